What follows belongs to an exercise in optimizing a design on an open flow for small area, a short achievable clock period and few clock cycles; a production flow would make more cautious choices.
RTL that was checked went through simulation tests only; none was proved equivalent to the original.
Runs are listed by start time; runs that overlapped did not see each other's results, and the first one shown may already differ from the original design.
Some runs may be left out. An edit can pass the tests and still lose a function that they never use.
Function not checked in runs 4 and 5: the RTL went through the layout flow alone.

**flow/design.v**
```verilog
module rnc_decoder (
    input  wire        clk,
    input  wire        rst,           
    input  wire        start,         
    input  wire [15:0] in_len,        
    output reg  [1:0]  status,        
    output reg  [2:0]  err,           
    output reg  [3:0]  fcause,        
    output reg  [15:0] out_len,       
    output reg  [15:0] crc,           
    output reg         in_re,
    output reg  [15:0] in_addr,
    input  wire [7:0]  in_rdata,
    output reg         out_we,
    output reg  [15:0] out_waddr,
    output reg  [7:0]  out_wdata,
    output reg         out_re,
    output reg  [15:0] out_raddr,
    input  wire [7:0]  out_rdata
);
    localparam ST_IDLE  = 2'd0;
    localparam ST_BUSY  = 2'd1;
    localparam ST_DONE  = 2'd2;
    localparam ST_ERROR = 2'd3;
    localparam E_HEADER    = 3'd1;
    localparam E_METHOD    = 3'd2;
    localparam E_FORMAT    = 3'd3;
    localparam E_SIZE      = 3'd4;
    localparam E_INTEGRITY = 3'd5;
    localparam E_CAPACITY  = 3'd6;
    localparam C_TOO_SHORT      = 4'd1;
    localparam C_BAD_SIGNATURE  = 4'd2;
    localparam C_INVALID_SYMBOL = 4'd1;
    localparam C_ZERO_COUNT     = 4'd2;
    localparam C_ZERO_OFFSET    = 4'd3;
    localparam C_OFFSET_RANGE   = 4'd4;
    localparam C_TABLE_CAPACITY = 4'd5;
    localparam C_OVERSUBSCRIBED = 4'd6;
    localparam C_INPUT_EXHAUSTED= 4'd7;
    localparam C_OVERRUN        = 4'd1;
    localparam C_UNDERRUN       = 4'd2;
    localparam [31:0] SIG = 32'h00524E43;
    localparam T_RAW = 2'd0;
    localparam T_POS = 2'd1;
    localparam T_LEN = 2'd2;
    localparam S_IDLE    = 4'd0;
    localparam S_HDR     = 4'd1;    
    localparam S_HDRCHK  = 4'd2;    
    localparam S_TDF     = 4'd3;    
    localparam S_TDD     = 4'd4;    
    localparam S_CANON   = 4'd5;    
    localparam S_TOKEN   = 4'd6;    
    localparam S_LITSYM  = 4'd7;    
    localparam S_LITCOPY = 4'd8;    
    localparam S_LENSYM  = 4'd9;    
    localparam S_LENEXT  = 4'd10;   
    localparam S_POSSYM  = 4'd11;   
    localparam S_OFFRAW  = 4'd12;   
    localparam S_SUBSYM  = 4'd13;   
    localparam S_MCHECK  = 4'd14;   
    localparam S_COPY    = 4'd15;   
    reg [3:0]  state;
    reg [4:0]  hdr_idx;
    reg        hdr_wait;
    reg [31:0] hdr_sig;
    reg [7:0]  hdr_method;
    reg [31:0] hdr_usize;
    reg [15:0] hdr_ucrc;
    reg [15:0] cur;
    reg [7:0]  acc;
    reg [3:0]  cnt;
    reg        fetch;        
    reg [15:0] opos;
    reg [15:0] lastoff;
    reg [3:0]  tdepth [0:47];
    reg [14:0] tcode  [0:47];
    reg [1:0]  tsel;
    reg [4:0]  idx;
    reg [4:0]  cl;           
    reg [3:0]  ci;           
    reg [16:0] cv;           
    reg [4:0]  gl;           
    reg [15:0] ga;           
    reg [4:0]  nbits;        
    reg [15:0] sh;           
    reg [3:0]  nlit;
    reg [8:0]  mlen;
    reg [15:0] moff;
    reg [3:0]  psym;
    reg        phase;        
    integer i, j;
    function [15:0] crc_byte;
        input [15:0] c;
        input [7:0]  x;
        integer k;
        reg [15:0] r;
        begin
            r = c ^ {8'h00, x};
            for (k = 0; k < 8; k = k + 1)
                r = r[0] ? ((r >> 1) ^ 16'hA001) : (r >> 1);
            crc_byte = r;
        end
    endfunction
    wire bit_state = (state == S_TDF)    || (state == S_TDD)    ||
                     (state == S_TOKEN)  || (state == S_LITSYM) ||
                     (state == S_LENSYM) || (state == S_LENEXT) ||
                     (state == S_POSSYM) || (state == S_OFFRAW) ||
                     (state == S_SUBSYM);
    wire have_bit  = (cnt != 4'd0);
    wire bit_in    = acc[7];
    wire exhausted = (cur >= in_len);
    reg [1:0]  gtab;
    always @* begin
        case (state)
            S_LENSYM: gtab = T_LEN;
            S_POSSYM: gtab = T_POS;
            default:  gtab = T_RAW;
        endcase
    end
    wire [15:0] ga_next = {ga[14:0], bit_in};
    wire [4:0]  gl_next = gl + 5'd1;
    reg        ghit;
    reg [3:0]  gsym;
    always @* begin
        ghit = 1'b0;
        gsym = 4'd0;
        for (j = 15; j >= 0; j = j - 1) begin
            if ({1'b0, tdepth[{gtab, j[3:0]}]} == gl_next && tcode[{gtab, j[3:0]}] == ga_next[14:0]) begin
                ghit = 1'b1;
                gsym = j[3:0];
            end
        end
    end
    wire gfail = !ghit && (gl_next == 5'd16);
    wire [15:0] canon_code = cv[15:0] >> (5'd16 - cl);
    always @* begin
        in_re     = 1'b0;
        in_addr   = cur;
        out_re    = 1'b0;
        out_raddr = opos - moff;
        out_we    = 1'b0;
        out_waddr = opos;
        out_wdata = in_rdata;
        if (status == ST_BUSY) begin
            if (state == S_HDR) begin
                in_addr = {11'd0, hdr_idx};
                in_re   = !hdr_wait && (in_len >= 16'd18);
            end
            if (bit_state && !have_bit && !fetch && !exhausted)
                in_re = 1'b1;
            if (state == S_LITCOPY) begin
                in_re  = !phase;
                out_we = phase;
            end
            if (state == S_COPY) begin
                out_re    = !phase;
                out_we    = phase;
                out_wdata = out_rdata;
            end
        end
    end
    task fail;
        input [2:0] kind;
        input [3:0] cause;
        begin
            status  <= ST_ERROR;
            err     <= kind;
            fcause  <= cause;
            out_len <= 16'd0;
            state   <= S_IDLE;
        end
    endtask
    task begin_table;
        input [1:0] which;
        begin
            tsel <= which;
            idx  <= 5'd0;
            for (i = 0; i < 16; i = i + 1)
                tdepth[{which, i[3:0]}] <= 4'd0;
            state <= S_TDF;
        end
    endtask
    task begin_symbol;
        input [3:0] next;
        begin
            gl    <= 5'd0;
            ga    <= 16'd0;
            state <= next;
        end
    endtask
    task take_bit;
        begin
            acc <= {acc[6:0], acc[7]};
            cnt <= cnt - 4'd1;
        end
    endtask
    always @(posedge clk) begin
        if (rst) begin
            state      <= S_IDLE;
            status     <= ST_IDLE;
            err        <= 3'd0;
            fcause     <= 4'd0;
            out_len    <= 16'd0;
            crc        <= 16'd0;
            cur        <= 16'd0;
            acc        <= 8'd0;
            cnt        <= 4'd0;
            fetch      <= 1'b0;
            opos       <= 16'd0;
            lastoff    <= 16'd0;
            hdr_idx    <= 5'd0;
            hdr_wait   <= 1'b0;
            hdr_sig    <= 32'd0;
            hdr_method <= 8'd0;
            hdr_usize  <= 32'd0;
            hdr_ucrc   <= 16'd0;
            for (i = 0; i < 48; i = i + 1)
                tdepth[i] <= 4'd0;
        end else if (status != ST_BUSY) begin
            if (start) begin
                status     <= ST_BUSY;
                err        <= 3'd0;
                fcause     <= 4'd0;
                out_len    <= 16'd0;
                crc        <= 16'd0;
                cur        <= 16'd0;
                acc        <= 8'd0;
                cnt        <= 4'd0;
                fetch      <= 1'b0;
                opos       <= 16'd0;
                lastoff    <= 16'd0;
                hdr_idx    <= 5'd0;
                hdr_wait   <= 1'b0;
                hdr_sig    <= 32'd0;
                hdr_method <= 8'd0;
                hdr_usize  <= 32'd0;
                hdr_ucrc   <= 16'd0;
                state      <= S_HDR;
            end
        end else if (bit_state && !have_bit) begin
            if (fetch) begin
                acc   <= in_rdata;
                cnt   <= 4'd8;
                cur   <= cur + 16'd1;
                fetch <= 1'b0;
            end else if (exhausted) begin
                fail(E_FORMAT, C_INPUT_EXHAUSTED);
            end else begin
                fetch <= 1'b1;
            end
        end else begin
            case (state)
                S_HDR: begin
                    if (in_len < 16'd18) begin
                        fail(E_HEADER, C_TOO_SHORT);
                    end else if (!hdr_wait) begin
                        hdr_wait <= 1'b1;
                    end else begin
                        hdr_wait <= 1'b0;
                        hdr_idx  <= hdr_idx + 5'd1;
                        case (hdr_idx)
                            5'd0, 5'd1, 5'd2, 5'd3:
                                hdr_sig <= {hdr_sig[23:0], in_rdata};
                            5'd4:
                                hdr_method <= in_rdata;
                            5'd5, 5'd6, 5'd7, 5'd8:
                                hdr_usize <= {hdr_usize[23:0], in_rdata};
                            5'd13, 5'd14:
                                hdr_ucrc <= {hdr_ucrc[7:0], in_rdata};
                            default: ;
                        endcase
                        if (hdr_idx == 5'd17)
                            state <= S_HDRCHK;
                    end
                end
                S_HDRCHK: begin
                    if (hdr_sig != SIG)
                        fail(E_HEADER, C_BAD_SIGNATURE);
                    else if (hdr_method != 8'd1 && hdr_method != 8'd2)
                        fail(E_METHOD, 4'd0);
                    else if (hdr_usize[31:16] != 16'd0)
                        fail(E_CAPACITY, 4'd0);
                    else begin
                        cur  <= 16'd18;
                        acc  <= 8'd0;
                        cnt  <= 4'd0;
                        opos <= 16'd0;
                        begin_table(T_RAW);
                    end
                end
                S_TDF: begin
                    take_bit;
                    if (bit_in == 1'b0) begin
                        if (idx == 5'd16)
                            fail(E_FORMAT, C_TABLE_CAPACITY);
                        else
                            idx <= idx + 5'd1;
                    end else begin
                        nbits <= 5'd4;
                        sh    <= 16'd0;
                        state <= S_TDD;
                    end
                end
                S_TDD: begin
                    take_bit;
                    sh    <= {sh[14:0], bit_in};
                    nbits <= nbits - 5'd1;
                    if (nbits == 5'd1) begin
                        if ({sh[2:0], bit_in} == 4'd15) begin
                            cl    <= 5'd1;
                            ci    <= 4'd0;
                            cv    <= 17'd0;
                            state <= S_CANON;
                        end else if (idx == 5'd16) begin
                            fail(E_FORMAT, C_TABLE_CAPACITY);
                        end else begin
                            tdepth[{tsel, idx[3:0]}] <= {sh[2:0], bit_in} + 4'd1;
                            idx   <= idx + 5'd1;
                            state <= S_TDF;
                        end
                    end
                end
                S_CANON: begin
                    if ({1'b0, tdepth[{tsel, ci}]} == cl && cv[16]) begin
                        fail(E_FORMAT, C_OVERSUBSCRIBED);
                    end else begin
                        if ({1'b0, tdepth[{tsel, ci}]} == cl) begin
                            tcode[{tsel, ci}] <= canon_code[14:0];
                            cv <= cv + (17'h10000 >> cl);
                        end
                        ci <= ci + 4'd1;
                        if (ci == 4'd15) begin
                            cl <= cl + 5'd1;
                            if (cl == 5'd15) begin
                                if (tsel == T_LEN) begin
                                    lastoff <= 16'd0;
                                    state   <= S_TOKEN;
                                end else begin
                                    begin_table(tsel + 2'd1);
                                end
                            end
                        end
                    end
                end
                S_TOKEN: begin
                    take_bit;
                    if (bit_in == 1'b0)
                        begin_symbol(S_LITSYM);
                    else
                        begin_symbol(S_LENSYM);
                end
                S_LITSYM: begin
                    take_bit;
                    gl <= gl_next;
                    ga <= ga_next;
                    if (ghit) begin
                        if (gsym == 4'd0)
                            fail(E_FORMAT, C_ZERO_COUNT);
                        else if (gsym == 4'd2)
                            begin_table(T_RAW);
                        else if ({1'b0, opos} + {13'd0, gsym} > {1'b0, hdr_usize[15:0]})
                            fail(E_SIZE, C_OVERRUN);
                        else if ({1'b0, cur} + {13'd0, gsym} > {1'b0, in_len})
                            fail(E_FORMAT, C_INPUT_EXHAUSTED);
                        else begin
                            nlit  <= gsym;
                            phase <= 1'b0;
                            state <= S_LITCOPY;
                        end
                    end else if (gfail) begin
                        fail(E_FORMAT, C_INVALID_SYMBOL);
                    end
                end
                S_LITCOPY: begin
                    phase <= !phase;
                    if (phase) begin
                        crc  <= crc_byte(crc, in_rdata);
                        cur  <= cur + 16'd1;
                        opos <= opos + 16'd1;
                        nlit <= nlit - 4'd1;
                        if (nlit == 4'd1)
                            state <= S_TOKEN;
                    end
                end
                S_LENSYM: begin
                    take_bit;
                    gl <= gl_next;
                    ga <= ga_next;
                    if (ghit) begin
                        if (gsym == 4'd2) begin
                            if (opos != hdr_usize[15:0])
                                fail(E_SIZE, C_UNDERRUN);
                            else if (crc != hdr_ucrc)
                                fail(E_INTEGRITY, 4'd0);
                            else begin
                                status  <= ST_DONE;
                                out_len <= hdr_usize[15:0];
                                state   <= S_IDLE;
                            end
                        end else if (gsym == 4'd1) begin
                            nbits <= 5'd8;
                            sh    <= 16'd0;
                            state <= S_LENEXT;
                        end else begin
                            mlen <= {5'd0, gsym} + 9'd2;
                            begin_symbol(S_POSSYM);
                        end
                    end else if (gfail) begin
                        fail(E_FORMAT, C_INVALID_SYMBOL);
                    end
                end
                S_LENEXT: begin
                    take_bit;
                    sh    <= {sh[14:0], bit_in};
                    nbits <= nbits - 5'd1;
                    if (nbits == 5'd1) begin
                        mlen <= {1'b0, sh[6:0], bit_in} + 9'd2;
                        begin_symbol(S_POSSYM);
                    end
                end
                S_POSSYM: begin
                    take_bit;
                    gl <= gl_next;
                    ga <= ga_next;
                    if (ghit) begin
                        if (gsym >= 4'd13) begin
                            nbits <= {1'b0, gsym} + 5'd1;
                            sh    <= 16'd0;
                            state <= S_OFFRAW;
                        end else begin
                            psym <= gsym;
                            begin_symbol(S_SUBSYM);
                        end
                    end else if (gfail) begin
                        fail(E_FORMAT, C_INVALID_SYMBOL);
                    end
                end
                S_OFFRAW: begin
                    take_bit;
                    sh    <= {sh[14:0], bit_in};
                    nbits <= nbits - 5'd1;
                    if (nbits == 5'd1) begin
                        moff  <= {sh[14:0], bit_in};
                        state <= S_MCHECK;
                    end
                end
                S_SUBSYM: begin
                    take_bit;
                    gl <= gl_next;
                    ga <= ga_next;
                    if (ghit) begin
                        moff  <= {lastoff[15:8], psym, gsym};
                        state <= S_MCHECK;
                    end else if (gfail) begin
                        fail(E_FORMAT, C_INVALID_SYMBOL);
                    end
                end
                S_MCHECK: begin
                    if (moff == 16'd0)
                        fail(E_FORMAT, C_ZERO_OFFSET);
                    else if (moff > opos || moff > 16'd32768)
                        fail(E_FORMAT, C_OFFSET_RANGE);
                    else if ({1'b0, opos} + {8'd0, mlen} > {1'b0, hdr_usize[15:0]})
                        fail(E_SIZE, C_OVERRUN);
                    else begin
                        lastoff <= moff;
                        phase   <= 1'b0;
                        state   <= S_COPY;
                    end
                end
                S_COPY: begin
                    phase <= !phase;
                    if (phase) begin
                        crc  <= crc_byte(crc, out_rdata);
                        opos <= opos + 16'd1;
                        mlen <= mlen - 9'd1;
                        if (mlen == 9'd1)
                            state <= S_TOKEN;
                    end
                end
                default: state <= S_IDLE;
            endcase
        end
    end
endmodule
```
**flow/run.sh**
```bash
#!/bin/bash
# synth_recipe.tcl (not shown) runs the flow's synth.tcl, then flattens the netlist and writes it again
# the make line also repeats each setting of config.mk as NAME=value (left out here)
make -C /OpenROAD-flow-scripts/flow DESIGN_CONFIG=/design/flow/config.mk WORK_HOME=/design/flow/orfs CLKGATE_MAP_FILE= SYNTH_SCRIPT=/design/flow/synth_recipe.tcl finish
```
**flow/config.mk**
```make
export PLATFORM = sky130hd
export DESIGN_NAME = rnc_decoder
export DESIGN_NICKNAME = rnc_decoder
export VERILOG_FILES = /design/flow/design.v
export SDC_FILE = /design/flow/constraint.sdc
export NUM_CORES = 4
export LEC_CHECK = 0
export CAP_MARGIN = 20
export CORE_MARGIN = 2
export CORE_UTILIZATION = 40
export SLEW_MARGIN = 20
```
**flow/constraint.sdc**
```tcl
create_clock -name core_clock -period 10.0 [get_ports {clk}]
set_input_delay 2.0000 -clock core_clock [delete_from_list [all_inputs] [get_ports {clk}]]
set_output_delay 2.0000 -clock core_clock [all_outputs]
set_load 0.01 [all_outputs]
```
==> impl_metrics.csv, run 1 <==
group,metric,value,unit
min_path,hold_start,"hdr_usize[31]",
critical_path,critPathSlowestCell,"nor4b_1",
yosys,ys_seq_area_share,53.91,%
critical_path,worstReg2RegEnd,"nlit[3]",
floorplanning,die_area,171800,um^2
yosys,synth_area,67400,um^2
sta,tightestPinTransition,1.278,ns
floorplanning,fp.dieW,414.5,um
sta,hold_viol_final,0,
drt,wl_per_cell,28.96,um
cts,cts_root_buf,"clkbuf_16",
floorplanning,boundaryPins,135,
run_status,status,"finished clean",
floorplanning,die_h,414.5,um
yosys,synth_top_area_share,48.21,%
sta,fin_crit,9.260,ns
cts,cts_sinks,1274,
sta,max_slew_margin,13.62,%
critical_path,timing.rr.start,"state[2]",
yosys,synthTopCellsByCount,"edfxtp_1 (1082), nor2_1 (657), nand2_1 (536)",
yosys,synth_cells,6307,
finish,drive_above_1_share,9.685,%
global_routing,track_usage,28.34,%
drt,ant_nets,0,
cts,cts_setup_buffers,0,
cts,numCtsBuffers,144,
placement,hpwl,170.0,mm
critical_path,worstPathArrival,9.72,ns
cts,htree_levels,4,
global_routing,antenna_found_initial,9,
drt,drt-initial-drc-count,7590,
yosys,synth_most_common_cell,"edfxtp_1",
critical_path,crit_path_end_kind,"flop",
sta,fin_setup_tns,0,ns
sta,slew_violations,0,
cts,hold_buffers,0,
critical_path,reg2reg_depth,33,
finish,finalNetCount,6549,
critical_path,reg2reg_slack,0.74,ns
yosys,ys_types,113,
yosys,synth_edf_count,1082,
critical_path,cpPeakStageDelay,0.81,ns
finish,syn_to_final_growth,13.17,%
global_routing,grt_max_degree,120,
yosys,avgSynthCellArea,10.69,um^2
yosys,synth-seq-cells,1274,
critical_path,path_buf_inv,2,
sta,max_freq,0.1080,GHz
critical_path,path_class,"flop to flop",
floorplanning,start_util,40.30,%
sta,fin_skew,0.04253,ns
sta,setup_viol,0,
cts,clock_path_buffers,3,
critical_path,worst-endpoint-required,10.46,ns
min_path,hold_path_end,"hdr_usize[31]",
drt,vias,54280,
finish,ff_latch_area,36340,um^2
sta,finalCritPeriodShare,92.60,%
yosys,async_flop_share,0,%
critical_path,critPathMaxFanout,44,
yosys,synthFlopType,"edfxtp_1",
drt,remaining_drc_errors,0,
yosys,synth_area_leaders,"edfxtp_1 (48%), dfxtp_1 (5.7%), nor2_1 (3.7%)",
job,drv_cap,0,
critical_path,crit_path_start_kind,"flop",
critical_path,crit_family,"compound AO/OA/AOI/OAI gates",
sta,rsz0062_at_grt,"false",
yosys,syn-num-nets,6494,
cts,clk_pin_slew,0.06,ns
cts,clock_latency,0.81,ns
drt,avgViaCountPerCell,6.252,
finish,fill_cells,15470,
finish,multi_input_area,28870,um^2
global_routing,grt_overflow,0,
yosys,synth_top_area_cell,"edfxtp_1",
global_routing,grt_pass1_wl,360.3,mm
critical_path,worst_path_most_repeated_cell,"o21a_1",
global_routing,first_global_vias,51060,
min_path,min_path_type,"flop to flop",
cts,ctsResizeCount,0,
min_path,holdPathStages,2,
drt,drt_pass1_iterations,8,
placement,place_congestion,1.004,
floorplanning,rows,150,
yosys,ys_warn_count,1,
drt,routed_wl,251.4,mm
floorplanning,coreArea,167200,um^2
cts,cts_tree,"built",
placement,port_buffers,134,
critical_path,cp.depth,33,
==> worst register-to-register path: cells and delay by family, from the launching register on <==
kind | cells | cell delay, ns
AO/OA/AOI/OAI | 20 | 4.24
AND/OR/NAND/NOR | 6 | 2.25
buffers and inverters | 2 | 0.92
adder cells (fa/ha/maj) | 3 | 0.76
flip-flops | 1 | 0.40
XOR/XNOR | 2 | 0.37
==> sequential cells by signal (all words and copies together), names as in the netlist, 5 cells and up <==
| signal | cells |
|---|---|
| cur | 16 |
| idx | 5 |
| hdr_usize | 32 |
| cv | 17 |
| sh | 15 |
| acc | 8 |
| lastoff | 8 |
| hdr_sig | 32 |
| moff | 16 |
| hdr_method | 8 |
| cl | 5 |
| tcode | 720 |
| hdr_ucrc | 16 |
| out_len | 16 |
| crc | 16 |
| hdr_idx | 5 |
| opos | 16 |
| tdepth | 256 |
| gl | 5 |
| mlen | 9 |
| ga | 14 |
| nbits | 5 |
==> placed cells by master, fill, tap and decap left out, types with 56 or more instances in the layout <==
cell             count
nand2_1            536
and2_1             128
nor2b_1             56
dfxtp_1            190
and3_1             144
a31oi_1             70
clkdlybuf4s50_1    133
o21ai_0            182
nand4_1             85
a21oi_1            379
nor4_1              87
xor2_1             101
nor2_1             645
a211oi_1            60
edfxtp_1          1082
a221oi_1            83
mux2i_1            221
xnor2_1            231
mux2_2              88
nand3_1            286
ha_1               149
inv_1              141
clkbuf_16          148
buf_4              198
nor3_1             127
==> per-layer routing <==
layer / GRT usage (%) / wire length (um) / vias to the layer above
met3: 5.607 / 24830 / 600
met4: 14.22 / 13330 / 4
met2: 44.44 / 113600 / 3057
met5: 0 / 30 / -
met1: 37.36 / 99580 / 26930
li1: - / - / 23690
==> worst max-delay path by stage <==
stage / start / endpoint / slack (ns)
after floorplan: state[3] / nlit[0] / 3.14
after global placement: state[3] / nlit[1] / 1.07
after detailed placement: state[3] / nlit[3] / 1.0
after CTS: state[3] / nlit[3] / 0.95
after global routing: state[3] / nlit[2] / 0.28
final: state[2] / nlit[3] / 0.74
==> logic make-up (layout without fill, tap and decap cells) <==
family	Yosys count	after routing	share of synthesized area, %
other	0	3	0
adders and majority gates	155	155	2.902
AOI/OAI and AO/OA	1283	1283	12.75
muxes	324	324	5.103
buffers and inverters	584	751	3.756
DFF	1274	1274	53.91
and+or+nand+nor	2349	2349	17.18
xor gates and xnor gates	338	338	4.404
==> through the flow <==
stage	util (%)	hold slack [ns]	cell area, um^2	worst slack (ns)	std cells
floorplan	-	0.4316	67400	3.140	6307
detailed placement	42.77	0.4462	71520	1.000	8420
global route	45.61	0.4745	76260	0.2834	8678
global placement	42.76	0.4407	71510	1.071	8420
CTS	45.58	0.4537	76230	0.9511	8678
finish	45.61	0.4487	76270	0.7397	8681
==> cell type report <==
type,count,share of cell area (%)
inverter,152,0.7480
clock inverter,74,1.071
sequential,1274,47.65
multi-input combinational,4449,37.85
timing repair buffer,341,3.957
clock buffer,184,5.099
antenna,3,0.009843
tap,2204,3.616
Testbench counts, summed over its fixed seeds: cycles 667,423.
Power of run 1 is not shown: the default activity estimate is doubtful for this run.
==> run 2, diff against run 1 <==
==> flow/design.v (replaced) <==
module rnc_decoder (
    input  wire        clk,
    input  wire        rst,           
    input  wire        start,         
    input  wire [15:0] in_len,        
    output reg  [1:0]  status,        
    output reg  [2:0]  err,           
    output reg  [3:0]  fcause,        
    output reg  [15:0] out_len,       
    output reg  [15:0] crc,           
    output reg         in_re,
    output reg  [15:0] in_addr,
    input  wire [7:0]  in_rdata,
    output wire        out_we,
    output wire [15:0] out_waddr,
    output wire [7:0]  out_wdata,
    output wire        out_re,
    output wire [15:0] out_raddr,
    input  wire [7:0]  out_rdata
);
    localparam ST_IDLE  = 2'd0;
    localparam ST_BUSY  = 2'd1;
    localparam ST_DONE  = 2'd2;
    localparam ST_ERROR = 2'd3;
    localparam E_HEADER    = 3'd1;
    localparam E_METHOD    = 3'd2;
    localparam E_FORMAT    = 3'd3;
    localparam E_SIZE      = 3'd4;
    localparam E_INTEGRITY = 3'd5;
    localparam E_CAPACITY  = 3'd6;
    localparam C_TOO_SHORT      = 4'd1;
    localparam C_BAD_SIGNATURE  = 4'd2;
    localparam C_INVALID_SYMBOL = 4'd1;
    localparam C_ZERO_COUNT     = 4'd2;
    localparam C_ZERO_OFFSET    = 4'd3;
    localparam C_OFFSET_RANGE   = 4'd4;
    localparam C_TABLE_CAPACITY = 4'd5;
    localparam C_OVERSUBSCRIBED = 4'd6;
    localparam C_INPUT_EXHAUSTED= 4'd7;
    localparam C_OVERRUN        = 4'd1;
    localparam C_UNDERRUN       = 4'd2;
    localparam D_IDLE  = 4'd0;
    localparam D_HDR   = 4'd1;    
    localparam D_HCHK  = 4'd2;    
    localparam D_TD    = 4'd3;    
    localparam D_TEND  = 4'd4;    
    localparam D_CTRL  = 4'd5;    
    localparam D_SYM   = 4'd6;    
    localparam D_LISS  = 4'd7;    
    localparam D_BITS  = 4'd8;    
    localparam D_MCHK  = 4'd9;    
    localparam D_FIN   = 4'd10;   
    localparam P_LIT = 2'd0;      
    localparam P_LEN = 2'd1;      
    localparam P_POS = 2'd2;      
    localparam P_SUB = 2'd3;      
    localparam EV_NONE = 2'd0;
    localparam EV_FAIL = 2'd1;    
    localparam EV_END  = 2'd2;    
    localparam EV_INS  = 2'd3;    
    reg [3:0]  dst;
    reg [15:0] in_len_r;
    reg [4:0]  hcnt;
    reg        sig_bad, meth_bad, cap_bad;
    reg [15:0] usize;
    reg [15:0] ucrc;
    reg [15:0] cur;          
    reg [15:0] rem_in;       
    reg [7:0]  acc;          
    reg [3:0]  cnt;
    reg [7:0]  nb;           
    reg        nbv;          
    reg        pend;         
    reg [74:0] leA, leB, leC;
    reg [63:0] srA, srB, srC;
    reg [1:0]  btab;
    reg [2:0]  tdep;         
    reg [2:0]  tsh;          
    reg [4:0]  idx;
    reg [17:0] ksum;         
    reg [3:0]  lmax;
    reg        ins_pend;
    reg [3:0]  ins_l;
    reg [3:0]  ins_sym;
    reg [1:0]  purp;
    reg [3:0]  gl;           
    reg [4:0]  gs;           
    reg        gdead;        
    reg [4:0]  le_lo;        
    reg [3:0]  gsym;
    reg [4:0]  nbits;
    reg [15:0] sh;
    reg        boff;         
    reg [8:0]  mlen;
    reg [15:0] moff;
    reg [3:0]  psym;
    reg [7:0]  lasthi;       
    reg [15:0] dopos;        
    reg [15:0] rem_out;      
    reg [8:0]  e_len;        
    reg [15:0] e_src;
    reg        e_lit, e_f1, e_f2;
    reg        r1_valid, r1_lit, r1_f1, r1_f2;
    reg        we_r;
    reg [15:0] waddr_r;
    reg [7:0]  wdata_r;
    reg [7:0]  h2;           
    integer i;
    function [15:0] crc_byte;
        input [15:0] c;
        input [7:0]  x;
        integer k;
        reg [15:0] r;
        begin
            r = c ^ {8'h00, x};
            for (k = 0; k < 8; k = k + 1)
                r = r[0] ? ((r >> 1) ^ 16'hA001) : (r >> 1);
            crc_byte = r;
        end
    endfunction
    function [4:0] le_get;
        input [74:0] le;
        input [3:0]  l;
        integer k;
        begin
            le_get = 5'd0;
            for (k = 1; k < 16; k = k + 1)
                if (l == k[3:0])
                    le_get = le[5*(k-1) +: 5];
        end
    endfunction
    function [3:0] sr_get;
        input [63:0] sr;
        input [3:0]  k;
        begin
            sr_get = sr[4*k +: 4];
        end
    endfunction
    function [16:0] td_step;
        input [2:0] dep;
        input [2:0] dsh;
        input [4:0] ix;
        input       b;
        reg [1:0] ev;
        reg [2:0] ndep;
        reg [2:0] nsh;
        reg [4:0] nix;
        reg [3:0] d;
        begin
            ev   = EV_NONE;
            ndep = dep;
            nsh  = dsh;
            nix  = ix;
            d    = {dsh, b};
            if (dep == 3'd0) begin
                if (!b) begin
                    if (ix == 5'd16) ev = EV_FAIL;
                    else nix = ix + 5'd1;
                end else
                    ndep = 3'd4;
            end else begin
                nsh  = {dsh[1:0], b};
                ndep = dep - 3'd1;
                if (dep == 3'd1) begin
                    if (d == 4'd15) ev = EV_END;
                    else if (ix == 5'd16) ev = EV_FAIL;
                    else begin
                        ev  = EV_INS;
                        nix = ix + 5'd1;
                    end
                end
            end
            td_step = {ev, ndep, nsh, nix, d + 4'd1};
        end
    endfunction
    wire busy     = (status == ST_BUSY);
    wire have_acc = (cnt != 4'd0);
    wire exh      = (rem_in == 16'd0);
    wire nb_ok    = nbv && !exh;
    wire av1      = have_acc || nb_ok;            
    wire f1       = !have_acc && exh;             
    wire two_ok   = (cnt >= 4'd2) || nb_ok;       
    wire b0       = have_acc ? acc[7] : nb[7];
    wire b1       = (cnt >= 4'd2) ? acc[6] : (cnt == 4'd1) ? nb[7] : nb[6];
    reg [74:0] le_t;
    reg [63:0] sr_t;
    always @* begin
        case (purp)
            P_LEN:   begin le_t = leC; sr_t = srC; end
            P_POS:   begin le_t = leB; sr_t = srB; end
            default: begin le_t = leA; sr_t = srA; end
        endcase
    end
    wire [4:0] le_h1 = le_get(le_t, gl + 4'd1);    
    wire [4:0] le_h2 = le_get(le_t, gl + 4'd2);
    wire [5:0] s1    = {gs, b0} - {1'b0, le_lo};
    wire       m1    = !gdead && (s1 < {1'b0, le_h1});
    wire       dead1 = gdead || (s1[5:4] != 2'b00);
    wire [5:0] s2    = {s1[4:0], b1} - {1'b0, le_h1};
    wire       m2    = !dead1 && (s2 < {1'b0, le_h2});
    wire       dead2 = dead1 || (s2[5:4] != 2'b00);
    wire       g_two = !m1 && two_ok && (gl != 4'd15);
    wire [3:0] g_sym = sr_get(sr_t, m1 ? s1[3:0] : s2[3:0]);
    wire       g_hit = m1 || (g_two && m2);
    wire [16:0] td1 = td_step(tdep, tsh, idx, b0);
    wire [1:0]  td1_ev = td1[16:15];
    wire [16:0] td2 = td_step(td1[14:12], td1[11:9], td1[8:4], b1);
    wire [1:0]  td2_ev = td2[16:15];
    wire        td_two = two_ok && (td1_ev == EV_NONE || td1_ev == EV_INS);
    wire [4:0]  ins_pos = le_get(leC, ins_l);
    wire e_issue   = (e_len != 9'd0);
    wire e_lit_rd  = e_issue && e_lit;
    wire eng_free  = (e_len[8:1] == 8'd0);
    wire drained   = !e_issue && !r1_valid && !we_r;
    wire pay_state = (dst != D_IDLE) && (dst != D_HDR);
    wire pf_issue  = pay_state && !nbv && !pend && !e_lit_rd;
    wire hdr_issue = (dst == D_HDR) && (hcnt <= 5'd17) && (in_len_r >= 16'd18);
    always @* begin
        in_re   = 1'b0;
        in_addr = cur;
        if (busy) begin
            if (dst == D_HDR) begin
                in_re   = hdr_issue;
                in_addr = {11'd0, hcnt};
            end else if (e_lit_rd) begin
                in_re   = 1'b1;
                in_addr = e_src;
            end else begin
                in_re   = pf_issue;
            end
        end
    end
    assign out_re    = busy && e_issue && !e_lit;
    assign out_raddr = e_src;
    assign out_we    = we_r;
    assign out_waddr = waddr_r;
    assign out_wdata = wdata_r;
    task stop_copy;
        begin
            e_len    <= 9'd0;
            r1_valid <= 1'b0;
            we_r     <= 1'b0;
        end
    endtask
    task fail;
        input [2:0] kind;
        input [3:0] cause;
        begin
            status  <= ST_ERROR;
            err     <= kind;
            fcause  <= cause;
            out_len <= 16'd0;
            dst     <= D_IDLE;
            stop_copy;
        end
    endtask
    task begin_table;
        input [1:0] which;
        begin
            btab <= which;
            tdep <= 3'd0;
            idx  <= 5'd0;
            ksum <= 18'd0;
            lmax <= 4'd0;
            leC  <= 75'd0;
            dst  <= D_TD;
        end
    endtask
    task begin_symbol;
        input [1:0] which;
        begin
            purp  <= which;
            gl    <= 4'd0;
            gs    <= 5'd0;
            gdead <= 1'b0;
            le_lo <= 5'd0;
            dst   <= D_SYM;
        end
    endtask
    task pull;
        begin
            cur    <= cur + 16'd1;
            rem_in <= rem_in - 16'd1;
            nbv    <= 1'b0;
        end
    endtask
    task take1;
        begin
            if (have_acc) begin
                acc <= {acc[6:0], acc[7]};
                cnt <= cnt - 4'd1;
            end else begin
                acc <= {nb[6:0], nb[7]};
                cnt <= 4'd7;
                pull;
            end
        end
    endtask
    task take2;
        begin
            if (cnt >= 4'd2) begin
                acc <= {acc[5:0], acc[7:6]};
                cnt <= cnt - 4'd2;
            end else if (cnt == 4'd1) begin
                acc <= {nb[6:0], nb[7]};
                cnt <= 4'd7;
                pull;
            end else begin
                acc <= {nb[5:0], nb[7:6]};
                cnt <= 4'd6;
                pull;
            end
        end
    endtask
    always @(posedge clk) in_len_r <= in_len;
    always @(posedge clk) begin
        if (rst) begin
            status   <= ST_IDLE;
            err      <= 3'd0;
            fcause   <= 4'd0;
            out_len  <= 16'd0;
            crc      <= 16'd0;
            dst      <= D_IDLE;
            nbv      <= 1'b0;
            pend     <= 1'b0;
            ins_pend <= 1'b0;
            stop_copy;
        end else if (!busy) begin
            if (start) begin
                status   <= ST_BUSY;
                err      <= 3'd0;
                fcause   <= 4'd0;
                out_len  <= 16'd0;
                crc      <= 16'd0;
                dst      <= D_HDR;
                hcnt     <= 5'd0;
                sig_bad  <= 1'b0;
                meth_bad <= 1'b0;
                cap_bad  <= 1'b0;
                cur      <= 16'd18;
                cnt      <= 4'd0;
                nbv      <= 1'b0;
                pend     <= 1'b0;
                ins_pend <= 1'b0;
                dopos    <= 16'd0;
                waddr_r  <= 16'hFFFF;
                stop_copy;
            end
        end else begin
            r1_valid <= e_issue;
            r1_lit   <= e_lit;
            r1_f1    <= e_f1;
            r1_f2    <= e_f2;
            if (e_issue) begin
                e_src <= e_src + 16'd1;
                e_len <= e_len - 9'd1;
            end
            we_r <= r1_valid;
            if (r1_valid) begin
                wdata_r <= r1_lit ? in_rdata : r1_f1 ? wdata_r : r1_f2 ? h2 : out_rdata;
                h2      <= wdata_r;
                waddr_r <= waddr_r + 16'd1;
            end
            if (we_r)
                crc <= crc_byte(crc, wdata_r);
            if (pend) begin
                nb   <= in_rdata;
                nbv  <= 1'b1;
                pend <= 1'b0;
            end else if (pf_issue) begin
                pend <= 1'b1;
            end
            if (ins_pend) begin
                ins_pend <= 1'b0;
                for (i = 1; i < 16; i = i + 1)
                    if (i[3:0] >= ins_l)
                        leC[5*(i-1) +: 5] <= leC[5*(i-1) +: 5] + 5'd1;
                for (i = 0; i < 16; i = i + 1) begin
                    if (i[4:0] > ins_pos)
                        srC[4*i +: 4] <= srC[4*(i-1) +: 4];
                    else if (i[4:0] == ins_pos)
                        srC[4*i +: 4] <= ins_sym;
                end
                if (!ksum[17])
                    ksum <= ksum + (18'h10000 >> ins_l);
                if (ins_l > lmax)
                    lmax <= ins_l;
            end
            case (dst)
                D_HDR: begin
                    if (in_len_r < 16'd18) begin
                        fail(E_HEADER, C_TOO_SHORT);
                    end else begin
                        hcnt <= hcnt + 5'd1;
                        case (hcnt)
                            5'd1: if (in_rdata != 8'h00) sig_bad <= 1'b1;
                            5'd2: if (in_rdata != 8'h52) sig_bad <= 1'b1;
                            5'd3: if (in_rdata != 8'h4E) sig_bad <= 1'b1;
                            5'd4: if (in_rdata != 8'h43) sig_bad <= 1'b1;
                            5'd5: if (in_rdata != 8'd1 && in_rdata != 8'd2) meth_bad <= 1'b1;
                            5'd6, 5'd7: if (in_rdata != 8'h00) cap_bad <= 1'b1;
                            5'd8, 5'd9: usize <= {usize[7:0], in_rdata};
                            5'd14, 5'd15: ucrc <= {ucrc[7:0], in_rdata};
                            default: ;
                        endcase
                        if (hcnt == 5'd18)
                            dst <= D_HCHK;
                    end
                end
                D_HCHK: begin
                    rem_in  <= in_len_r - 16'd18;
                    rem_out <= usize;
                    if (sig_bad)
                        fail(E_HEADER, C_BAD_SIGNATURE);
                    else if (meth_bad)
                        fail(E_METHOD, 4'd0);
                    else if (cap_bad)
                        fail(E_CAPACITY, 4'd0);
                    else
                        begin_table(2'd0);
                end
                D_TD: begin
                    if (f1) begin
                        fail(E_FORMAT, C_INPUT_EXHAUSTED);
                    end else if (av1) begin
                        if (td_two) begin
                            take2;
                            tdep <= td2[14:12];
                            tsh  <= td2[11:9];
                            idx  <= td2[8:4];
                            if (td1_ev == EV_INS) begin
                                ins_pend <= 1'b1;
                                ins_l    <= td1[3:0];
                                ins_sym  <= idx[3:0];
                            end
                            if (td2_ev == EV_INS) begin
                                ins_pend <= 1'b1;
                                ins_l    <= td2[3:0];
                                ins_sym  <= td1[7:4];
                            end
                            if (td2_ev == EV_FAIL)
                                fail(E_FORMAT, C_TABLE_CAPACITY);
                            else if (td2_ev == EV_END)
                                dst <= D_TEND;
                        end else begin
                            take1;
                            tdep <= td1[14:12];
                            tsh  <= td1[11:9];
                            idx  <= td1[8:4];
                            if (td1_ev == EV_INS) begin
                                ins_pend <= 1'b1;
                                ins_l    <= td1[3:0];
                                ins_sym  <= idx[3:0];
                            end
                            if (td1_ev == EV_FAIL)
                                fail(E_FORMAT, C_TABLE_CAPACITY);
                            else if (td1_ev == EV_END)
                                dst <= D_TEND;
                        end
                    end
                end
                D_TEND: begin
                    if (lmax != 4'd0 &&
                        ksum >= 18'h10000 + (18'h10000 >> lmax))
                        fail(E_FORMAT, C_OVERSUBSCRIBED);
                    else begin
                        if (btab != 2'd2) begin
                            leA <= leB;
                            srA <= srB;
                            leB <= leC;
                            srB <= srC;
                        end
                        if (btab == 2'd2) begin
                            lasthi <= 8'd0;
                            dst    <= D_CTRL;
                        end else
                            begin_table(btab + 2'd1);
                    end
                end
                D_CTRL: begin
                    if (f1)
                        fail(E_FORMAT, C_INPUT_EXHAUSTED);
                    else if (av1) begin
                        take1;
                        begin_symbol(b0 ? P_LEN : P_LIT);
                    end
                end
                D_SYM: begin
                    if (f1) begin
                        fail(E_FORMAT, C_INPUT_EXHAUSTED);
                    end else if (av1) begin
                        if (g_two) begin
                            take2;
                            gl    <= gl + 4'd2;
                            gs    <= s2[4:0];
                            gdead <= dead2;
                            le_lo <= le_h2;
                        end else begin
                            take1;
                            gl    <= gl + 4'd1;
                            gs    <= s1[4:0];
                            gdead <= dead1;
                            le_lo <= le_h1;
                        end
                        if (g_hit) begin
                            gsym <= g_sym;
                            case (purp)
                                P_LIT: dst <= D_LISS;
                                P_LEN: begin
                                    if (g_sym == 4'd2) begin
                                        if (rem_out != 16'd0)
                                            fail(E_SIZE, C_UNDERRUN);
                                        else
                                            dst <= D_FIN;
                                    end else if (g_sym == 4'd1) begin
                                        nbits <= 5'd8;
                                        boff  <= 1'b0;
                                        dst   <= D_BITS;
                                    end else begin
                                        mlen <= {5'd0, g_sym} + 9'd2;
                                        begin_symbol(P_POS);
                                    end
                                end
                                P_POS: begin
                                    if (g_sym >= 4'd13) begin
                                        nbits <= {1'b0, g_sym} + 5'd1;
                                        sh    <= 16'd0;
                                        boff  <= 1'b1;
                                        dst   <= D_BITS;
                                    end else begin
                                        psym <= g_sym;
                                        begin_symbol(P_SUB);
                                    end
                                end
                                default: begin
                                    moff <= {lasthi, psym, g_sym};
                                    dst  <= D_MCHK;
                                end
                            endcase
                        end else if (g_two ? (gl == 4'd14) : (gl == 4'd15)) begin
                            fail(E_FORMAT, C_INVALID_SYMBOL);
                        end
                    end
                end
                D_LISS: begin
                    if (gsym == 4'd0)
                        fail(E_FORMAT, C_ZERO_COUNT);
                    else if (gsym == 4'd2)
                        begin_table(2'd0);
                    else if (rem_out < {12'd0, gsym})
                        fail(E_SIZE, C_OVERRUN);
                    else if (rem_in < {12'd0, gsym})
                        fail(E_FORMAT, C_INPUT_EXHAUSTED);
                    else if (eng_free) begin
                        e_len   <= {5'd0, gsym};
                        e_src   <= cur;
                        e_lit   <= 1'b1;
                        e_f1    <= 1'b0;
                        e_f2    <= 1'b0;
                        cur     <= cur + {12'd0, gsym};
                        rem_in  <= rem_in - {12'd0, gsym};
                        nbv     <= 1'b0;
                        pend    <= 1'b0;
                        dopos   <= dopos + {12'd0, gsym};
                        rem_out <= rem_out - {12'd0, gsym};
                        if (have_acc) begin
                            acc <= {acc[6:0], acc[7]};
                            cnt <= cnt - 4'd1;
                            begin_symbol(acc[7] ? P_LEN : P_LIT);
                        end else
                            dst <= D_CTRL;
                    end
                end
                D_BITS: begin
                    if (f1) begin
                        fail(E_FORMAT, C_INPUT_EXHAUSTED);
                    end else if (av1) begin
                        if (nbits != 5'd1 && two_ok) begin
                            take2;
                            sh    <= {sh[13:0], b0, b1};
                            nbits <= nbits - 5'd2;
                            if (nbits == 5'd2) begin
                                if (boff) begin
                                    moff <= {sh[13:0], b0, b1};
                                    dst  <= D_MCHK;
                                end else begin
                                    mlen <= {1'b0, sh[5:0], b0, b1} + 9'd2;
                                    begin_symbol(P_POS);
                                end
                            end
                        end else begin
                            take1;
                            sh    <= {sh[14:0], b0};
                            nbits <= nbits - 5'd1;
                            if (nbits == 5'd1) begin
                                if (boff) begin
                                    moff <= {sh[14:0], b0};
                                    dst  <= D_MCHK;
                                end else begin
                                    mlen <= {1'b0, sh[6:0], b0} + 9'd2;
                                    begin_symbol(P_POS);
                                end
                            end
                        end
                    end
                end
                D_MCHK: begin
                    if (moff == 16'd0)
                        fail(E_FORMAT, C_ZERO_OFFSET);
                    else if (moff > dopos || moff > 16'd32768)
                        fail(E_FORMAT, C_OFFSET_RANGE);
                    else if (rem_out < {7'd0, mlen})
                        fail(E_SIZE, C_OVERRUN);
                    else if (eng_free) begin
                        e_len   <= mlen;
                        e_src   <= dopos - moff;
                        e_lit   <= 1'b0;
                        e_f1    <= (moff == 16'd1);
                        e_f2    <= (moff == 16'd2);
                        lasthi  <= moff[15:8];
                        dopos   <= dopos + {7'd0, mlen};
                        rem_out <= rem_out - {7'd0, mlen};
                        if (f1)
                            fail(E_FORMAT, C_INPUT_EXHAUSTED);
                        else if (av1) begin
                            take1;
                            begin_symbol(b0 ? P_LEN : P_LIT);
                        end else
                            dst <= D_CTRL;
                    end
                end
                D_FIN: begin
                    if (drained) begin
                        if (crc != ucrc)
                            fail(E_INTEGRITY, 4'd0);
                        else begin
                            status  <= ST_DONE;
                            out_len <= usize;
                            dst     <= D_IDLE;
                        end
                    end
                end
                default: dst <= D_IDLE;
            endcase
        end
    end
endmodule
==> run 2 against run 1 <==
  * Clock skew fell by 0.014 ns
  * Clock-buffer cell count fell by 85
  * Die area fell by 30%
  * Maximum frequency barely moved
  * Sequential share of layout area fell by 4.3 points
  * First-iteration DRC count fell by 53%
  * Critical endpoint is now out_len[8]
==> impl_metrics.csv, run 2 <==
group,metric,value,unit
drt,drt_pass1_iterations,8,
floorplanning,die_area,120000,um^2
floorplanning,start_util,40.37,%
sta,max_slew_margin,20.22,%
cts,clock_latency,0.68,ns
floorplanning,coreArea,116200,um^2
placement,place_congestion,0.9572,
floorplanning,fp.dieW,346.5,um
critical_path,worst_path_most_repeated_cell,"a21oi_1",
critical_path,worstPathArrival,9.87,ns
finish,diodes,0,
global_routing,grt_max_degree,189,
finish,stdcell_area,53110,um^2
yosys,synth_top_area_cell,"edfxtp_1",
floorplanning,die_h,346.5,um
drt,remaining_drc_errors,0,
yosys,syn-num-nets,4863,
finish,fill_cells,10960,
yosys,ys_warn_count,2,
sta,fin_ws,0.7477,ns
yosys,synth_edf_count,717,
yosys,synthFlopType,"edfxtp_1",
drt,wl_per_cell,23.25,um
drt,drt-initial-drc-count,3561,
min_path,min_path_type,"flop to flop",
cts,ctsResizeCount,0,
cts,htree_levels,3,
cts,cts_sinks,792,
cts,hold_buffers,0,
drt,routed_wl,146.5,mm
yosys,synth_area_leaders,"edfxtp_1 (46%), ha_1 (4.5%), nor2_1 (4.3%)",
global_routing,grt_pass1_wl,222.6,mm
placement,place_inst,6133,
run_status,status,"finished clean",
cts,numCtsBuffers,92,
global_routing,first_global_vias,35980,
drt,ant_nets,0,
yosys,synth_most_common_cell,"edfxtp_1",
sta,max_freq,0.1081,GHz
cts,cts_setup_buffers,0,
finish,finalNetCount,4916,
finish,top_regs,"leA: 75 flops, leB: 75 flops, leC: 75 flops",
drt,vias,37910,
sta,fin_setup_tns,0,ns
yosys,avgSynthCellArea,10.09,um^2
critical_path,crit_path_end_kind,"flop",
sta,slew_violations,0,
cts,cts_tree,"built",
yosys,synth-seq-cells,792,
critical_path,path_class,"flop to flop",
sta,finalCritPeriodShare,92.52,%
sta,tightestPinTransition,1.186,ns
min_path,holdPathStages,0,
placement,port_buffers,134,
yosys,ys_seq_area_share,49.10,%
sta,hold_viol_final,0,
critical_path,cpPeakStageDelay,0.77,ns
yosys,synth_cells,4650,
cts,clk_pin_slew,0.06,ns
drt,avgViaCountPerCell,6.015,
floorplanning,boundaryPins,135,
sta,setup_viol,0,
critical_path,reg2reg_depth,33,
yosys,async_flop_share,0,%
yosys,synth_top_area_share,45.90,%
cts,clock_path_buffers,3,
finish,layout_common_cells,"edfxtp_1 (717), nor2_1 (537), nand2_1 (475)",
global_routing,track_usage,23.71,%
yosys,synthTopCellsByCount,"edfxtp_1 (717), nor2_1 (540), nand2_1 (476)",
critical_path,critPathMaxFanout,44,
floorplanning,rows,125,
yosys,ys_types,89,
job,drv_cap,0,
critical_path,critPathSlowestCell,"nor2_1",
sta,fin_crit,9.252,ns
finish,syn_to_final_growth,13.21,%
sta,fin_skew,0.02816,ns
placement,hpwl,103.2,mm
critical_path,crit_path_start_kind,"flop",
yosys,synth_area,46910,um^2
finish,finalNonFillerCells,6303,
placement,placedInstanceArea,50010,um^2
global_routing,antenna_found_initial,1,
critical_path,worst-endpoint-required,10.62,ns
cts,cts_root_buf,"clkbuf_16",
sta,rsz0062_at_grt,"false",
placement,dp_slack,0.9074,ns
global_routing,grt_overflow,0,
finish,drive_above_1_share,8.391,%
finish,final_common_cell,"edfxtp_1",
## run 2: changes by cell type in the layout (fill, tap and decap cells not counted), moves of 97 or more
cell      change
buf_4       -106
nor2_1      -108
dfxtp_1     -115
edfxtp_1    -365
a22oi_1     +100
nand3_1     -204
and3_1      -110
mux2i_1     -124
and2_1       -97
## run 2: path summary, 6_finish.rpt
path / start / end / slack, ns
worst max register to register: purp[0] / out_len[8] / 0.75
worst min-delay path: leB[41] / leA[41] / 0.44
worst min register to register: leB[41] / leA[41] / 0.44
worst max-delay path: purp[0] / out_len[8] / 0.75
## run 2: layout make-up
type	instances	area (um^2)	area share, %
Clock inverter	71	701.9	1.322
Inverter	150	569.3	1.072
Sequential cell	792	23030	43.37
Clock buffer	99	2391	4.502
Multi-Input combinational cell	3440	22460	42.28
Tap cell	1524	1907	3.590
Timing Repair Buffer	227	2052	3.864
## run 2: cell families after synthesis
kind of cell	count (synthesis)	share of synthesized area [%]
flops	792	49.10
simple gates	1503	14.27
buf+inv	418	3.393
xor+xnor	298	5.564
fa+ha+maj	178	4.892
compound gates	1272	17.99
mux	189	4.790
## run 2: metal layers
metal,GRT usage (%),vias up,part of all wire (%)
li1,-,17550,-
met1,31.73,18480,42
met2,38.32,1572,47
met3,3.234,307,6.5
met4,10.49,2,4.5
met5,0,-,0.0075
## run 2: critical path: cells and delay by family, from the launching register on
kind | cells | cell delay (ns)
AO/OA/AOI/OAI | 17 | 4.34
adder cells (fa/ha/maj) | 3 | 1.10
buffers and inverters | 3 | 0.86
flip-flops | 1 | 0.42
multiplexers | 1 | 0.60
AND/OR/NAND/NOR | 9 | 1.84
## run 2: metrics by stage
step                hold WS (ns)  utilization [%]
finish                    0.4418            45.70
global route              0.4511            45.70
CTS                       0.4444            45.70
detailed placement        0.4335            43.04
global placement          0.4290            43.02
floorplan                 0.4003                -
Testbench counts for the RTL of run 2, summed over its fixed seeds: cycles 211,222.
Power of run 2 is not shown: the default activity estimate is doubtful for this run.
==> run 3, diff against run 2 <==
--- a/flow/design.v
+++ b/flow/design.v
@@ -8,3 +8,3 @@
     output reg  [3:0]  fcause,        
-    output reg  [15:0] out_len,       
+    output wire [15:0] out_len,       
     output reg  [15:0] crc,           
@@ -46,8 +46,9 @@
     localparam D_TEND  = 4'd4;    
-    localparam D_CTRL  = 4'd5;    
-    localparam D_SYM   = 4'd6;    
-    localparam D_LISS  = 4'd7;    
-    localparam D_BITS  = 4'd8;    
-    localparam D_MCHK  = 4'd9;    
-    localparam D_FIN   = 4'd10;   
+    localparam D_CTRL  = 4'd6;    
+    localparam D_SYM   = 4'd7;    
+    localparam D_ACT   = 4'd8;    
+    localparam D_LISS  = 4'd9;    
+    localparam D_BITS  = 4'd10;   
+    localparam D_MCHK  = 4'd11;   
+    localparam D_FIN   = 4'd12;   
     localparam P_LIT = 2'd0;      
@@ -56,11 +57,5 @@
     localparam P_SUB = 2'd3;      
-    localparam EV_NONE = 2'd0;
-    localparam EV_FAIL = 2'd1;    
-    localparam EV_END  = 2'd2;    
-    localparam EV_INS  = 2'd3;    
     reg [3:0]  dst;
-    reg [15:0] in_len_r;
     reg [4:0]  hcnt;
     reg        sig_bad, meth_bad, cap_bad;
-    reg [15:0] usize;
     reg [15:0] ucrc;
@@ -68,2 +63,3 @@
     reg [15:0] rem_in;       
+    reg        exh;          
     reg [7:0]  acc;          
@@ -76,7 +72,4 @@
     reg [1:0]  btab;
-    reg [2:0]  tdep;         
-    reg [2:0]  tsh;          
     reg [4:0]  idx;
-    reg [17:0] ksum;         
-    reg [3:0]  lmax;
+    reg [17:0] ksum;
     reg        ins_pend;
@@ -89,8 +82,9 @@
     reg [4:0]  le_lo;        
-    reg [3:0]  gsym;
+    reg [4:0]  le_h1;        
+    reg [4:0]  le_h2;        
+    reg [3:0]  gidx;         
     reg [4:0]  nbits;
-    reg [15:0] sh;
+    reg [15:0] sh;           
     reg        boff;         
     reg [8:0]  mlen;
-    reg [15:0] moff;
     reg [3:0]  psym;
@@ -102,2 +96,6 @@
     reg        e_lit, e_f1, e_f2;
+    reg        q_valid;      
+    reg [8:0]  q_len;
+    reg [15:0] q_src;
+    reg        q_lit, q_f1, q_f2;
     reg        r1_valid, r1_lit, r1_f1, r1_f2;
@@ -122,3 +120,3 @@
         input [74:0] le;
-        input [3:0]  l;
+        input [4:0]  l;
         integer k;
@@ -127,3 +125,3 @@
             for (k = 1; k < 16; k = k + 1)
-                if (l == k[3:0])
+                if (l == k[4:0])
                     le_get = le[5*(k-1) +: 5];
@@ -131,49 +129,4 @@
     endfunction
-    function [3:0] sr_get;
-        input [63:0] sr;
-        input [3:0]  k;
-        begin
-            sr_get = sr[4*k +: 4];
-        end
-    endfunction
-    function [16:0] td_step;
-        input [2:0] dep;
-        input [2:0] dsh;
-        input [4:0] ix;
-        input       b;
-        reg [1:0] ev;
-        reg [2:0] ndep;
-        reg [2:0] nsh;
-        reg [4:0] nix;
-        reg [3:0] d;
-        begin
-            ev   = EV_NONE;
-            ndep = dep;
-            nsh  = dsh;
-            nix  = ix;
-            d    = {dsh, b};
-            if (dep == 3'd0) begin
-                if (!b) begin
-                    if (ix == 5'd16) ev = EV_FAIL;
-                    else nix = ix + 5'd1;
-                end else
-                    ndep = 3'd4;
-            end else begin
-                nsh  = {dsh[1:0], b};
-                ndep = dep - 3'd1;
-                if (dep == 3'd1) begin
-                    if (d == 4'd15) ev = EV_END;
-                    else if (ix == 5'd16) ev = EV_FAIL;
-                    else begin
-                        ev  = EV_INS;
-                        nix = ix + 5'd1;
-                    end
-                end
-            end
-            td_step = {ev, ndep, nsh, nix, d + 4'd1};
-        end
-    endfunction
     wire busy     = (status == ST_BUSY);
     wire have_acc = (cnt != 4'd0);
-    wire exh      = (rem_in == 16'd0);
     wire nb_ok    = nbv && !exh;
@@ -193,4 +146,4 @@
     end
-    wire [4:0] le_h1 = le_get(le_t, gl + 4'd1);    
-    wire [4:0] le_h2 = le_get(le_t, gl + 4'd2);
+    wire [4:0] le_h3 = le_get(le_t, {1'b0, gl} + 5'd3);
+    wire [4:0] le_h4 = le_get(le_t, {1'b0, gl} + 5'd4);
     wire [5:0] s1    = {gs, b0} - {1'b0, le_lo};
@@ -202,17 +155,29 @@
     wire       g_two = !m1 && two_ok && (gl != 4'd15);
-    wire [3:0] g_sym = sr_get(sr_t, m1 ? s1[3:0] : s2[3:0]);
     wire       g_hit = m1 || (g_two && m2);
-    wire [16:0] td1 = td_step(tdep, tsh, idx, b0);
-    wire [1:0]  td1_ev = td1[16:15];
-    wire [16:0] td2 = td_step(td1[14:12], td1[11:9], td1[8:4], b1);
-    wire [1:0]  td2_ev = td2[16:15];
-    wire        td_two = two_ok && (td1_ev == EV_NONE || td1_ev == EV_INS);
-    wire [4:0]  ins_pos = le_get(leC, ins_l);
-    wire e_issue   = (e_len != 9'd0);
-    wire e_lit_rd  = e_issue && e_lit;
-    wire eng_free  = (e_len[8:1] == 8'd0);
-    wire drained   = !e_issue && !r1_valid && !we_r;
+    wire [3:0] gsym  = sr_t[4*gidx +: 4];
+    wire       liss    = (dst == D_LISS);
+    wire [3:0] cstep   = liss ? gsym : 4'd1;
+    wire [15:0] cur_nx = cur + {12'd0, cstep};
+    wire [15:0] rin_nx = rem_in - {12'd0, cstep};
+    wire       exh_nx  = (rem_in == {12'd0, cstep});
+    wire [8:0] ostep   = liss ? {5'd0, gsym} : mlen;
+    wire [15:0] dop_nx = dopos + {7'd0, ostep};
+    wire [15:0] rout_nx = rem_out - {7'd0, ostep};
+    wire [16:0] msrc   = {1'b0, dopos} - {1'b0, sh};    
+    wire       c5    = (cnt >= 4'd5);
+    wire       av5   = c5 || nb_ok;                   
+    wire       f5    = !c5 && exh;                    
+    wire [7:0] amask = ~(8'hFF >> cnt);               
+    wire [15:0] bwin = {acc & amask, 8'd0} | ({nb, 8'd0} >> cnt);    
+    wire [3:0] tdd   = bwin[14:11];                   
+    wire [15:0] nbr  = {nb, nb} << (4'd5 - cnt);      
+    wire [4:0]  ins_pos = le_get(leC, {1'b0, ins_l});
     wire pay_state = (dst != D_IDLE) && (dst != D_HDR);
-    wire pf_issue  = pay_state && !nbv && !pend && !e_lit_rd;
-    wire hdr_issue = (dst == D_HDR) && (hcnt <= 5'd17) && (in_len_r >= 16'd18);
+    wire pf_issue  = pay_state && !nbv && !pend;
+    wire e_issue   = (e_len != 9'd0);
+    wire e_go      = e_issue && !(e_lit && pf_issue);
+    wire e_lit_rd  = e_go && e_lit;
+    wire eng_free  = (e_len == 9'd0) || (e_len == 9'd1 && e_go);
+    wire drained   = !e_issue && !q_valid && !r1_valid && !we_r;
+    wire hdr_issue = (dst == D_HDR) && (hcnt <= 5'd10);
     always @* begin
@@ -223,3 +188,3 @@
                 in_re   = hdr_issue;
-                in_addr = {11'd0, hcnt};
+                in_addr = (hcnt <= 5'd8) ? {11'd0, hcnt} : {11'd0, hcnt + 5'd4};
             end else if (e_lit_rd) begin
@@ -232,3 +197,3 @@
     end
-    assign out_re    = busy && e_issue && !e_lit;
+    assign out_re    = busy && e_go && !e_lit;
     assign out_raddr = e_src;
@@ -237,2 +202,3 @@
     assign out_wdata = wdata_r;
+    assign out_len   = (status == ST_DONE) ? dopos : 16'd0;
     task stop_copy;
@@ -240,2 +206,3 @@
             e_len    <= 9'd0;
+            q_valid  <= 1'b0;
             r1_valid <= 1'b0;
@@ -251,3 +218,2 @@
             fcause  <= cause;
-            out_len <= 16'd0;
             dst     <= D_IDLE;
@@ -256,2 +222,25 @@
     endtask
+    task issue;
+        input        lit;
+        input [15:0] src;
+        input [8:0]  len;
+        input        f1;
+        input        f2;
+        begin
+            if (eng_free) begin
+                e_len <= len;
+                e_src <= src;
+                e_lit <= lit;
+                e_f1  <= f1;
+                e_f2  <= f2;
+            end else begin
+                q_valid <= 1'b1;
+                q_len   <= len;
+                q_src   <= src;
+                q_lit   <= lit;
+                q_f1    <= f1;
+                q_f2    <= f2;
+            end
+        end
+    endtask
     task begin_table;
@@ -260,6 +249,4 @@
             btab <= which;
-            tdep <= 3'd0;
             idx  <= 5'd0;
             ksum <= 18'd0;
-            lmax <= 4'd0;
             leC  <= 75'd0;
@@ -276,2 +263,16 @@
             le_lo <= 5'd0;
+            case (which)
+                P_LEN: begin
+                    le_h1 <= leC[4:0];
+                    le_h2 <= leC[9:5];
+                end
+                P_POS: begin
+                    le_h1 <= leB[4:0];
+                    le_h2 <= leB[9:5];
+                end
+                default: begin
+                    le_h1 <= leA[4:0];
+                    le_h2 <= leA[9:5];
+                end
+            endcase
             dst   <= D_SYM;
@@ -279,6 +280,18 @@
     endtask
+    task next_token;
+        begin
+            if (f1)
+                fail(E_FORMAT, C_INPUT_EXHAUSTED);
+            else if (av1) begin
+                take1;
+                begin_symbol(b0 ? P_LEN : P_LIT);
+            end else
+                dst <= D_CTRL;
+        end
+    endtask
     task pull;
         begin
-            cur    <= cur + 16'd1;
-            rem_in <= rem_in - 16'd1;
+            cur    <= cur_nx;
+            rem_in <= rin_nx;
+            exh    <= exh_nx;
             nbv    <= 1'b0;
@@ -314,3 +327,2 @@
     endtask
-    always @(posedge clk) in_len_r <= in_len;
     always @(posedge clk) begin
@@ -320,3 +332,2 @@
             fcause   <= 4'd0;
-            out_len  <= 16'd0;
             crc      <= 16'd0;
@@ -332,3 +343,2 @@
                 fcause   <= 4'd0;
-                out_len  <= 16'd0;
                 crc      <= 16'd0;
@@ -349,3 +359,3 @@
         end else begin
-            r1_valid <= e_issue;
+            r1_valid <= e_go;
             r1_lit   <= e_lit;
@@ -353,3 +363,3 @@
             r1_f2    <= e_f2;
-            if (e_issue) begin
+            if (e_go) begin
                 e_src <= e_src + 16'd1;
@@ -357,2 +367,10 @@
             end
+            if (q_valid && eng_free) begin
+                q_valid <= 1'b0;
+                e_len   <= q_len;
+                e_src   <= q_src;
+                e_lit   <= q_lit;
+                e_f1    <= q_f1;
+                e_f2    <= q_f2;
+            end
             we_r <= r1_valid;
@@ -385,4 +403,2 @@
                     ksum <= ksum + (18'h10000 >> ins_l);
-                if (ins_l > lmax)
-                    lmax <= ins_l;
             end
@@ -390,3 +406,3 @@
                 D_HDR: begin
-                    if (in_len_r < 16'd18) begin
+                    if (in_len < 16'd18) begin
                         fail(E_HEADER, C_TOO_SHORT);
@@ -401,7 +417,7 @@
                             5'd6, 5'd7: if (in_rdata != 8'h00) cap_bad <= 1'b1;
-                            5'd8, 5'd9: usize <= {usize[7:0], in_rdata};
-                            5'd14, 5'd15: ucrc <= {ucrc[7:0], in_rdata};
+                            5'd8, 5'd9: rem_out <= {rem_out[7:0], in_rdata};
+                            5'd10, 5'd11: ucrc <= {ucrc[7:0], in_rdata};
                             default: ;
                         endcase
-                        if (hcnt == 5'd18)
+                        if (hcnt == 5'd11)
                             dst <= D_HCHK;
@@ -410,4 +426,4 @@
                 D_HCHK: begin
-                    rem_in  <= in_len_r - 16'd18;
-                    rem_out <= usize;
+                    rem_in  <= in_len - 16'd18;
+                    exh     <= (in_len == 16'd18);
                     if (sig_bad)
@@ -425,35 +441,37 @@
                     end else if (av1) begin
-                        if (td_two) begin
-                            take2;
-                            tdep <= td2[14:12];
-                            tsh  <= td2[11:9];
-                            idx  <= td2[8:4];
-                            if (td1_ev == EV_INS) begin
-                                ins_pend <= 1'b1;
-                                ins_l    <= td1[3:0];
-                                ins_sym  <= idx[3:0];
+                        if (!b0) begin
+                            if (!b1 && two_ok) begin
+                                take2;
+                                if (idx[4:1] == 4'b1000 || idx == 5'd15)
+                                    fail(E_FORMAT, C_TABLE_CAPACITY);
+                                else
+                                    idx <= idx + 5'd2;
+                            end else begin
+                                take1;
+                                if (idx == 5'd16)
+                                    fail(E_FORMAT, C_TABLE_CAPACITY);
+                                else
+                                    idx <= idx + 5'd1;
                             end
-                            if (td2_ev == EV_INS) begin
-                                ins_pend <= 1'b1;
-                                ins_l    <= td2[3:0];
-                                ins_sym  <= td1[7:4];
+                        end else if (av5) begin
+                            if (c5) begin
+                                acc <= {acc[2:0], acc[7:3]};
+                                cnt <= cnt - 4'd5;
+                            end else begin
+                                acc <= nbr[15:8];
+                                cnt <= cnt + 4'd3;
+                                pull;
                             end
-                            if (td2_ev == EV_FAIL)
-                                fail(E_FORMAT, C_TABLE_CAPACITY);
-                            else if (td2_ev == EV_END)
+                            if (tdd == 4'd15)
                                 dst <= D_TEND;
-                        end else begin
-                            take1;
-                            tdep <= td1[14:12];
-                            tsh  <= td1[11:9];
-                            idx  <= td1[8:4];
-                            if (td1_ev == EV_INS) begin
+                            else if (idx == 5'd16)
+                                fail(E_FORMAT, C_TABLE_CAPACITY);
+                            else begin
                                 ins_pend <= 1'b1;
-                                ins_l    <= td1[3:0];
+                                ins_l    <= tdd + 4'd1;
                                 ins_sym  <= idx[3:0];
+                                idx      <= idx + 5'd1;
                             end
-                            if (td1_ev == EV_FAIL)
-                                fail(E_FORMAT, C_TABLE_CAPACITY);
-                            else if (td1_ev == EV_END)
-                                dst <= D_TEND;
+                        end else if (f5) begin
+                            fail(E_FORMAT, C_INPUT_EXHAUSTED);
                         end
@@ -462,4 +480,3 @@
                 D_TEND: begin
-                    if (lmax != 4'd0 &&
-                        ksum >= 18'h10000 + (18'h10000 >> lmax))
+                    if (ksum[17] || (ksum[16] && ksum[15:0] != 16'd0))
                         fail(E_FORMAT, C_OVERSUBSCRIBED);
@@ -480,8 +497,3 @@
                 D_CTRL: begin
-                    if (f1)
-                        fail(E_FORMAT, C_INPUT_EXHAUSTED);
-                    else if (av1) begin
-                        take1;
-                        begin_symbol(b0 ? P_LEN : P_LIT);
-                    end
+                    next_token;
                 end
@@ -497,2 +509,4 @@
                             le_lo <= le_h2;
+                            le_h1 <= le_h3;
+                            le_h2 <= le_h4;
                         end else begin
@@ -503,38 +517,8 @@
                             le_lo <= le_h1;
+                            le_h1 <= le_h2;
+                            le_h2 <= le_h3;
                         end
                         if (g_hit) begin
-                            gsym <= g_sym;
-                            case (purp)
-                                P_LIT: dst <= D_LISS;
-                                P_LEN: begin
-                                    if (g_sym == 4'd2) begin
-                                        if (rem_out != 16'd0)
-                                            fail(E_SIZE, C_UNDERRUN);
-                                        else
-                                            dst <= D_FIN;
-                                    end else if (g_sym == 4'd1) begin
-                                        nbits <= 5'd8;
-                                        boff  <= 1'b0;
-                                        dst   <= D_BITS;
-                                    end else begin
-                                        mlen <= {5'd0, g_sym} + 9'd2;
-                                        begin_symbol(P_POS);
-                                    end
-                                end
-                                P_POS: begin
-                                    if (g_sym >= 4'd13) begin
-                                        nbits <= {1'b0, g_sym} + 5'd1;
-                                        sh    <= 16'd0;
-                                        boff  <= 1'b1;
-                                        dst   <= D_BITS;
-                                    end else begin
-                                        psym <= g_sym;
-                                        begin_symbol(P_SUB);
-                                    end
-                                end
-                                default: begin
-                                    moff <= {lasthi, psym, g_sym};
-                                    dst  <= D_MCHK;
-                                end
-                            endcase
+                            gidx <= m1 ? s1[3:0] : s2[3:0];
+                            dst  <= (purp == P_LIT) ? D_LISS : D_ACT;
                         end else if (g_two ? (gl == 4'd14) : (gl == 4'd15)) begin
@@ -544,2 +528,36 @@
                 end
+                D_ACT: begin
+                    case (purp)
+                        P_LEN: begin
+                            if (gsym == 4'd2) begin
+                                if (rem_out != 16'd0)
+                                    fail(E_SIZE, C_UNDERRUN);
+                                else
+                                    dst <= D_FIN;
+                            end else if (gsym == 4'd1) begin
+                                nbits <= 5'd8;
+                                boff  <= 1'b0;
+                                dst   <= D_BITS;
+                            end else begin
+                                mlen <= {5'd0, gsym} + 9'd2;
+                                begin_symbol(P_POS);
+                            end
+                        end
+                        P_POS: begin
+                            if (gsym >= 4'd13) begin
+                                nbits <= {1'b0, gsym} + 5'd1;
+                                sh    <= 16'd0;
+                                boff  <= 1'b1;
+                                dst   <= D_BITS;
+                            end else begin
+                                psym <= gsym;
+                                begin_symbol(P_SUB);
+                            end
+                        end
+                        default: begin
+                            sh  <= {lasthi, psym, gsym};
+                            dst <= D_MCHK;
+                        end
+                    endcase
+                end
                 D_LISS: begin
@@ -553,14 +571,11 @@
                         fail(E_FORMAT, C_INPUT_EXHAUSTED);
-                    else if (eng_free) begin
-                        e_len   <= {5'd0, gsym};
-                        e_src   <= cur;
-                        e_lit   <= 1'b1;
-                        e_f1    <= 1'b0;
-                        e_f2    <= 1'b0;
-                        cur     <= cur + {12'd0, gsym};
-                        rem_in  <= rem_in - {12'd0, gsym};
+                    else if (!q_valid) begin
+                        issue(1'b1, cur, {5'd0, gsym}, 1'b0, 1'b0);
+                        cur     <= cur_nx;
+                        rem_in  <= rin_nx;
+                        exh     <= exh_nx;
                         nbv     <= 1'b0;
                         pend    <= 1'b0;
-                        dopos   <= dopos + {12'd0, gsym};
-                        rem_out <= rem_out - {12'd0, gsym};
+                        dopos   <= dop_nx;
+                        rem_out <= rout_nx;
                         if (have_acc) begin
@@ -582,6 +597,5 @@
                             if (nbits == 5'd2) begin
-                                if (boff) begin
-                                    moff <= {sh[13:0], b0, b1};
-                                    dst  <= D_MCHK;
-                                end else begin
+                                if (boff)
+                                    dst <= D_MCHK;
+                                else begin
                                     mlen <= {1'b0, sh[5:0], b0, b1} + 9'd2;
@@ -595,6 +609,5 @@
                             if (nbits == 5'd1) begin
-                                if (boff) begin
-                                    moff <= {sh[14:0], b0};
-                                    dst  <= D_MCHK;
-                                end else begin
+                                if (boff)
+                                    dst <= D_MCHK;
+                                else begin
                                     mlen <= {1'b0, sh[6:0], b0} + 9'd2;
@@ -607,5 +620,5 @@
                 D_MCHK: begin
-                    if (moff == 16'd0)
+                    if (sh == 16'd0)
                         fail(E_FORMAT, C_ZERO_OFFSET);
-                    else if (moff > dopos || moff > 16'd32768)
+                    else if (msrc[16] || sh > 16'd32768)
                         fail(E_FORMAT, C_OFFSET_RANGE);
@@ -613,18 +626,8 @@
                         fail(E_SIZE, C_OVERRUN);
-                    else if (eng_free) begin
-                        e_len   <= mlen;
-                        e_src   <= dopos - moff;
-                        e_lit   <= 1'b0;
-                        e_f1    <= (moff == 16'd1);
-                        e_f2    <= (moff == 16'd2);
-                        lasthi  <= moff[15:8];
-                        dopos   <= dopos + {7'd0, mlen};
-                        rem_out <= rem_out - {7'd0, mlen};
-                        if (f1)
-                            fail(E_FORMAT, C_INPUT_EXHAUSTED);
-                        else if (av1) begin
-                            take1;
-                            begin_symbol(b0 ? P_LEN : P_LIT);
-                        end else
-                            dst <= D_CTRL;
+                    else if (!q_valid) begin
+                        issue(1'b0, msrc[15:0], mlen, sh == 16'd1, sh == 16'd2);
+                        lasthi  <= sh[15:8];
+                        dopos   <= dop_nx;
+                        rem_out <= rout_nx;
+                        next_token;
                     end
@@ -636,5 +639,4 @@
                         else begin
-                            status  <= ST_DONE;
-                            out_len <= usize;
-                            dst     <= D_IDLE;
+                            status <= ST_DONE;
+                            dst    <= D_IDLE;
                         end
--- a/flow/config.mk
+++ b/flow/config.mk
@@ -7,2 +7,3 @@
 export LEC_CHECK = 0
+export ABC_CLOCK_PERIOD_IN_PS = 4500
 export CAP_MARGIN = 20
@@ -10,2 +11,3 @@
 export CORE_UTILIZATION = 40
+export SETUP_SLACK_MARGIN = 5
 export SLEW_MARGIN = 20
==> run 3 against run 2 <==
  * Core utilization is 3.2 points higher
  * Cell count rose by 4.9%
  * Routed wire length increased by 15%
  * First-iteration DRC count increased by 44%
  * Critical endpoint is now e_len[0]
  * Non-clock buffer count increased by 192
==> impl_metrics.csv, run 3 <==
group,metric,value,unit
finish,finalNetCount,5213,
yosys,synth_edf_count,715,
cts,cts_sinks,759,
yosys,ys_seq_area_share,47.73,%
cts,hold_buffers,0,
global_routing,grt_pass1_wl,247.8,mm
yosys,ys_warn_count,2,
sta,setup_viol,0,
yosys,synth_cells,4785,
global_routing,grt_overflow,0,
sta,fin_crit,5.189,ns
floorplanning,coreArea,116200,um^2
global_routing,first_global_vias,38570,
yosys,synth_most_common_cell,"edfxtp_1",
cts,cts_root_buf,"clkbuf_16",
yosys,synth_top_area_cell,"edfxtp_1",
cts,numCtsBuffers,90,
yosys,synth_area_leaders,"edfxtp_1 (46%), nor2_1 (4.4%), ha_1 (4.2%)",
yosys,synthFlopType,"edfxtp_1",
drt,vias,41460,
finish,top_regs,"leA: 75 flops, leB: 75 flops, leC: 75 flops",
critical_path,crit_path_start_kind,"flop",
sta,tightestPinTransition,1.253,ns
yosys,syn-num-nets,4987,
finish,finalNonFillerCells,6612,
sta,max_slew_margin,15.84,%
drt,ant_nets,0,
floorplanning,boundaryPins,135,
min_path,min_path_type,"flop to flop",
floorplanning,start_util,40.30,%
sta,fin_ws,4.811,ns
placement,dp_slack,2.817,ns
drt,drt_pass1_iterations,8,
finish,drive_above_1_share,16.36,%
floorplanning,fp.dieW,346.2,um
floorplanning,die_area,119800,um^2
floorplanning,rows,125,
critical_path,crit_path_end_kind,"flop",
drt,routed_wl,168.9,mm
job,drv_cap,0,
sta,fin_skew,0.03748,ns
finish,syn_to_final_growth,21.28,%
yosys,synth_top_area_share,45.84,%
cts,clock_latency,0.69,ns
cts,clk_pin_slew,0.06,ns
sta,hold_viol_final,0,
run_status,status,"finished clean",
finish,fill_cells,10520,
placement,hpwl,109.9,mm
critical_path,reg2reg_slack,4.81,ns
drt,remaining_drc_errors,0,
sta,finalCritPeriodShare,51.89,%
yosys,avgSynthCellArea,9.788,um^2
drt,drt-initial-drc-count,5126,
critical_path,path_class,"flop to flop",
cts,clock_path_buffers,3,
finish,final_common_cell,"edfxtp_1",
global_routing,grt_max_degree,162,
placement,place_congestion,0.9510,
placement,port_buffers,134,
critical_path,critPathMaxFanout,4,
sta,max_freq,0.1927,GHz
critical_path,worstPathArrival,5.74,ns
global_routing,track_usage,26.72,%
yosys,synth_area,46830,um^2
yosys,synthTopCellsByCount,"edfxtp_1 (715), nor2_1 (544), nand2_1 (447)",
yosys,synth-seq-cells,759,
yosys,ys_types,95,
cts,htree_levels,3,
finish,ff_latch_area,22360,um^2
drt,wl_per_cell,25.55,um
sta,rsz0062_at_grt,"true",
critical_path,worst-endpoint-required,10.56,ns
finish,layout_common_cells,"edfxtp_1 (715), nor2_1 (517), nand2_1 (426)",
yosys,async_flop_share,0,%
placement,place_inst,6234,
cts,cts_tree,"built",
floorplanning,die_h,346.2,um
drt,avgViaCountPerCell,6.271,
sta,fin_setup_tns,0,ns
finish,multi_input_area,24660,um^2
global_routing,antenna_found_initial,2,
sta,slew_violations,0,
## run 3: routing by layer
| layer | track usage [%] | vias to the layer above | wire (um) |
|---|---|---|---|
| li1 | - | 18510 | - |
| met1 | 38.22 | 20530 | 72520 |
| met2 | 40.19 | 2101 | 74980 |
| met3 | 5.640 | 322 | 16580 |
| met4 | 8.751 | 0 | 4834 |
| met5 | 0 | - | 0 |
## run 3: worst paths after layout
path                 from  cells after the start  endpoint
setup reg to reg   cnt[0]                     25  e_len[0]
hold reg to reg   leB[12]                      0   leA[12]
setup / recovery   cnt[0]                     25  e_len[0]
hold / removal    leB[12]                      0   leA[12]
## run 3: area by class of cell
type	instances	share of cell area (%)
Multi-Input combinational cell	3590	43.42
Sequential cell	759	39.36
Antenna cell	2	0.008811
Timing Repair inverter	2	0.02643
Clock buffer	112	4.166
Clock inverter	55	1.016
Inverter	149	1.077
Tap cell	1524	3.357
Timing Repair Buffer	419	7.571
## run 3: kinds of logic after synthesis
family / Yosys count / share of synthesized area, %
simple gates: 1589 / 15.73
flops: 759 / 47.73
fa+ha+maj: 167 / 4.590
xor+xnor: 255 / 4.769
buf+inv: 444 / 3.748
mux: 170 / 3.975
compound gates: 1401 / 19.46
## run 3: timing repair
action,in CTS,in global routing
resized for setup,228,240
setup buffers,126,59
gates cloned,16,8
endpoints found under the setup margin,429,403
pin swaps,62,128
## run 3: critical path, stage by stage, from the launching register on
cell and delay, ns:
edfxtp_1 0.51, inv_8 0.10, ha_4 0.14, nor3b_4 0.20
mux2_4 0.39, inv_12 0.07, ha_4 0.12, inv_2 0.03
fa_2 0.33, buf_4 0.16, xor2_4 0.23, buf_4 0.15
ha_1 0.17, a211oi_2 0.04, o31a_1 0.36, a21oi_4 0.18
buf_12 0.13, inv_8 0.03, ha_4 0.24, and4_4 0.25
a31oi_4 0.10, nor4b_2 0.26, buf_4 0.20, nand2_8 0.06
a32o_1 0.26, or3_1 0.29
## run 3: per-stage QoR
stage / hold slack, ns / util, % / area (um^2)
after global placement: 0.4283 / 42.93 / 49890
final: 0.4246 / 48.88 / 56800
after global routing: 0.4349 / 48.87 / 56790
after floorplan: 0.4257 / - / 47200
after CTS: 0.4356 / 47.41 / 55090
after detailed placement: 0.4329 / 42.97 / 49930
Testbench counts for the RTL of run 3, summed over its fixed seeds: cycles 180,433.
Power of run 3 is not shown: the default activity estimate is doubtful for this run.
==> run 4, diff against run 3 <==
--- a/flow/design.v
+++ b/flow/design.v
@@ -53,2 +53,3 @@
     localparam D_FIN   = 4'd12;   
+    localparam D_EOB   = 4'd13;   
     localparam P_LIT = 2'd0;      
@@ -148,7 +149,19 @@
     wire [4:0] le_h4 = le_get(le_t, {1'b0, gl} + 5'd4);
-    wire [5:0] s1    = {gs, b0} - {1'b0, le_lo};
-    wire       m1    = !gdead && (s1 < {1'b0, le_h1});
+    wire [5:0] s1c0  = {gs, 1'b0} - {1'b0, le_lo};       
+    wire [5:0] s1c1  = {gs, 1'b1} - {1'b0, le_lo};       
+    wire [5:0] s2c00 = {s1c0[4:0], 1'b0} - {1'b0, le_h1};
+    wire [5:0] s2c01 = {s1c0[4:0], 1'b1} - {1'b0, le_h1};
+    wire [5:0] s2c10 = {s1c1[4:0], 1'b0} - {1'b0, le_h1};
+    wire [5:0] s2c11 = {s1c1[4:0], 1'b1} - {1'b0, le_h1};
+    wire       m1c0  = (s1c0 < {1'b0, le_h1});
+    wire       m1c1  = (s1c1 < {1'b0, le_h1});
+    wire       m2c00 = (s2c00 < {1'b0, le_h2}) && (s1c0[5:4] == 2'b00);
+    wire       m2c01 = (s2c01 < {1'b0, le_h2}) && (s1c0[5:4] == 2'b00);
+    wire       m2c10 = (s2c10 < {1'b0, le_h2}) && (s1c1[5:4] == 2'b00);
+    wire       m2c11 = (s2c11 < {1'b0, le_h2}) && (s1c1[5:4] == 2'b00);
+    wire [5:0] s1    = b0 ? s1c1 : s1c0;
+    wire       m1    = !gdead && (b0 ? m1c1 : m1c0);
     wire       dead1 = gdead || (s1[5:4] != 2'b00);
-    wire [5:0] s2    = {s1[4:0], b1} - {1'b0, le_h1};
-    wire       m2    = !dead1 && (s2 < {1'b0, le_h2});
+    wire [5:0] s2    = b0 ? (b1 ? s2c11 : s2c10) : (b1 ? s2c01 : s2c00);
+    wire       m2    = !gdead && (b0 ? (b1 ? m2c11 : m2c10) : (b1 ? m2c01 : m2c00));
     wire       dead2 = dead1 || (s2[5:4] != 2'b00);
@@ -250,4 +263,2 @@
             idx  <= 5'd0;
-            ksum <= 18'd0;
-            leC  <= 75'd0;
             dst  <= D_TD;
@@ -426,2 +437,4 @@
                 D_HCHK: begin
+                    leC     <= 75'd0;
+                    ksum    <= 18'd0;
                     rem_in  <= in_len - 16'd18;
@@ -480,2 +493,10 @@
                 D_TEND: begin
+                    if (btab != 2'd2) begin
+                        leA <= leB;
+                        srA <= srB;
+                        leB <= leC;
+                        srB <= srC;
+                        leC <= 75'd0;
+                        ksum <= 18'd0;
+                    end
                     if (ksum[17] || (ksum[16] && ksum[15:0] != 16'd0))
@@ -483,8 +504,2 @@
                     else begin
-                        if (btab != 2'd2) begin
-                            leA <= leB;
-                            srA <= srB;
-                            leB <= leC;
-                            srB <= srC;
-                        end
                         if (btab == 2'd2) begin
@@ -566,3 +581,3 @@
                     else if (gsym == 4'd2)
-                        begin_table(2'd0);
+                        dst <= D_EOB;
                     else if (rem_out < {12'd0, gsym})
@@ -634,2 +649,7 @@
                 end
+                D_EOB: begin
+                    leC  <= 75'd0;
+                    ksum <= 18'd0;
+                    begin_table(2'd0);
+                end
                 D_FIN: begin
==> run 4 against run 3 <==
  * Register-to-register slack better by 0.22 ns
  * Setup slack better by 0.18 ns
  * Critical path type is now input pin to flop
  * Routed wire length is 0.13% higher
  * Clock skew is 0.025 ns higher
==> impl_metrics.csv, run 4 <==
group,metric,value,unit
run_status,status,"finished clean",
sta,hold_viol_final,0,
placement,hpwl,115.1,mm
floorplanning,rows,127,
sta,tightestPinTransition,1.135,ns
sta,max_slew_margin,23.76,%
yosys,synth_top_area_cell,"edfxtp_1",
critical_path,crit_start,"in_len[1]",
drt,vias,41580,
yosys,avgSynthCellArea,9.741,um^2
cts,cts_sinks,759,
global_routing,grt_max_degree,111,
cts,clk_pin_slew,0.06,ns
sta,setup_viol,0,
yosys,synth_area_leaders,"edfxtp_1 (45%), ha_1 (4.7%), a21oi_1 (4.3%)",
drt,ant_nets,0,
cts,numCtsBuffers,89,
cts,cts_tree,"built",
global_routing,first_global_vias,38860,
cts,hold_buffers,0,
yosys,synth_area,48140,um^2
yosys,ys_types,106,
cts,cts_root_buf,"clkbuf_16",
min_path,holdPathStages,0,
sta,fin_crit,5.010,ns
sta,fin_setup_tns,0,ns
sta,finalCritPeriodShare,50.10,%
global_routing,grt_pass1_wl,251.2,mm
drt,routed_wl,169.1,mm
critical_path,reg2reg_depth,15,
floorplanning,die_h,350.9,um
floorplanning,start_util,40.23,%
critical_path,path_class,"input pin to flop",
floorplanning,boundaryPins,135,
cts,htree_levels,3,
sta,fin_skew,0.06241,ns
critical_path,worst-endpoint-required,10.57,ns
yosys,synth_cells,4942,
critical_path,worstPathArrival,5.58,ns
yosys,async_flop_share,0,%
finish,layout_common_cells,"edfxtp_1 (715), nor2_1 (520), nand2_1 (497)",
critical_path,timing.rr.start,"dst[1]",
floorplanning,fp.dieW,350.9,um
finish,syn_to_final_growth,16.77,%
placement,port_buffers,134,
job,drv_cap,0,
sta,slew_violations,0,
floorplanning,coreArea,119700,um^2
yosys,synth_most_common_cell,"edfxtp_1",
finish,ff_latch_area,22350,um^2
yosys,ys_seq_area_share,46.43,%
global_routing,antenna_found_initial,4,
drt,drt_pass1_iterations,7,
critical_path,reg2reg_slack,5.03,ns
finish,multi_input_area,24920,um^2
cts,clock_path_buffers,3,
yosys,ys_warn_count,2,
placement,place_congestion,0.9707,
cts,clock_latency,0.70,ns
min_path,min_path_type,"flop to flop",
finish,fill_cells,11170,
finish,finalNetCount,5295,
yosys,synth-seq-cells,759,
critical_path,critPathMaxFanout,6,
yosys,synth_top_area_share,44.60,%
global_routing,grt_overflow,0,
sta,rsz0062_at_grt,"true",
yosys,synthTopCellsByCount,"edfxtp_1 (715), nor2_1 (533), nand2_1 (507)",
finish,drive_above_1_share,12.35,%
finish,final_common_cell,"edfxtp_1",
drt,wl_per_cell,25.04,um
drt,avgViaCountPerCell,6.155,
finish,top_regs,"leA: 75 flops, leB: 75 flops, leC: 75 flops",
floorplanning,die_area,123100,um^2
critical_path,worstReg2RegEnd,"rem_in[11]",
drt,drt-initial-drc-count,5132,
yosys,synthFlopType,"edfxtp_1",
sta,max_freq,0.1996,GHz
global_routing,track_usage,26.56,%
yosys,synth_edf_count,715,
min_path,hold_start,"srB[25]",
min_path,hold_path_end,"srA[25]",
critical_path,crit_path_start_kind,"input pin",
drt,remaining_drc_errors,0,
yosys,syn-num-nets,5169,
critical_path,crit_path_end_kind,"flop",
run 4: what timing repair did:
| item | CTS | global route |
|---|---|---|
| setup buffers | 52 | 46 |
| gates resized for setup | 148 | 88 |
| cloned | 6 | 5 |
| pin swaps | 27 | 43 |
| setup endpoints to repair | 301 | 181 |
run 4: cells by family after synthesis:
family	share of synthesized area, %
compound gates	19.98
xor+xnor	4.985
mux	4.476
fa+ha+maj	5.178
buf+inv	3.865
simple gates	15.09
flops	46.43
run 4: final cells by class:
cell class                      count  area share (%)
Multi-Input combinational cell   3720           44.33
Sequential cell                   759           39.76
Timing Repair Buffer              338           5.805
Clock buffer                      106           4.151
Tap cell                         1612           3.588
Clock inverter                     59           1.213
Inverter                          160           1.146
Antenna cell                        1        0.004452
run 4: metrics by stage:
step / cell area (um^2) / worst slack (ns) / instances / hold WS [ns] / utilization (%)
3_3_place_gp: 51240 / 3.345 / 6480 / 0.4288 / 42.83
4_1_cts: 55370 / 4.876 / 6703 / 0.4043 / 46.27
5_1_grt: 56210 / 4.888 / 6754 / 0.4140 / 46.98
6_report: 56210 / 4.990 / 6755 / 0.4115 / 46.98
2_1_floorplan: 48350 / 0.5394 / 4942 / 0.4257 / -
3_5_place_dp: 51260 / 3.321 / 6480 / 0.4330 / 42.84
run 4: critical path, stage by stage:
cell	delay, ns
clkdlybuf4s50_1	0.60
o31a_1	0.38
nand2b_1	0.21
nor2_1	0.39
a21o_1	0.36
nand3_1	0.21
a41oi_2	0.37
o2111ai_2	0.22
o31ai_4	0.31
nand2_4	0.17
mux2_4	0.34
run 4: how the worst max path moves through the flow:
stage	to	slack [ns]	cells after the start
2_1_floorplan	leA[0]	0.54	4
3_3_place_gp	acc[3]	3.34	17
3_5_place_dp	le_h1[0]	3.32	17
4_1_cts	rem_out[12]	4.88	24
5_1_grt	rem_in[11]	4.89	22
6_report	fcause[2]	4.99	11
run 4: routing by layer:
layer,vias up,track usage [%],part of all wire (%)
li1,18850,-,-
met1,20260,37.82,43
met2,2134,40.82,45
met3,333,4.183,8.6
met4,0,9.486,3.4
met5,-,0,0
Power of run 4 is not shown: the default activity estimate is doubtful for this run.
==> run 5, diff against run 4 <==
--- a/flow/config.mk
+++ b/flow/config.mk
@@ -7,3 +7,3 @@
 export LEC_CHECK = 0
-export ABC_CLOCK_PERIOD_IN_PS = 4500
+export ABC_AREA = 1
 export CAP_MARGIN = 20
==> run 5 against run 4 <==
  * Still clean
  * Setup slack better by 0.048 ns
  * Die area is 2.3% higher
  * Synthesized area rose by 2.4%
  * Routed wire length rose by 5.2%
  * Cell count up 16%
  * Via count rose by 9.7%
  * Design area up 0.91%
  * Non-clock buffer count decreased by 50
  * Critical path depth up 21
  * Worst hold slack improved by 0.033 ns
  * Sequential share of layout area down 0.35 points
  * Core utilization decreased by 0.50 points
  * Critical endpoint is now cur[15]
==> impl_metrics.csv, run 5 <==
group,metric,value,unit
run_status,status,"finished clean",
cts,cts_root_buf,"clkbuf_16",
cts,clock_latency,0.69,ns
yosys,synth_area_leaders,"edfxtp_1 (44%), nand2_1 (9.7%), o21ai_0 (6.1%)",
sta,hold_viol_final,0,
yosys,syn-num-nets,6208,
floorplanning,start_util,40.38,%
floorplanning,fp.dieW,355.0,um
yosys,synth_most_common_cell,"nand2_1",
cts,clock_path_buffers,3,
finish,stdcell_area,56720,um^2
placement,dp_slack,3.287,ns
yosys,synthFlopType,"edfxtp_1",
global_routing,track_usage,27.03,%
global_routing,first_global_vias,42390,
yosys,synth-seq-cells,759,
floorplanning,coreArea,122000,um^2
yosys,ys_types,81,
sta,fin_ws,5.038,ns
placement,placedInstanceArea,52220,um^2
critical_path,crit_path_end_kind,"flop",
finish,syn_to_final_growth,15.12,%
floorplanning,boundaryPins,135,
global_routing,grt_overflow,0,
critical_path,path_buf_inv,7,
yosys,synthTopCellsByCount,"nand2_1 (1279), edfxtp_1 (715), inv_1 (642)",
cts,htree_levels,3,
sta,max_slew_margin,23.61,%
cts,numCtsBuffers,87,
critical_path,crit_family,"simple AND/OR/NAND/NOR gates",
critical_path,cpPeakStageDelay,0.43,ns
sta,fin_crit,4.962,ns
yosys,synth_top_area_share,43.57,%
yosys,avgSynthCellArea,8.238,um^2
global_routing,grt_pass1_wl,263.8,mm
yosys,synth_area,49270,um^2
finish,diodes,0,
critical_path,critPathMaxFanout,14,
drt,remaining_drc_errors,0,
placement,place_congestion,0.9571,
critical_path,path_class,"flop to flop",
min_path,min_path_type,"flop to flop",
cts,cts_tree,"built",
finish,layout_common_cells,"nand2_1 (1266), edfxtp_1 (715), inv_1 (630)",
drt,vias,45610,
drt,avgViaCountPerCell,5.843,
sta,max_freq,0.2015,GHz
critical_path,worst_path_most_repeated_cell,"nand2_1",
sta,fin_setup_tns,0,ns
sta,finalCritPeriodShare,49.62,%
sta,tightestPinTransition,1.138,ns
cts,hold_buffers,0,
finish,top_regs,"leA: 75 flops, leB: 75 flops, leC: 75 flops",
global_routing,grt_max_degree,162,
yosys,ys_seq_area_share,45.36,%
critical_path,worst-endpoint-required,10.44,ns
yosys,synth_cells,5981,
drt,ant_nets,0,
drt,routed_wl,178.0,mm
critical_path,worstPathArrival,5.40,ns
sta,slew_violations,0,
yosys,synth_top_area_cell,"edfxtp_1",
critical_path,crit_path_start_kind,"flop",
floorplanning,die_area,126000,um^2
floorplanning,rows,128,
job,drv_cap,0,
critical_path,critPathSlowestCell,"edfxtp_1",
yosys,async_flop_share,0,%
sta,setup_viol,0,
drt,wl_per_cell,22.80,um
finish,drive_above_1_share,8.736,%
finish,final_common_cell,"nand2_1",
sta,rsz0062_at_grt,"true",
drt,drt_pass1_iterations,6,
floorplanning,die_h,355.0,um
finish,finalNetCount,6340,
cts,clk_pin_slew,0.06,ns
cts,cts_sinks,759,
sta,fin_skew,0.03201,ns
yosys,synth_edf_count,715,
placement,port_buffers,134,
finish,final_util,46.48,%
drt,drt-initial-drc-count,5468,
global_routing,antenna_found_initial,3,
yosys,ys_warn_count,2,
placement,hpwl,121.4,mm
[run 5: cell types whose count changed after synthesis, moves of 54 or more]
| cell | previous run | this run |
|---|---|---|
| a21oi_1 | 414 | 480 |
| a22oi_1 | 129 | 25 |
| clkbuf_1 | 229 | 132 |
| inv_1 | 151 | 642 |
| mux2_2 | 78 | 0 |
| mux2i_1 | 99 | 9 |
| nand2_1 | 507 | 1279 |
| nand3_1 | 118 | 271 |
| o211ai_1 | 28 | 82 |
| o21ai_0 | 283 | 600 |
| xnor2_1 | 135 | 40 |
[run 5: cell type report]
class                   count  area [um^2]
flip-flops and latches    759        22360
repair buffers            288         3077
clock inverters            46        321.6
inverters                 683         2626
clock buffers             111         2370
fillers                 11940        65310
well taps                1625         2033
multi-input cells        4294        23940
[run 5: worst paths after layout]
kind	startpoint	slack (ns)	end	cells past startpoint
setup / recovery	purp[0]	5.04	cur[15]	32
hold / removal	leB[67]	0.44	leA[67]	0
setup reg to reg	purp[0]	5.04	cur[15]	32
hold reg to reg	leB[67]	0.44	leA[67]	0
[run 5: cells by family after synthesis]
kind of cell | count (synthesis) | share of synthesized area, %
simple gates | 2370 | 20.47
compound gates | 1536 | 18.09
buf+inv | 928 | 7.499
fa+ha+maj | 192 | 5.058
xor+xnor | 187 | 3.339
mux | 9 | 0.1828
flops | 759 | 45.36
[run 5: timing repair]
| item | CTS | global route |
|---|---|---|
| gates resized for setup | 102 | 126 |
| gates cloned | 5 | 7 |
| pin swaps | 10 | 33 |
| endpoints found under the setup margin | 398 | 311 |
| setup buffers | 24 | 49 |
[run 5: stage by stage]
step,hold slack (ns),std cells
2_1_floorplan,0.4255,5981
3_3_place_gp,0.4271,7564
3_5_place_dp,0.4316,7564
4_1_cts,0.4423,7750
5_1_grt,0.4518,7806
6_report,0.4450,7806
[run 5: layer usage]
layer	vias to the layer above	part of all wire, %	track usage, %
li1	21070	-	-
met2	2264	44	41.42
met4	2	3.4	8.915
met5	-	0.0084	0
met1	21890	43	38.83
met3	383	9.2	4.369
Power of run 5 is not shown: the default activity estimate is doubtful for this run.
==> run 6, diff against run 5 <==
--- a/flow/design.v
+++ b/flow/design.v
@@ -70,3 +70,3 @@
     reg        pend;         
-    reg [74:0] leA, leB, leC;
+    reg [68:0] leA, leB, leC;
     reg [63:0] srA, srB, srC;
@@ -120,3 +120,3 @@
     function [4:0] le_get;
-        input [74:0] le;
+        input [68:0] le;
         input [4:0]  l;
@@ -125,5 +125,8 @@
             le_get = 5'd0;
-            for (k = 1; k < 16; k = k + 1)
+            if (l == 5'd1) le_get = {3'd0, le[1:0]};
+            if (l == 5'd2) le_get = {2'd0, le[4:2]};
+            if (l == 5'd3) le_get = {1'd0, le[8:5]};
+            for (k = 4; k < 16; k = k + 1)
                 if (l == k[4:0])
-                    le_get = le[5*(k-1) +: 5];
+                    le_get = le[9+5*(k-4) +: 5];
         end
@@ -138,3 +141,3 @@
     wire b1       = (cnt >= 4'd2) ? acc[6] : (cnt == 4'd1) ? nb[7] : nb[6];
-    reg [74:0] le_t;
+    reg [68:0] le_t;
     reg [63:0] sr_t;
@@ -276,12 +279,12 @@
                 P_LEN: begin
-                    le_h1 <= leC[4:0];
-                    le_h2 <= leC[9:5];
+                    le_h1 <= {3'd0, leC[1:0]};
+                    le_h2 <= {2'd0, leC[4:2]};
                 end
                 P_POS: begin
-                    le_h1 <= leB[4:0];
-                    le_h2 <= leB[9:5];
+                    le_h1 <= {3'd0, leB[1:0]};
+                    le_h2 <= {2'd0, leB[4:2]};
                 end
                 default: begin
-                    le_h1 <= leA[4:0];
-                    le_h2 <= leA[9:5];
+                    le_h1 <= {3'd0, leA[1:0]};
+                    le_h2 <= {2'd0, leA[4:2]};
                 end
@@ -403,5 +406,8 @@
                 ins_pend <= 1'b0;
-                for (i = 1; i < 16; i = i + 1)
+                if (ins_l <= 4'd1) leC[1:0] <= leC[1:0] + 2'd1;
+                if (ins_l <= 4'd2) leC[4:2] <= leC[4:2] + 3'd1;
+                if (ins_l <= 4'd3) leC[8:5] <= leC[8:5] + 4'd1;
+                for (i = 4; i < 16; i = i + 1)
                     if (i[3:0] >= ins_l)
-                        leC[5*(i-1) +: 5] <= leC[5*(i-1) +: 5] + 5'd1;
+                        leC[9+5*(i-4) +: 5] <= leC[9+5*(i-4) +: 5] + 5'd1;
                 for (i = 0; i < 16; i = i + 1) begin
@@ -437,3 +443,3 @@
                 D_HCHK: begin
-                    leC     <= 75'd0;
+                    leC     <= 69'd0;
                     ksum    <= 18'd0;
@@ -498,3 +504,3 @@
                         srB <= srC;
-                        leC <= 75'd0;
+                        leC <= 69'd0;
                         ksum <= 18'd0;
@@ -650,3 +656,3 @@
                 D_EOB: begin
-                    leC  <= 75'd0;
+                    leC  <= 69'd0;
                     ksum <= 18'd0;
--- a/flow/config.mk
+++ b/flow/config.mk
@@ -7,3 +7,3 @@
 export LEC_CHECK = 0
-export ABC_AREA = 1
+export ABC_CLOCK_PERIOD_IN_PS = 4500
 export CAP_MARGIN = 20
==> run 6 against run 5 <==
  * Via count down 10%
  * Core utilization up 0.33 points
  * Die area down 3.8%
  * Still clean
  * Critical endpoint is now rem_in[14]
  * Clock-buffer cell count unchanged
  * Synthesized area down 3.8%
  * Non-clock buffer count up 46
  * First-iteration DRC count down 13%
  * Critical path depth down 22
  * Worst hold slack worse by 0.012 ns
==> impl_metrics.csv, run 6 <==
group,metric,value,unit
finish,top_regs,"leA: 69 flops, leB: 69 flops, leC: 69 flops",
cts,hold_buffers,0,
placement,hpwl,110.7,mm
global_routing,grt_max_degree,185,
yosys,ys_warn_count,2,
drt,routed_wl,162.7,mm
yosys,synth_most_common_cell,"edfxtp_1",
sta,setup_viol,0,
yosys,synth_top_area_cell,"edfxtp_1",
drt,vias,40830,
sta,finalCritPeriodShare,51.12,%
yosys,async_flop_share,0,%
yosys,synthSimpleGateAreaFrac,15.40,%
critical_path,path_class,"input pin to flop",
sta,hold_viol_final,0,
critical_path,cpPeakStageDelay,0.51,ns
yosys,syn-num-nets,5096,
finish,finalNetCount,5216,
critical_path,path_buf_inv,5,
critical_path,worst_path_most_repeated_cell,"buf_4",
critical_path,critPathSlowestCell,"inv_6",
placement,place_congestion,0.9690,
min_path,min_path_type,"flop to flop",
finish,layout_common_cells,"edfxtp_1 (697), nor2_1 (510), nand2_1 (453)",
cts,clock_latency,0.69,ns
floorplanning,die_area,121300,um^2
global_routing,grt_pass1_wl,245.0,mm
critical_path,worst-endpoint-required,10.39,ns
yosys,synth-seq-cells,741,
global_routing,first_global_vias,38820,
yosys,synth_area,47390,um^2
critical_path,critPathMaxFanout,44,
sta,max_freq,0.1956,GHz
yosys,synth_xor_xnor_area_share,4.749,%
cts,clk_pin_slew,0.07,ns
yosys,synth_top_area_share,44.16,%
yosys,synthTopCellsByCount,"edfxtp_1 (697), nor2_1 (525), nand2_1 (462)",
sta,slew_violations,0,
cts,htree_levels,3,
yosys,synth_cells,4870,
drt,drt-initial-drc-count,4746,
sta,tightestPinTransition,1.164,ns
drt,wl_per_cell,24.66,um
yosys,synth_comb_area_leader,"compound AO/OA/AOI/OAI gates",
global_routing,track_usage,26.03,%
finish,final_common_cell,"edfxtp_1",
floorplanning,rows,126,
finish,syn_to_final_growth,16.32,%
floorplanning,fp.dieW,348.2,um
yosys,ys_types,116,
cts,cts_tree,"built",
yosys,synthFlopType,"edfxtp_1",
critical_path,path_cells,"clkdlybuf4s50_1 -> buf_4 -> nand2b_4 -> inv_6 -> o21ai_0 -> a221o_4 -> or3_4 -> a2111oi_4 -> buf_4 -> buf_8",
cts,clock_path_buffers,3,
critical_path,crit_path_start_kind,"input pin",
sta,max_slew_margin,21.71,%
yosys,synthMuxAreaShare,4.625,%
yosys,synth-compound-area-share,20.05,%
drt,ant_nets,0,
global_routing,grt_overflow,0,
global_routing,antenna_found_initial,4,
yosys,synth_fa_ha_area_share,5.232,%
sta,fin_setup_tns,0,ns
floorplanning,die_h,348.2,um
floorplanning,boundaryPins,135,
cts,cts_sinks,741,
critical_path,worstPathArrival,5.50,ns
floorplanning,coreArea,117800,um^2
job,drv_cap,0,
yosys,synth_area_leaders,"edfxtp_1 (44%), ha_1 (4.7%), a21oi_1 (4.5%)",
cts,cts_root_buf,"clkbuf_16",
drt,avgViaCountPerCell,6.188,
drt,remaining_drc_errors,0,
run_status,status,"finished clean",
finish,drive_above_1_share,13.52,%
yosys,synth_edf_count,697,
drt,drt_pass1_iterations,6,
critical_path,crit_path_end_kind,"flop",
sta,rsz0062_at_grt,"true",
yosys,ys_seq_area_share,46.02,%
sta,fin_crit,5.112,ns
sta,fin_skew,0.06080,ns
cts,numCtsBuffers,86,
yosys,avgSynthCellArea,9.732,um^2
critical_path,crit_family,"buffers and inverters",
placement,port_buffers,134,
floorplanning,start_util,40.24,%
[run 6: cell types whose count changed after synthesis, moves of 78 or more]
cell / delta
nand2_1: -817
inv_1: -493
o21ai_0: -307
nand3_1: -180
a22oi_1: +103
xnor2_1: +88
clkbuf_1: +86
mux2_2: +78
[run 6: what timing repair did]
item,in CTS,in global routing
endpoints found under the hold margin,0,0
setup endpoints to repair,311,193
resized for setup,177,121
gates cloned,9,2
pin swaps,46,61
setup buffers,67,29
[run 6: logic make-up after synthesis]
kind of cell             after synthesis
AO/OA/AOI/OAI                       1468
XOR/XNOR                             257
adder cells (fa/ha/maj)              191
buffers and inverters                461
flip-flops                           741
multiplexers                         180
AND/OR/NAND/NOR                     1572
[run 6: per-stage QoR]
stage	instance area [um^2]	util, %	hold slack [ns]	instances	worst slack (ns)
2_1_floorplan	47630	-	0.4257	4870	0.8388
3_3_place_gp	50350	42.75	0.4274	6330	3.471
3_5_place_dp	50360	42.76	0.4334	6331	3.339
4_1_cts	54460	46.24	0.4189	6565	4.860
5_1_grt	55130	46.81	0.4458	6597	4.749
6_report	55130	46.81	0.4327	6598	4.888
[run 6: final timing paths]
kind	from	endpoint	slack, ns	depth (start not counted)
worst max-delay path	rst	rem_in[14]	4.89	10
worst min-delay path	srC[63]	srB[63]	0.43	0
worst max register to register	purp[1]	rem_in[14]	4.91	23
worst min register to register	srC[63]	srB[63]	0.43	0
[run 6: per-layer routing]
layer	vias up	track usage [%]	share of wire, %
li1	18560	-	-
met1	20000	37.05	43
met2	1969	39.60	44
met3	298	4.812	9.0
met4	2	9.135	3.3
met5	-	0	0.0055
[run 6: area by class of cell]
type | count | area (um^2)
clock inverters | 47 | 425.4
diodes | 2 | 5.005
multi-input cells | 3670 | 24780
repair buffers | 334 | 3229
fillers | 11070 | 62640
inverters | 157 | 613.1
well taps | 1536 | 1922
clock buffers | 111 | 2337
flip-flops and latches | 741 | 21820
Testbench counts for the RTL of run 6, summed over its fixed seeds: cycles 180,527.
Power of run 6 is not shown: the default activity estimate is doubtful for this run.
==> run 7, diff against run 6 <==
--- a/flow/config.mk
+++ b/flow/config.mk
@@ -10,3 +10,4 @@
 export CORE_MARGIN = 2
-export CORE_UTILIZATION = 40
+export CORE_UTILIZATION = 55
+export PLACE_DENSITY = 0.75
 export SETUP_SLACK_MARGIN = 5
==> run 7 against run 6 <==
  * Synthesized cell count unchanged
  * Clock-buffer cell count is 8 lower
  * Non-clock buffer count up 16
  * Die area down 27%
  * Routed wire length decreased by 2.3%
  * Highest routed layer is now met4
  * Design area barely moved
  * Global-route usage grew 7.9 points
  * Via count rose by 3.8%
  * Sequential share of layout area hardly changed
  * First-iteration DRC count up 40%
==> impl_metrics.csv, run 7 <==
group,metric,value,unit
job,drv_cap,0,
yosys,syn-num-nets,5096,
sta,hold_viol_final,0,
min_path,holdPathStages,0,
cts,clock_path_buffers,3,
sta,whs,0.4376,ns
sta,fin_setup_tns,0,ns
finish,finalNetCount,5230,
critical_path,crit_path_start_kind,"flop",
sta,fin_crit,5.172,ns
sta,max_slew_margin,19.63,%
floorplanning,die_h,297.6,um
sta,max_freq,0.1934,GHz
drt,avgViaCountPerCell,6.817,
sta,rsz0062_at_grt,"true",
global_routing,first_global_vias,38800,
yosys,synth-seq-cells,741,
yosys,synth_area,47390,um^2
yosys,synthFlopType,"edfxtp_1",
global_routing,grt_max_degree,155,
placement,place_inst,5932,
run_status,status,"finished clean",
yosys,ys_warn_count,2,
finish,finalNonFillerCells,6217,
yosys,synth_area_leaders,"edfxtp_1 (44%), ha_1 (4.7%), a21oi_1 (4.5%)",
yosys,synth_edf_count,697,
floorplanning,fp.dieW,297.6,um
finish,layout_common_cells,"edfxtp_1 (697), nor2_1 (514), nand2_1 (452)",
drt,ant_nets,0,
cts,htree_levels,3,
sta,finalCritPeriodShare,51.72,%
drt,remaining_drc_errors,0,
placement,port_buffers,134,
sta,slew_violations,0,
placement,place_congestion,1.008,
placement,placedInstanceArea,49820,um^2
yosys,synth_cells,4870,
drt,wl_per_cell,25.57,um
global_routing,grt_overflow,0,
critical_path,reg2reg_slack,4.83,ns
floorplanning,coreArea,85280,um^2
drt,routed_wl,158.9,mm
floorplanning,die_area,88540,um^2
critical_path,path_class,"flop to flop",
global_routing,grt_pass1_wl,235.8,mm
floorplanning,boundaryPins,135,
yosys,avgSynthCellArea,9.732,um^2
sta,fin_skew,0.03590,ns
yosys,ys_seq_area_share,46.02,%
yosys,synth_top_area_share,44.16,%
critical_path,critPathMaxFanout,10,
critical_path,reg2reg_depth,22,
finish,stdcell_area,55140,um^2
drt,drt-initial-drc-count,6632,
min_path,min_path_type,"flop to flop",
critical_path,crit_path_end_kind,"flop",
drt,drt_pass1_iterations,7,
finish,drive_above_1_share,13.58,%
cts,hold_buffers,0,
critical_path,worst-endpoint-required,10.38,ns
global_routing,track_usage,33.89,%
yosys,synth_most_common_cell,"edfxtp_1",
cts,clk_pin_slew,0.07,ns
finish,final_common_cell,"edfxtp_1",
yosys,ys_types,116,
finish,syn_to_final_growth,16.34,%
critical_path,worstPathArrival,5.55,ns
floorplanning,start_util,55.57,%
cts,cts_tree,"built",
sta,tightestPinTransition,1.196,ns
global_routing,antenna_found_initial,4,
placement,hpwl,104.1,mm
yosys,async_flop_share,0,%
finish,top_regs,"leA: 69 flops, leB: 69 flops, leC: 69 flops",
drt,vias,42380,
cts,cts_root_buf,"clkbuf_16",
cts,numCtsBuffers,83,
sta,setup_viol,0,
yosys,synth_top_area_cell,"edfxtp_1",
yosys,synthTopCellsByCount,"edfxtp_1 (697), nor2_1 (525), nand2_1 (462)",
cts,clock_latency,0.68,ns
cts,cts_sinks,741,
floorplanning,rows,107,
## run 7: cell counts after synthesis
No cell type changed its count.
## run 7: path summary, 6_finish.rpt
kind                               from  endpoint
worst min-delay path            leB[38]   leA[38]
worst max-delay path            purp[0]   cur[12]
worst min register to register  leB[38]   leA[38]
worst max register to register  purp[0]   cur[12]
## run 7: area by class of cell
class	instances	area [um^2]
tap	1144	1431
clock inverter	50	616.8
sequential	741	21810
antenna	1	2.502
clock buffer	103	2183
fill	6600	30140
multi-input combinational	3671	24840
timing repair buffer	350	3618
inverter	157	626.9
## run 7: stage by stage
step                setup WS (ns)  utilization, %
CTS                         4.891           63.14
global placement            3.464           58.41
finish                      4.828           64.65
floorplan                  0.8388               -
global route                4.686           64.65
detailed placement          3.228           58.42
## run 7: kinds of logic after synthesis
family	synth area share (%)
and+or+nand+nor	15.40
adders and majority gates	5.232
AOI/OAI and AO/OA	20.05
xor gates and xnor gates	4.749
muxes	4.625
buffers and inverters	3.918
DFF	46.02
## run 7: critical path, stage by stage, from the launching register on
cell      delay [ns]
edfxtp_1        0.43
buf_6           0.15
ha_4            0.19
buf_6           0.14
buf_16          0.14
a22o_1          0.17
mux4_2          0.47
mux4_2          0.56
a21oi_4         0.23
buf_12          0.16
nand2_8         0.08
ha_4            0.20
fa_2            0.36
a21o_1          0.23
a21o_1          0.22
and3_4          0.20
and4_4          0.22
buf_6           0.13
nand2_2         0.06
xor2_1          0.18
o22ai_1         0.11
nor3_1          0.18
a211oi_1        0.07
## run 7: per-layer routing
layer	share of wire [%]	vias up	GRT usage, %
met4	4.5	0	14.37
met3	13	519	7.289
met1	40	20330	48.88
li1	-	18580	-
met2	43	2951	49.30
met5	0	-	0
## run 7: repair_timing
item / 4_1_cts / 5_1_grt
pin swaps: 41 / 79
gates resized for setup: 175 / 160
endpoints found under the setup margin: 319 / 198
setup buffers: 48 / 63
gates cloned: 10 / 9
Power of run 7 is not shown: the default activity estimate is doubtful for this run.
==> run 8, diff against run 7 <==
--- a/flow/config.mk
+++ b/flow/config.mk
@@ -8,3 +8,3 @@
 export ABC_CLOCK_PERIOD_IN_PS = 4500
-export CAP_MARGIN = 20
+export CAP_MARGIN = 5
 export CORE_MARGIN = 2
@@ -13,2 +13,2 @@
 export SETUP_SLACK_MARGIN = 5
-export SLEW_MARGIN = 20
+export SLEW_MARGIN = 5
==> run 8 against run 7 <==
  * Die area is the same
  * Synthesized cell count is the same
  * Clock-buffer cell count grew 2
  * Sequential share of layout area grew 0.38 points
  * Worst hold slack lost 0.0043 ns
  * First-iteration DRC count shrank 4.8%
  * Largest cell class unchanged
  * Highest routed layer is now met5
==> impl_metrics.csv, run 8 <==
group,metric,value,unit
run_status,status,"finished clean",
yosys,synth_most_common_cell,"edfxtp_1",
finish,ff_latch_area,21820,um^2
critical_path,worstPathArrival,5.56,ns
critical_path,worst-endpoint-required,10.38,ns
critical_path,cpPeakStageDelay,0.57,ns
sta,hold_viol_final,0,
global_routing,grt_max_degree,155,
sta,max_freq,0.1934,GHz
drt,routed_wl,157.3,mm
finish,fill_cells,6688,
drt,drt-initial-drc-count,6314,
cts,hold_buffers,0,
drt,avgViaCountPerCell,6.817,
drt,drt_pass1_iterations,8,
min_path,min_path_type,"flop to flop",
cts,clk_pin_slew,0.06,ns
sta,finalCritPeriodShare,51.71,%
cts,numCtsBuffers,82,
cts,cts_tree,"built",
yosys,synth_cells,4870,
job,drv_cap,0,
yosys,synthTopCellsByCount,"edfxtp_1 (697), nor2_1 (525), nand2_1 (462)",
global_routing,grt_pass1_wl,234.8,mm
finish,finalNetCount,5196,
yosys,synth_edf_count,697,
yosys,avgSynthCellArea,9.732,um^2
global_routing,grt_overflow,0,
floorplanning,die_h,297.6,um
placement,port_buffers,134,
sta,fin_setup_tns,0,ns
floorplanning,fp.dieW,297.6,um
finish,final_common_cell,"edfxtp_1",
cts,clock_path_buffers,3,
yosys,ys_seq_area_share,46.02,%
yosys,ys_types,116,
yosys,async_flop_share,0,%
global_routing,first_global_vias,38700,
yosys,synth-seq-cells,741,
floorplanning,boundaryPins,135,
yosys,syn-num-nets,5096,
finish,syn_to_final_growth,15.27,%
sta,fin_crit,5.171,ns
drt,ant_nets,0,
sta,max_slew_margin,19.13,%
cts,cts_root_buf,"clkbuf_16",
finish,top_regs,"leA: 69 flops, leB: 69 flops, leC: 69 flops",
floorplanning,start_util,55.57,%
placement,place_congestion,1.008,
critical_path,crit_start,"purp[1]",
critical_path,critPathMaxFanout,7,
critical_path,timing.rr.start,"purp[1]",
critical_path,crit_path_start_kind,"flop",
critical_path,path_class,"flop to flop",
sta,fin_skew,0.03512,ns
yosys,synth_area_leaders,"edfxtp_1 (44%), ha_1 (4.7%), a21oi_1 (4.5%)",
floorplanning,rows,107,
finish,layout_common_cells,"edfxtp_1 (697), nor2_1 (515), nand2_1 (451)",
cts,clock_latency,0.66,ns
yosys,synth_top_area_cell,"edfxtp_1",
sta,slew_violations,0,
global_routing,antenna_found_initial,3,
global_routing,track_usage,33.76,%
yosys,synthFlopType,"edfxtp_1",
min_path,hold_start,"leB[50]",
cts,htree_levels,3,
drt,vias,42160,
yosys,synth_area,47390,um^2
critical_path,crit_path_end_kind,"flop",
drt,wl_per_cell,25.44,um
finish,multi_input_area,24900,um^2
floorplanning,coreArea,85280,um^2
critical_path,critPathSlowestCell,"mux4_2",
sta,rsz0062_at_grt,"true",
placement,hpwl,104.0,mm
yosys,synth_top_area_share,44.16,%
sta,tightestPinTransition,1.213,ns
finish,drive_above_1_share,13.06,%
drt,remaining_drc_errors,0,
cts,cts_sinks,741,
sta,setup_viol,0,
yosys,ys_warn_count,2,
critical_path,path_cells,"buf_6 -> ha_4 -> buf_16 -> a22o_1 -> mux4_2 -> mux4_2 -> a21oi_4 -> buf_12 -> nand2_8 -> o21a_4 -> ha_4 -> fa_2 -> a21o_1 -> a21oi_2 -> o21bai_1 -> a21oi_2 -> o21bai_1 -> a21o_1 -> a21oi_4 -> nor3_2 -> xnor2_1 -> nor2_1",
floorplanning,die_area,88540,um^2
## run 8: kinds of logic (layout without fill, tap and decap cells)
kind of cell / count (synthesis) / in the layout / share of synthesized area, %
xor+xnor: 257 / 257 / 4.749
fa+ha+maj: 191 / 191 / 5.232
simple gates: 1572 / 1574 / 15.40
other cells: 0 / 2 / 0
compound gates: 1468 / 1468 / 20.05
buf+inv: 461 / 626 / 3.918
flops: 741 / 741 / 46.02
mux: 180 / 181 / 4.625
## run 8: metrics by stage
stage | utilization (%) | std cells | setup slack, ns | hold WS (ns) | area (um^2)
6_report | 64.06 | 6184 | 4.829 | 0.4333 | 54630
5_1_grt | 64.05 | 6182 | 4.676 | 0.4429 | 54630
4_1_cts | 62.75 | 6135 | 4.875 | 0.4308 | 53520
3_5_place_dp | 58.41 | 5932 | 3.254 | 0.4329 | 49820
3_3_place_gp | 58.41 | 5932 | 3.464 | 0.4272 | 49820
2_1_floorplan | - | 4870 | 0.8388 | 0.4257 | 47630
## run 8: repair_timing
item | 4_1_cts | 5_1_grt
pin swaps | 38 | 88
cloned | 9 | 8
resized for setup | 184 | 148
setup endpoints to repair | 325 | 227
setup buffers | 42 | 39
## run 8: worst paths after layout
check | to | slack [ns] | depth (start not counted)
max | dopos[12] | 4.83 | 22
min reg2reg | leA[50] | 0.43 | 0
max reg2reg | dopos[12] | 4.83 | 22
min | leA[50] | 0.43 | 0
## run 8: worst max-delay path: cells and delay by family, from the launching register on
| kind | cells | cell delay [ns] |
|---|---|---|
| AO/OA/AOI/OAI | 10 | 1.73 |
| flip-flops | 1 | 0.45 |
| buffers and inverters | 3 | 0.49 |
| AND/OR/NAND/NOR | 3 | 0.22 |
| XOR/XNOR | 1 | 0.21 |
| adder cells (fa/ha/maj) | 3 | 0.76 |
| multiplexers | 2 | 1.04 |
## run 8: final cells by class
cell class                 count  share of cell area (%)
multi-input combinational   3671                   45.57
sequential                   741                   39.94
timing repair buffer         317                   5.939
clock buffer                 105                   3.990
tap                         1144                   2.620
inverter                     157                   1.143
clock inverter                47                  0.7856
antenna                        2                0.009161
## run 8: per-layer routing
| metal | up-vias | track usage, % | share of wire (%) |
|---|---|---|---|
| met5 | - | 0 | 0.0057 |
| met4 | 2 | 12.19 | 3.9 |
| met3 | 480 | 7.954 | 13 |
| met2 | 3002 | 49.56 | 43 |
| met1 | 20170 | 48.67 | 40 |
| li1 | 18500 | - | - |
Power of run 8 is not shown: the default activity estimate is doubtful for this run.
==> run 9, diff against run 8 <==
--- a/flow/config.mk
+++ b/flow/config.mk
@@ -8,3 +8,3 @@
 export ABC_CLOCK_PERIOD_IN_PS = 4500
-export CAP_MARGIN = 5
+export CAP_MARGIN = 20
 export CORE_MARGIN = 2
@@ -13,2 +13,3 @@
 export SETUP_SLACK_MARGIN = 5
-export SLEW_MARGIN = 5
+export SLEW_MARGIN = 20
+export TNS_END_PERCENT = 20
==> run 9 against run 8 <==
  * Non-clock buffer count grew 3
  * Critical path depth is 10 lower
  * Die area is the same
  * Register-to-register slack barely moved
  * Via count is 0.27% lower
  * Maximum frequency about the same
  * Clock-buffer cell count down 9
  * Core utilization is 0.39 points lower
==> impl_metrics.csv, run 9 <==
group,metric,value,unit
critical_path,critPathMaxFanout,4,
floorplanning,coreArea,85280,um^2
min_path,min_path_type,"flop to flop",
drt,avgViaCountPerCell,6.801,
critical_path,critPathSlowestCell,"or4_4",
sta,max_slew_margin,19.29,%
critical_path,crit_path_start_kind,"flop",
cts,hold_buffers,0,
floorplanning,die_h,297.6,um
floorplanning,rows,107,
floorplanning,start_util,55.57,%
cts,cts_tree,"built",
global_routing,grt_max_degree,158,
drt,routed_wl,157.7,mm
yosys,synth-seq-cells,741,
cts,cts_root_buf,"clkbuf_16",
yosys,synth_area,47390,um^2
sta,finalCritPeriodShare,51.66,%
global_routing,track_usage,33.96,%
cts,clock_latency,0.70,ns
yosys,synth_top_area_cell,"edfxtp_1",
floorplanning,die_area,88540,um^2
yosys,synth_cells,4870,
yosys,syn-num-nets,5096,
drt,wl_per_cell,25.51,um
drt,drt-initial-drc-count,6024,
yosys,synth_top_area_share,44.16,%
finish,multi_input_area,24450,um^2
cts,cts_sinks,741,
drt,remaining_drc_errors,0,
global_routing,first_global_vias,39240,
critical_path,path_cells,"inv_1 -> ha_1 -> or2b_4 -> or4_4 -> and2_4 -> nand2_1 -> nand2_2 -> nand2_2 -> buf_4 -> buf_4 -> a22o_1 -> clkdlybuf4s15_2",
global_routing,antenna_found_initial,4,
sta,setup_viol,0,
finish,fill_cells,6766,
yosys,async_flop_share,0,%
yosys,synthTopCellsByCount,"edfxtp_1 (697), nor2_1 (525), nand2_1 (462)",
yosys,ys_warn_count,2,
placement,place_congestion,1.005,
drt,ant_nets,0,
sta,hold_viol_final,0,
cts,numCtsBuffers,83,
drt,vias,42040,
yosys,ys_seq_area_share,46.02,%
finish,ff_latch_area,21810,um^2
placement,port_buffers,134,
finish,layout_common_cells,"edfxtp_1 (697), nor2_1 (515), nand2_1 (454)",
yosys,synth_area_leaders,"edfxtp_1 (44%), ha_1 (4.7%), a21oi_1 (4.5%)",
global_routing,grt_pass1_wl,236.1,mm
sta,rsz0062_at_grt,"true",
global_routing,grt_overflow,0,
placement,hpwl,104.7,mm
sta,fin_setup_tns,0,ns
yosys,synth_edf_count,697,
sta,tightestPinTransition,1.203,ns
finish,top_regs,"leA: 69 flops, leB: 69 flops, leC: 69 flops",
finish,syn_to_final_growth,14.57,%
sta,fin_skew,0.05091,ns
yosys,synthFlopType,"edfxtp_1",
critical_path,worst-endpoint-required,8.00,ns
yosys,synth_most_common_cell,"edfxtp_1",
sta,slew_violations,0,
critical_path,crit_path_end_kind,"output pin",
critical_path,path_class,"flop to output pin",
drt,drt_pass1_iterations,8,
cts,clock_path_buffers,3,
cts,htree_levels,3,
critical_path,worstPathArrival,3.17,ns
critical_path,cpPeakStageDelay,0.50,ns
floorplanning,boundaryPins,135,
job,drv_cap,0,
finish,final_common_cell,"edfxtp_1",
finish,drive_above_1_share,12.11,%
yosys,avgSynthCellArea,9.732,um^2
run_status,status,"finished clean",
floorplanning,fp.dieW,297.6,um
finish,finalNetCount,5198,
sta,fin_crit,5.166,ns
sta,max_freq,0.1936,GHz
cts,clk_pin_slew,0.06,ns
yosys,ys_types,116,
-- run 9: worst paths after layout --
kind,slack (ns),start,end,cells past startpoint
max,4.83,e_len[1],in_addr[14],12
min,0.43,leB[48],leA[48],0
max reg2reg,4.84,purp[1],purp[1],16
min reg2reg,0.43,leB[48],leA[48],0
-- run 9: what timing repair did --
item,CTS,global route
resized for setup,141,76
gates cloned,7,5
setup endpoints to repair,317,272
setup buffers,52,32
pin swaps,27,18
-- run 9: cell families (layout without fill, tap and decap cells) --
family	after synthesis	after routing	share of synthesized area [%]
and+or+nand+nor	1572	1573	15.40
AOI/OAI and AO/OA	1468	1468	20.05
DFF	741	741	46.02
buffers and inverters	461	627	3.918
xor gates and xnor gates	257	257	4.749
adders and majority gates	191	191	5.232
muxes	180	180	4.625
other	0	1	0
-- run 9: layout make-up --
cell class	instances	area share, %
antenna	1	0.004608
tap	1144	2.636
clock inverter	54	1.290
sequential	741	40.17
multi-input combinational	3669	45.03
clock buffer	96	3.933
inverter	157	1.150
timing repair buffer	320	5.788
-- run 9: metrics by stage --
stage / std cells / area (um^2) / setup slack [ns] / hold slack [ns] / util (%)
3_3_place_gp: 5934 / 49730 / 3.231 / 0.4280 / 58.31
4_1_cts: 6143 / 53590 / 4.887 / 0.4282 / 62.84
5_1_grt: 6181 / 54300 / 4.734 / 0.4381 / 63.67
3_5_place_dp: 5934 / 49730 / 3.076 / 0.4342 / 58.31
2_1_floorplan: 4870 / 47420 / 0.8388 / 0.4257 / -
6_report: 6182 / 54300 / 4.834 / 0.4251 / 63.67
-- run 9: worst max-delay path: cells and delay by family (launching register included) --
kind | cells | cell delay [ns]
flip-flops | 1 | 0.34
adder cells (fa/ha/maj) | 1 | 0.17
buffers and inverters | 4 | 0.52
AO/OA/AOI/OAI | 1 | 0.12
AND/OR/NAND/NOR | 6 | 1.34
-- run 9: metal layers --
| layer | share of wire (%) | vias to the layer above | global-route usage (%) |
|---|---|---|---|
| li1 | - | 18510 | - |
| met1 | 39 | 20080 | 48.04 |
| met2 | 43 | 2973 | 50.23 |
| met3 | 13 | 473 | 7.749 |
| met4 | 4.2 | 4 | 14.29 |
| met5 | 0.017 | - | 0 |
Power of run 9 is not shown: the default activity estimate is doubtful for this run.
==> run 10, diff against run 9 <==
--- a/flow/config.mk
+++ b/flow/config.mk
@@ -14,2 +14,2 @@
 export SLEW_MARGIN = 20
-export TNS_END_PERCENT = 20
+export TNS_END_PERCENT = 0
==> run 10 against run 9 <==
  * Still clean on timing, DRC and antenna
  * Maximum frequency decreased by 0.35%
  * Via count decreased by 1.2%
  * Synthesized area did not move
  * Flip-flop and latch count did not move
  * Design area decreased by 1.4%
  * Cell count is 0.78% lower
  * Critical endpoint is now cur[14]
  * Largest cell class unchanged
  * Highest routed layer unchanged
==> impl_metrics.csv, run 10 <==
group,metric,value,unit
yosys,syn-num-nets,5096,
drt,wl_per_cell,25.30,um
drt,routed_wl,155.2,mm
finish,finalNetCount,5150,
sta,max_freq,0.1929,GHz
yosys,synthFlopType,"edfxtp_1",
cts,cts_tree,"built",
yosys,synth_comb_area_leader,"compound AO/OA/AOI/OAI gates",
finish,drive_above_1_share,10.48,%
sta,tightestPinTransition,1.200,ns
yosys,synth-compound-area-share,20.05,%
cts,cts_sinks,741,
placement,hpwl,104.7,mm
cts,clock_path_buffers,3,
floorplanning,fp.dieW,297.6,um
global_routing,track_usage,33.85,%
cts,clock_latency,0.68,ns
yosys,ys_warn_count,2,
floorplanning,start_util,55.57,%
critical_path,crit_path_start_kind,"flop",
min_path,hold_start,"leB[9]",
yosys,async_flop_share,0,%
yosys,ys_seq_area_share,46.02,%
critical_path,critPathMaxFanout,27,
critical_path,crit_path_end_kind,"flop",
sta,max_slew_margin,19.27,%
finish,stdcell_area,53530,um^2
global_routing,grt_use_met1,48.02,%
cts,numCtsBuffers,83,
finish,top_regs,"leA: 69 flops, leB: 69 flops, leC: 69 flops",
placement,place_congestion,1.005,
critical_path,worstPathArrival,5.58,ns
floorplanning,die_h,297.6,um
cts,clk_pin_slew,0.07,ns
yosys,synth_most_common_cell,"edfxtp_1",
cts,hold_buffers,0,
global_routing,grt_overflow,0,
critical_path,crit_start,"purp[1]",
sta,finalCritPeriodShare,51.84,%
global_routing,grt_use_met3,7.705,%
sta,fin_setup_tns,0,ns
global_routing,antenna_found_initial,3,
sta,hold_viol_final,0,
yosys,avgSynthCellArea,9.732,um^2
drt,avgViaCountPerCell,6.770,
global_routing,grt.met2_usage,50.06,%
floorplanning,die_area,88540,um^2
yosys,synth-seq-cells,741,
yosys,synth_cells,4870,
sta,setup_viol,0,
critical_path,timing.rr.start,"purp[1]",
yosys,synth_area,47390,um^2
global_routing,grt_max_degree,158,
yosys,synthTopCellsByCount,"edfxtp_1 (697), nor2_1 (525), nand2_1 (462)",
floorplanning,boundaryPins,135,
drt,drt_pass1_iterations,9,
yosys,synthSimpleGateAreaFrac,15.40,%
global_routing,grt_pass1_wl,235.5,mm
finish,fill_cells,6892,
critical_path,path_class,"flop to flop",
critical_path,worst-endpoint-required,10.39,ns
drt,drt-initial-drc-count,6204,
min_path,min_path_type,"flop to flop",
yosys,synthMuxAreaShare,4.625,%
yosys,ys_types,116,
placement,placedInstanceArea,49730,um^2
yosys,synth_fa_ha_area_share,5.232,%
job,drv_cap,0,
yosys,synth_top_area_cell,"edfxtp_1",
sta,fin_skew,0.04122,ns
sta,whs,0.4366,ns
sta,fin_crit,5.184,ns
cts,cts_root_buf,"clkbuf_16",
floorplanning,rows,107,
drt,ant_nets,0,
floorplanning,coreArea,85280,um^2
drt,vias,41530,
finish,final_util,62.76,%
global_routing,grt_most_used_layer,"met2",
sta,rsz0062_at_grt,"true",
finish,syn_to_final_growth,12.94,%
yosys,synth_top_area_share,44.16,%
yosys,synth_area_leaders,"edfxtp_1 (44%), ha_1 (4.7%), a21oi_1 (4.5%)",
run_status,status,"finished clean",
yosys,synth_edf_count,697,
yosys,synth_xor_xnor_area_share,4.749,%
finish,layout_common_cells,"edfxtp_1 (697), nor2_1 (517), nand2_1 (456)",
sta,slew_violations,0,
drt,remaining_drc_errors,0,
cts,htree_levels,3,
placement,port_buffers,134,
finish,final_common_cell,"edfxtp_1",
global_routing,first_global_vias,39120,
-- run 10: cell count changes in the layout (fill, tap and decap cells not counted), moves of 3 or more --
cell       before  now
buf_12         10    6
ha_2            4    1
a21boi_1        1    4
clkbuf_16      88   84
ha_1          170  174
o21ai_0       276  279
a211oi_2        5    2
o21ai_1        10   15
a221oi_1       47   50
o21ai_4         8    2
buf_4         150  114
a221oi_2        5    2
a211oi_1       60   63
-- run 10: layout make-up --
class	count	area (um^2)	share of cell area, %
Tap cell	1144	1431	2.674
Clock buffer	96	2136	3.990
Timing Repair Buffer	272	2615	4.886
Antenna cell	1	2.502	0.004675
Inverter	157	611.8	1.143
Clock inverter	54	700.7	1.309
Sequential cell	741	21810	40.75
Multi-Input combinational cell	3669	24210	45.24
-- run 10: per-layer routing --
metal | vias up | wire length (um) | share of wire (%)
li1 | 18410 | - | -
met1 | 19800 | 61250 | 39
met2 | 2830 | 67140 | 43
met3 | 487 | 19880 | 13
met4 | 4 | 6869 | 4.4
met5 | - | 52 | 0.034
-- run 10: logic make-up (layout without fill, tap and decap cells) --
family,Yosys count,after routing
xor gates and xnor gates,257,257
AOI/OAI and AO/OA,1468,1468
adders and majority gates,191,191
and+or+nand+nor,1572,1573
muxes,180,180
buffers and inverters,461,579
DFF,741,741
other,0,1
-- run 10: path summary, 6_finish.rpt --
kind | endpoint | slack [ns] | depth (start not counted)
setup / recovery | cur[14] | 4.82 | 21
hold / removal | leA[9] | 0.44 | 0
setup reg to reg | cur[14] | 4.82 | 21
hold reg to reg | leA[9] | 0.44 | 0
-- run 10: timing repair --
action                                  4_1_cts  5_1_grt
gates cloned                                  5        1
resized for setup                           121       28
endpoints found under the setup margin      317      271
setup buffers                                38        4
pin swaps                                    21       12
-- run 10: through the flow --
| stage | setup slack [ns] | std cells |
|---|---|---|
| finish | 4.816 | 6134 |
| CTS | 4.887 | 6127 |
| global placement | 3.231 | 5934 |
| global route | 4.598 | 6134 |
| floorplan | 0.8388 | 4870 |
| detailed placement | 3.076 | 5934 |
-- run 10: critical path: stages (launching register included) --
cell and delay (ns):
edfxtp_1 0.41, buf_4 0.16, ha_4 0.20, buf_12 0.18, a22o_1 0.24, mux4_2 0.52, mux4_2 0.54, a21oi_4 0.19
buf_12 0.16, nand2_4 0.09, ha_2 0.21, fa_1 0.40, a21o_1 0.22, a21o_1 0.22, and3_4 0.21, and4_4 0.21
nand3_2 0.12, nor2_1 0.07, xnor2_1 0.15, o221ai_1 0.14, a21oi_1 0.17, nor3_1 0.06
Power of run 10 is not shown: the default activity estimate is doubtful for this run.

## what the ideal ports hide
How much do the figures lean on ideal ports? The routed layouts below were timed once more, with nothing changed but the port constraints.
Step 1: set_driving_cell puts a clkbuf_16 on clk and a buf_2 on each other input, an assumption about the parent block.
Step 2 also shifts input and output timing later by t, the mid clock arrival at the registers, as if the neighbouring blocks saw the same clock.
Slacks: ideal / step 1 / step 2; pairs: ideal / step 1.
run | t (ns) | setup slack, ns | worst hold slack (ns) | worst slew at a driven data input, ns | cell pins on the clock port's net
run 1 | 0.871 | 0.740 / 0.740 / 0.740 | 0.449 / 0.449 / 0.449 | 0.08 | 1
run 2 | 0.738 | 0.748 / 0.748 / 0.748 | 0.442 / 0.442 / 0.442 | 0.08 | 1
run 3 | 0.744 | 4.811 / 4.811 / 4.240 | 0.425 / 0.425 / 0.425 | 0.06 | 1
run 4 | 0.744 | 4.990 / 4.989 / 4.294 | 0.412 / 0.412 / 0.412 | 0.05 | 1
run 5 | 0.742 | 5.038 / 5.038 / 4.525 | 0.445 / 0.445 / 0.445 | 0.06 | 1
run 6 | 0.738 | 4.888 / 4.911 / 4.202 | 0.433 / 0.433 / 0.433 | 0.11 | 1
run 7 | 0.735 | 4.828 / 4.828 / 4.216 | 0.438 / 0.438 / 0.438 | 0.07 | 1
run 8 | 0.726 | 4.829 / 4.829 / 4.285 | 0.433 / 0.433 / 0.433 | 0.06 | 1
run 9 | 0.744 | 4.834 / 4.764 / 4.225 | 0.425 / 0.425 / 0.425 | 0.07 | 1
run 10 | 0.735 | 4.816 / 4.778 / 4.194 | 0.437 / 0.437 / 0.437 | 0.07 | 1
After both steps setup and hold are still met in every run listed. For run 4, which loses most, drivers alone change the setup slack by -0.001 ns; drivers and shift together by -0.696 ns.
